This is an optimization exercise on Yosys and OpenROAD, whose aim is a short achievable clock period and few clock cycles, not a production implementation.
Function was checked by simulation only, so behaviour that the tests miss may differ from the original.
Order is by start time. A run may have started before the one above it ended, and the first run may already hold edits.
The series may have gaps, and a smaller design here may also do less where the tests do not look.
No activity file was given, so power comes from the tool's default toggle rates.

--- flow/design.v ---
module simple_cpu (
    input  wire               clk,
    input  wire               rst,           
    input  wire               start,         
    input  wire               ld_valid,      
    input  wire signed [15:0] ld_word,
    input  wire               ld_fail,       
    input  wire        [1:0]  ld_fail_code,  
    input  wire               ld_done,       
    output wire               in_ready,
    input  wire               in_valid,
    input  wire signed [15:0] in_word,
    input  wire               in_bad,        
    output reg                out_valid,
    output reg         [1:0]  out_kind,
    output reg  signed [14:0] out_word,
    output wire        [2:0]  phase,
    output wire        [3:0]  cause,
    output wire signed [27:0] acc,
    output wire        [6:0]  ic,
    output wire signed [14:0] ir,
    output wire signed [7:0]  opc,
    output wire signed [7:0]  opd,
    input  wire        [6:0]  dbg_addr,
    output wire signed [14:0] dbg_data
);
    localparam [2:0] PH_IDLE    = 3'd0,
                     PH_LOADING = 3'd1,
                     PH_RUNNING = 3'd2,
                     PH_HALTED  = 3'd3,
                     PH_ERROR   = 3'd4;
    localparam [3:0] C_NONE         = 4'd0,
                     C_TOO_MANY     = 4'd4,
                     C_BAD_TOKEN    = 4'd3,
                     C_ACC_OVERFLOW = 4'd5,
                     C_DIV_ZERO     = 4'd6,
                     C_UNKNOWN_OP   = 4'd7,
                     C_MOD_ZERO     = 4'd8,
                     C_IC_RANGE     = 4'd9;
    localparam [1:0] EV_PROMPT = 2'd1,
                     EV_REJECT = 2'd2,
                     EV_VALUE  = 2'd3;
    localparam [1:0] S_FETCH = 2'd0,
                     S_EXEC  = 2'd1,
                     S_DIV   = 2'd2,
                     S_READ  = 2'd3;
    reg signed [14:0] mem [0:99];
    reg signed [27:0] acc_r;
    reg        [6:0]  ic_r;
    reg signed [14:0] ir_r;
    reg        [2:0]  phase_r;
    reg        [3:0]  cause_r;
    reg        [1:0]  state;
    reg        [6:0]  ld_ptr;
    reg        [3:0]  div_cnt;
    reg        [13:0] div_dvd;    
    reg        [13:0] div_dsr;    
    reg        [13:0] div_quo;
    reg        [14:0] div_rem;
    reg               div_qneg;
    reg               div_rneg;
    reg               div_is_mod;
    wire signed [14:0] opc_full = ir_r / 15'sd100;
    wire signed [14:0] opd_full = ir_r % 15'sd100;
    wire        [6:0]  addr     = opd_full[6:0];    
    wire signed [14:0] mem_op   = mem[addr];
    wire signed [27:0] mem_op_x = mem_op;
    wire signed [27:0] acc_add  = acc_r + mem_op_x;
    wire signed [27:0] acc_sub  = acc_r - mem_op_x;
    wire signed [27:0] acc_mul  = acc_r * mem_op_x;
    wire        add_ok = (acc_add >= -28'sd9999) && (acc_add <= 28'sd9999);
    wire        sub_ok = (acc_sub >= -28'sd9999) && (acc_sub <= 28'sd9999);
    wire        mul_ok = (acc_mul >= -28'sd9999) && (acc_mul <= 28'sd9999);
    wire        in_accept = !in_bad && (in_word >= -16'sd9999) && (in_word <= 16'sd9999);
    wire        ld_ok     = (ld_word >= -16'sd9999) && (ld_word <= 16'sd9999);
    wire [14:0] div_trial = {div_rem[13:0], div_dvd[13]};
    wire        div_fits  = div_trial >= {1'b0, div_dsr};
    wire [13:0] mem_op_mag = mem_op[14] ? -mem_op[13:0] : mem_op[13:0];
    wire [13:0] acc_mag    = acc_r[27]  ? -acc_r[13:0]  : acc_r[13:0];
    integer i;
    always @(posedge clk) begin
        out_valid <= 1'b0;
        out_kind  <= 2'd0;
        out_word  <= 15'sd0;
        if (rst) begin
            for (i = 0; i < 100; i = i + 1)
                mem[i] <= 15'sd0;
            acc_r      <= 28'sd0;
            ic_r       <= 7'd0;
            ir_r       <= 15'sd0;
            phase_r    <= PH_IDLE;
            cause_r    <= C_NONE;
            state      <= S_FETCH;
            ld_ptr     <= 7'd0;
            div_cnt    <= 4'd0;
            div_dvd    <= 14'd0;
            div_dsr    <= 14'd0;
            div_quo    <= 14'd0;
            div_rem    <= 15'd0;
            div_qneg   <= 1'b0;
            div_rneg   <= 1'b0;
            div_is_mod <= 1'b0;
        end else begin
            case (phase_r)
            PH_IDLE: begin
                if (start)
                    phase_r <= PH_LOADING;
            end
            PH_LOADING: begin
                if (ld_fail) begin
                    cause_r <= {2'b00, ld_fail_code};
                    phase_r <= PH_ERROR;
                end else if (ld_valid) begin
                    if (!ld_ok) begin
                        cause_r <= C_BAD_TOKEN;
                        phase_r <= PH_ERROR;
                    end else if (ld_ptr == 7'd100) begin
                        cause_r <= C_TOO_MANY;
                        phase_r <= PH_ERROR;
                    end else begin
                        mem[ld_ptr] <= ld_word[14:0];
                        ld_ptr      <= ld_ptr + 7'd1;
                    end
                end else if (ld_done) begin
                    phase_r <= PH_RUNNING;
                    state   <= S_FETCH;
                end
            end
            PH_RUNNING: begin
                case (state)
                S_FETCH: begin
                    if (ic_r == 7'd100) begin
                        cause_r <= C_IC_RANGE;
                        phase_r <= PH_ERROR;
                    end else begin
                        ir_r  <= mem[ic_r];
                        state <= S_EXEC;
                    end
                end
                S_EXEC: begin
                    state <= S_FETCH;
                    case (opc_full)
                    15'sd10: begin                         
                        out_valid <= 1'b1;
                        out_kind  <= EV_PROMPT;
                        state     <= S_READ;
                    end
                    15'sd11: begin                         
                        out_valid <= 1'b1;
                        out_kind  <= EV_VALUE;
                        out_word  <= mem_op;
                        ic_r      <= ic_r + 7'd1;
                    end
                    15'sd20: begin                         
                        acc_r <= mem_op_x;
                        ic_r  <= ic_r + 7'd1;
                    end
                    15'sd21: begin                         
                        mem[addr] <= acc_r[14:0];
                        ic_r      <= ic_r + 7'd1;
                    end
                    15'sd30: begin                         
                        acc_r <= acc_add;
                        if (add_ok)
                            ic_r <= ic_r + 7'd1;
                        else begin
                            cause_r <= C_ACC_OVERFLOW;
                            phase_r <= PH_ERROR;
                        end
                    end
                    15'sd31: begin                         
                        acc_r <= acc_sub;
                        if (sub_ok)
                            ic_r <= ic_r + 7'd1;
                        else begin
                            cause_r <= C_ACC_OVERFLOW;
                            phase_r <= PH_ERROR;
                        end
                    end
                    15'sd33: begin                         
                        acc_r <= acc_mul;
                        if (mul_ok)
                            ic_r <= ic_r + 7'd1;
                        else begin
                            cause_r <= C_ACC_OVERFLOW;
                            phase_r <= PH_ERROR;
                        end
                    end
                    15'sd32, 15'sd34: begin                
                        if (mem_op == 15'sd0) begin
                            cause_r <= (opc_full == 15'sd32) ? C_DIV_ZERO : C_MOD_ZERO;
                            phase_r <= PH_ERROR;
                        end else begin
                            div_dvd    <= acc_mag;
                            div_dsr    <= mem_op_mag;
                            div_quo    <= 14'd0;
                            div_rem    <= 15'd0;
                            div_cnt    <= 4'd0;
                            div_qneg   <= acc_r[27] ^ mem_op[14];
                            div_rneg   <= acc_r[27];
                            div_is_mod <= (opc_full == 15'sd34);
                            state      <= S_DIV;
                        end
                    end
                    15'sd40: begin                         
                        ic_r <= addr;
                    end
                    15'sd41: begin                         
                        if (acc_r < 0)
                            ic_r <= addr;
                        else
                            ic_r <= ic_r + 7'd1;
                    end
                    15'sd42: begin                         
                        if (acc_r == 0)
                            ic_r <= addr;
                        else
                            ic_r <= ic_r + 7'd1;
                    end
                    15'sd43: begin                         
                        phase_r <= PH_HALTED;
                    end
                    default: begin
                        cause_r <= C_UNKNOWN_OP;
                        phase_r <= PH_ERROR;
                    end
                    endcase
                end
                S_DIV: begin
                    if (div_cnt == 4'd14) begin
                        if (div_is_mod)
                            acc_r <= div_rneg ? -$signed({14'd0, div_rem[13:0]})
                                              :  $signed({14'd0, div_rem[13:0]});
                        else
                            acc_r <= div_qneg ? -$signed({14'd0, div_quo})
                                              :  $signed({14'd0, div_quo});
                        ic_r  <= ic_r + 7'd1;
                        state <= S_FETCH;
                    end else begin
                        div_cnt <= div_cnt + 4'd1;
                        div_dvd <= {div_dvd[12:0], 1'b0};
                        if (div_fits) begin
                            div_rem <= div_trial - {1'b0, div_dsr};
                            div_quo <= {div_quo[12:0], 1'b1};
                        end else begin
                            div_rem <= div_trial;
                            div_quo <= {div_quo[12:0], 1'b0};
                        end
                    end
                end
                S_READ: begin
                    if (in_valid) begin
                        state <= S_FETCH;
                        if (in_accept) begin
                            mem[addr] <= in_word[14:0];
                            ic_r      <= ic_r + 7'd1;
                        end else begin
                            out_valid <= 1'b1;
                            out_kind  <= EV_REJECT;
                        end
                    end
                end
                endcase
            end
            default: ;                                     
            endcase
        end
    end
    assign in_ready = (phase_r == PH_RUNNING) && (state == S_READ);
    assign phase    = phase_r;
    assign cause    = cause_r;
    assign acc      = acc_r;
    assign ic       = ic_r;
    assign ir       = ir_r;
    assign opc      = opc_full[7:0];
    assign opd      = opd_full[7:0];
    assign dbg_data = (dbg_addr < 7'd100) ? mem[dbg_addr] : 15'sd0;
endmodule
--- flow/run.sh ---
#!/bin/bash
# synth_recipe.tcl (not shown) runs the flow's synth.tcl, then flattens the netlist and writes it again
# the make line also repeats each setting of config.mk as NAME=value (left out here)
make -C /OpenROAD-flow-scripts/flow DESIGN_CONFIG=/design/flow/config.mk WORK_HOME=/design/flow/orfs CLKGATE_MAP_FILE= SYNTH_SCRIPT=/design/flow/synth_recipe.tcl finish
--- flow/config.mk ---
export PLATFORM = sky130hd
export DESIGN_NAME = simple_cpu
export DESIGN_NICKNAME = simple_cpu
export VERILOG_FILES = /design/flow/design.v
export SDC_FILE = /design/flow/constraint.sdc
export NUM_CORES = 4
export LEC_CHECK = 0
export CAP_MARGIN = 40
export CORE_MARGIN = 2
export CORE_UTILIZATION = 30
export PLACE_DENSITY = 0.5
export SLEW_MARGIN = 30
--- flow/constraint.sdc ---
create_clock -name core_clock -period 18.0 [get_ports {clk}]
set_input_delay 3.6000 -clock core_clock [delete_from_list [all_inputs] [get_ports {clk}]]
set_output_delay 3.6000 -clock core_clock [all_outputs]
set_load 0.01 [all_outputs]
==> results of run 1 <==
==> area by class of cell <==
| class | instances | area (um^2) |
|---|---|---|
| tap | 5928 | 7420 |
| sequential | 2067 | 60600 |
| inverter | 476 | 1800 |
| multi-input combinational | 6735 | 68800 |
| timing repair buffer | 1043 | 9450 |
| clock buffer | 293 | 6360 |
| fill | 43000 | 289000 |
| clock inverter | 140 | 1210 |
| antenna | 20 | 50.0 |
==> kinds of logic after synthesis <==
group,count (synthesis)
DFF,2067
muxes,1950
xor gates and xnor gates,180
AOI/OAI and AO/OA,981
adders and majority gates,406
and+or+nand+nor,3218
buffers and inverters,1411
==> state kept, by name (all words and copies together) (netlist names) <==
| signal | flops |
|---|---|
| out_valid | 1 |
| div_dvd | 14 |
| out_kind | 2 |
| phase_r | 3 |
| div_rem | 14 |
| out_word | 15 |
| mem | 1920 |
| div_cnt | 4 |
| ir_r | 15 |
| div_qneg | 1 |
| ld_ptr | 7 |
| div_dsr | 14 |
| div_is_mod | 1 |
| div_quo | 14 |
| acc_r | 28 |
| ic_r | 7 |
| cause_r | 4 |
| div_rneg | 1 |
| state | 2 |
==> routing by layer <==
metal  part of all wire  wire, um  vias to the layer above
met5            0.00053       312                        -
met4              0.062     36300                       24
met2               0.44    258000                     6693
met1               0.37    218000                    52800
met3               0.12     72900                     1193
li1                   -         -                    39700
==> report_power, final <==
part | internal [mW] | switching [mW]
logic | 4.40 | 7.72
clock network | 2.75 | 2.17
registers | 5.36 | 0.0916
==> placed cells by master (no fill, tap or decap), types with 52 or more instances in the layout <==
| cell type | instances |
|---|---|
| a221oi_1 | 52 |
| inv_1 | 458 |
| dfxtp_1 | 139 |
| fa_1 | 241 |
| mux2i_1 | 319 |
| xnor2_1 | 128 |
| clkinv_1 | 67 |
| o21ai_0 | 148 |
| nor2_1 | 1862 |
| nand2_1 | 725 |
| mux4_2 | 1569 |
| a21oi_1 | 217 |
| a211oi_1 | 77 |
| nand3_1 | 149 |
| buf_4 | 747 |
| clkdlybuf4s50_1 | 148 |
| nand2b_1 | 80 |
| edfxtp_1 | 1920 |
| buf_12 | 67 |
| nor3_1 | 59 |
| ha_1 | 164 |
| clkbuf_16 | 245 |
==> worst max-delay path by stage <==
stage | to | cells after the start | slack, ns | start
2_1_floorplan | ic_r[0] | 84 | 0.02 | ir_r[1]
6_report | ic_r[0] | 71 | 0.65 | ir_r[0]
5_1_grt | ic_r[4] | 77 | -0.02 | ir_r[0]
4_1_cts | cause_r[3] | 76 | 0.00004 | ir_r[0]
3_5_place_dp | cause_r[3] | 81 | -0.31 | ir_r[0]
3_3_place_gp | cause_r[0] | 75 | -0.32 | ir_r[0]
==> metrics by stage <==
step	cells	TNS, ns	setup WS, ns	total power, mW
global route	16700	-0.0284	-0.0216	23.2
floorplan	10200	0	0.0197	11.3
CTS	16700	0	0.0000409	22.1
finish	16700	0	0.654	22.5
detailed placement	16200	-2.20	-0.309	17.1
global placement	16100	-1.84	-0.322	17.0
==> timing repair <==
item | CTS | global route
setup endpoints to repair | 14 | 15
pin swaps | 2 | 13
setup buffers | 6 | 4
gates resized for setup | 11 | 44
==> critical path: cells and delay by family, from the launching register on <==
| family | cells | cell delay, ns |
|---|---|---|
| AOI/OAI and AO/OA | 29 | 5.73 |
| xor gates and xnor gates | 5 | 1.43 |
| adders and majority gates | 9 | 3.79 |
| buffers and inverters | 16 | 2.35 |
| DFF | 1 | 0.37 |
| muxes | 3 | 0.92 |
| and+or+nand+nor | 9 | 2.59 |
==> flow_summary.ini, run 1 <==
[layout]
final_nets = 11000
utilization = 0.350
layout-drive-gt1-share = 0.286
stdcell_area_um2 = 156000
area_delta_synth_final_pct = 16.3

[synth]
syn_nets = 10700
synth_common_cells = edfxtp_1 (1920), nor2_1 (1896), mux4_2 (1569)
synth-xor-area-share = 0.0125
syn_area_um2 = 134000
avgSynthCellArea_um2 = 13.1
yosys-top-cells-area = edfxtp_1 (43%), mux4_2 (26%), nor2_1 (5.3%)
synth_adder_area_share = 0.0514
yosys-mux-area-fraction = 0.293
ys_types = 110
synth-seq-cells = 2067
synth-async-reset-ratio = 0
synth_largest_area_cell = edfxtp_1
synth_comb_area_leader = multiplexers
ys_seq_area_frac = 0.452
yosysWarnings = 1
yosysMostFrequentCell = edfxtp_1
syn_inst = 10200
yosys.area_share.simple = 0.100
synth_compound_area_frac = 0.0500
synth-edff-count = 1920
synthFlopType = edfxtp_1
synth_top_area_share = 0.430

[min_path]
min_from = div_dvd[6]
whs_endpoint = div_dvd[6]
hp-class = reg -> reg
hold_path_depth = 2

[status]
status = finished clean

[cts]
cts_buffers = 241
cts_tree = built
cts.hold.buffers_added = 0
cts.path.max_buffers = 4
cts_htree_levels = 4
clk_pin_slew_ns = 0.07
insertion_delay_ns = 1.00
ctsRootBufferMaster = clkbuf_16
cts.sinks = 2067

[routing]
drtAntennaViolNets = 0
drc_errors = 0
wl_per_cell_um = 35.1
dr.pass1.iters = 6
routed_wl_um = 586000
viasPerCell = 6.01
vias = 100000
drtIter0Drc = 15600

[setup_path]
required_ns = 18.89
crit_type = reg -> reg
end_kind = flop
reg2reg_slack_ns = 0.65
r2r_start = ir_r[0]
reg2regPathDepth = 71
crit_fanout = 14
cpMaxStageDelayCell = or4_4
start_kind = flop
arrival_ns = 18.23
r2r-end = ic_r[0]
max_stage_delay_ns = 0.57

[run]
drv_cap = 0

[global_route]
grt_overflow_total = 0
grt_util_met1 = 0.332
antenna_found_initial = 40
grtUsageMet2 = 0.384
grt_max_degree = 102
grt_first_pass_wirelength_um = 808000
grt_pass1_vias = 97500
grt_use_total = 0.254
grt_util_met3 = 0.0761
gr-max-usage-layer = met2

[sta]
hold_slack_ns = 0.454
post-route-min-period_ns = 17.35
fmax_mhz = 57.6
final_hold_viol_count = 0
final_max_slew_viol_count = 0
setup_viol = 0
finalClockSkew_ns = 0.0687
worstMarginPinSlew_ns = 1.00
fin_crit_sh = 0.964
slew-limit-headroom = 0.323

[floorplanning]
coreArea_um2 = 445000
die_y_um = 672
boundaryPins = 156
die_area_um2 = 452000
die_w_um = 672
rows = 245
initial_utilization = 0.301

[placement]
place_area_um2 = 147000
io_buffers = 155
routabilityCongestion = 0.954
dp_hpwl_um = 413000

[power_and_ir_drop]
vdd_drop_max_mv = 0.190
powerDensity_nw_per_um2 = 144
p_leak_nw = 54.1
Testbench counts, summed over its fixed seeds: cycles 154,999.
==> run 2: changes to the inputs <==
==> flow/design.v (replaced) <==
module simple_cpu (
    input  wire               clk,
    input  wire               rst,           
    input  wire               start,         
    input  wire               ld_valid,      
    input  wire signed [15:0] ld_word,
    input  wire               ld_fail,       
    input  wire        [1:0]  ld_fail_code,  
    input  wire               ld_done,       
    output wire               in_ready,
    input  wire               in_valid,
    input  wire signed [15:0] in_word,
    input  wire               in_bad,        
    output wire               out_valid,
    output wire        [1:0]  out_kind,
    output wire signed [14:0] out_word,
    output wire        [2:0]  phase,
    output wire        [3:0]  cause,
    output wire signed [27:0] acc,
    output wire        [6:0]  ic,
    output wire signed [14:0] ir,
    output wire signed [7:0]  opc,
    output wire signed [7:0]  opd,
    input  wire        [6:0]  dbg_addr,
    output wire signed [14:0] dbg_data
);
    localparam [2:0] PH_IDLE    = 3'd0,
                     PH_LOADING = 3'd1,
                     PH_RUNNING = 3'd2,
                     PH_HALTED  = 3'd3,
                     PH_ERROR   = 3'd4;
    localparam [3:0] C_NONE         = 4'd0,
                     C_TOO_MANY     = 4'd4,
                     C_BAD_TOKEN    = 4'd3,
                     C_ACC_OVERFLOW = 4'd5,
                     C_DIV_ZERO     = 4'd6,
                     C_UNKNOWN_OP   = 4'd7,
                     C_MOD_ZERO     = 4'd8,
                     C_IC_RANGE     = 4'd9;
    localparam [1:0] EV_PROMPT = 2'd1,
                     EV_REJECT = 2'd2,
                     EV_VALUE  = 2'd3;
    localparam [2:0] S_EXEC  = 3'd0,    
                     S_READW = 3'd1,    
                     S_REJ   = 3'd2,    
                     S_DIV   = 3'd3,    
                     S_MUL   = 3'd4;    
    localparam OP_READ = 0, OP_WRITE = 1, OP_LOAD = 2, OP_STORE = 3,
               OP_ADD = 4, OP_SUB = 5, OP_DIV = 6, OP_MUL = 7, OP_MOD = 8,
               OP_BR = 9, OP_BRN = 10, OP_BRZ = 11, OP_HALT = 12;
    function [19:0] decode;
        input [14:0] w;
        reg   [12:0] h;
        reg   [6:0]  a;
        begin
            h = 13'd0;
            a = 7'd0;
            if (!w[14]) begin
                if (w >= 15'd1000 && w <= 15'd1099) begin h[OP_READ]  = 1'b1; a = w[6:0] - 7'd104; end
                if (w >= 15'd1100 && w <= 15'd1199) begin h[OP_WRITE] = 1'b1; a = w[6:0] - 7'd76;  end
                if (w >= 15'd2000 && w <= 15'd2099) begin h[OP_LOAD]  = 1'b1; a = w[6:0] - 7'd80;  end
                if (w >= 15'd2100 && w <= 15'd2199) begin h[OP_STORE] = 1'b1; a = w[6:0] - 7'd52;  end
                if (w >= 15'd3000 && w <= 15'd3099) begin h[OP_ADD]   = 1'b1; a = w[6:0] - 7'd56;  end
                if (w >= 15'd3100 && w <= 15'd3199) begin h[OP_SUB]   = 1'b1; a = w[6:0] - 7'd28;  end
                if (w >= 15'd3200 && w <= 15'd3299) begin h[OP_DIV]   = 1'b1; a = w[6:0] - 7'd0;   end
                if (w >= 15'd3300 && w <= 15'd3399) begin h[OP_MUL]   = 1'b1; a = w[6:0] - 7'd100; end
                if (w >= 15'd3400 && w <= 15'd3499) begin h[OP_MOD]   = 1'b1; a = w[6:0] - 7'd72;  end
                if (w >= 15'd4000 && w <= 15'd4099) begin h[OP_BR]    = 1'b1; a = w[6:0] - 7'd32;  end
                if (w >= 15'd4100 && w <= 15'd4199) begin h[OP_BRN]  = 1'b1; a = w[6:0] - 7'd4;   end
                if (w >= 15'd4200 && w <= 15'd4299) begin h[OP_BRZ]  = 1'b1; a = w[6:0] - 7'd104; end
                if (w >= 15'd4300 && w <= 15'd4399) begin h[OP_HALT] = 1'b1; a = w[6:0] - 7'd76;  end
            end
            decode = {h, a};
        end
    endfunction
    reg signed [14:0] mem [0:99];
    reg signed [27:0] acc_r;
    reg        [6:0]  ic_r;
    reg        [6:0]  icn_r;       
    reg signed [14:0] ir_r;
    reg        [12:0] op;          
    reg        [6:0]  ad_r;        
    reg               oob_r;       
    reg        [2:0]  phase_r;
    reg        [3:0]  cause_r;
    reg        [2:0]  st;
    reg        [6:0]  ld_ptr;
    reg signed [7:0]  opc_r;
    reg signed [7:0]  opd_r;
    localparam integer DK = 7;             
    reg        [13:0] dv_a;                
    reg        [13:0] dv_b;                
    reg        [13:0] dv_q;
    reg        [13:0] dv_r;
    reg               dv_qneg, dv_rneg, dv_mod;
    reg        [1:0]  dv_cnt;
    wire running = (phase_r == PH_RUNNING);
    wire signed [14:0] opv    = mem[ad_r];
    wire signed [15:0] acc16  = acc_r[15:0];
    wire signed [15:0] opv16  = opv;
    wire signed [15:0] sum    = acc16 + opv16;
    wire signed [15:0] dif    = acc16 - opv16;
    wire signed [27:0] prod   = $signed(acc_r[14:0]) * opv;
    wire        sum_ok  = (sum  >= -16'sd9999) && (sum  <= 16'sd9999);
    wire        dif_ok  = (dif  >= -16'sd9999) && (dif  <= 16'sd9999);
    wire        prod_ok = (prod >= -28'sd9999) && (prod <= 28'sd9999);
    reg  signed [27:0] prod_r;
    wire        prodr_ok = (prod_r >= -28'sd9999) && (prod_r <= 28'sd9999);
    wire        acc_neg  = acc_r[27];
    wire        acc_zero = (acc_r == 28'sd0);
    wire        opv_zero = (opv == 15'sd0);
    wire        in_accept = !in_bad && (in_word >= -16'sd9999) && (in_word <= 16'sd9999);
    wire        ld_ok     = (ld_word >= -16'sd9999) && (ld_word <= 16'sd9999);
    wire        exec = running && (st == S_EXEC) && !oob_r;
    wire        rd_wait = running && ((st == S_EXEC && !oob_r && op[OP_READ]) || st == S_READW);
    wire        rd_take = rd_wait && in_valid;
    wire        rd_acc  = rd_take && in_accept;
    reg  [13:0] dn_q, dn_r, dn_a;
    reg  [14:0] dn_t;
    integer k;
    always @* begin
        dn_q = dv_q; dn_r = dv_r; dn_a = dv_a;
        for (k = 0; k < DK; k = k + 1) begin
            dn_t = {dn_r, dn_a[13]};
            dn_a = {dn_a[12:0], 1'b0};
            if (dn_t >= {1'b0, dv_b}) begin
                dn_r = dn_t - {1'b0, dv_b};
                dn_q = {dn_q[12:0], 1'b1};
            end else begin
                dn_r = dn_t[13:0];
                dn_q = {dn_q[12:0], 1'b0};
            end
        end
    end
    wire        dv_last = (dv_cnt == 2'd1);
    wire signed [27:0] dv_res = dv_mod ? (dv_rneg ? -$signed({14'd0, dn_r}) : $signed({14'd0, dn_r}))
                                       : (dv_qneg ? -$signed({14'd0, dn_q}) : $signed({14'd0, dn_q}));
    wire [13:0] opv_mag = opv[14]   ? -opv[13:0]   : opv[13:0];
    wire [13:0] acc_mag = acc_r[27] ? -acc_r[13:0] : acc_r[13:0];
    reg         done;
    always @* begin
        done = 1'b0;
        if (running) begin
            case (st)
            S_EXEC:  if (!oob_r)
                         done = op[OP_READ]  ? (in_valid && in_accept) :
                                op[OP_ADD]   ? sum_ok :
                                op[OP_SUB]   ? dif_ok :
                                (op[OP_WRITE] | op[OP_LOAD] | op[OP_STORE] |
                                 op[OP_BR] | op[OP_BRN] | op[OP_BRZ]);
            S_READW: done = in_valid && in_accept;
            S_DIV:   done = dv_last;
            S_MUL:   done = prodr_ok;
            default: done = 1'b0;
            endcase
        end
    end
    wire        taken   = op[OP_BR] | (op[OP_BRN] & acc_neg) | (op[OP_BRZ] & acc_zero);
    wire [6:0]  nic     = taken ? ad_r : icn_r;
    wire [6:0]  nicn    = taken ? ad_r + 7'd1 : icn_r + 7'd1;
    wire        n_oob   = !taken && (icn_r == 7'd100);
    wire        wr_st   = exec && op[OP_STORE];
    wire        fwd     = (wr_st || rd_acc) && (ad_r == icn_r);
    wire [14:0] fwd_w   = op[OP_STORE] ? acc_r[14:0] : in_word[14:0];
    wire [14:0] seq_w   = mem[icn_r];
    wire [14:0] fetch_w = (phase_r == PH_LOADING) ? mem[0] :
                          taken ? opv : (fwd ? fwd_w : seq_w);
    wire [19:0] fdec    = decode(fetch_w);
    wire        ld_wr  = (phase_r == PH_LOADING) && !ld_fail && ld_valid && ld_ok && (ld_ptr != 7'd100);
    wire        mem_we = ld_wr || wr_st || rd_acc;
    wire [6:0]  mem_wa = (phase_r == PH_LOADING) ? ld_ptr : ad_r;
    wire [14:0] mem_wd = (phase_r == PH_LOADING) ? ld_word[14:0] :
                         op[OP_STORE] ? acc_r[14:0] : in_word[14:0];
    integer i;
    always @(posedge clk) begin
        if (rst) begin
            for (i = 0; i < 100; i = i + 1)
                mem[i] <= 15'sd0;
        end else if (mem_we) begin
            mem[mem_wa] <= mem_wd;
        end
    end
    wire [14:0] ir_mag = ir_r[14] ? -ir_r : ir_r;
    wire [29:0] ir_q30 = ir_mag * 15'd5243;
    wire [7:0]  ir_q   = ir_q30[26:19];
    wire [7:0]  ir_m   = ir_mag[7:0] - ir_q * 8'd100;
    always @(posedge clk) begin
        if (rst) begin
            acc_r   <= 28'sd0;
            ic_r    <= 7'd0;
            icn_r   <= 7'd1;
            ir_r    <= 15'sd0;
            op      <= 13'd0;
            ad_r    <= 7'd0;
            oob_r   <= 1'b0;
            phase_r <= PH_IDLE;
            cause_r <= C_NONE;
            st      <= S_EXEC;
            ld_ptr  <= 7'd0;
            opc_r   <= 8'sd0;
            opd_r   <= 8'sd0;
            prod_r  <= 28'sd0;
            dv_a    <= 14'd0;
            dv_b    <= 14'd0;
            dv_q    <= 14'd0;
            dv_r    <= 14'd0;
            dv_qneg <= 1'b0;
            dv_rneg <= 1'b0;
            dv_mod  <= 1'b0;
            dv_cnt  <= 2'd0;
        end else begin
            opc_r <= ir_r[14] ? -ir_q : ir_q;
            opd_r <= ir_r[14] ? -ir_m : ir_m;
            case (phase_r)
            PH_IDLE: begin
                if (start)
                    phase_r <= PH_LOADING;
            end
            PH_LOADING: begin
                if (ld_fail) begin
                    cause_r <= {2'b00, ld_fail_code};
                    phase_r <= PH_ERROR;
                end else if (ld_valid) begin
                    if (!ld_ok) begin
                        cause_r <= C_BAD_TOKEN;
                        phase_r <= PH_ERROR;
                    end else if (ld_ptr == 7'd100) begin
                        cause_r <= C_TOO_MANY;
                        phase_r <= PH_ERROR;
                    end else begin
                        ld_ptr <= ld_ptr + 7'd1;
                    end
                end else if (ld_done) begin
                    phase_r <= PH_RUNNING;
                    st      <= S_EXEC;
                    ic_r    <= 7'd0;
                    icn_r   <= 7'd1;
                    oob_r   <= 1'b0;
                    ir_r    <= fetch_w;
                    op      <= fdec[19:7];
                    ad_r    <= fdec[6:0];
                end
            end
            PH_RUNNING: begin
                if (done) begin
                    st    <= S_EXEC;
                    ic_r  <= nic;
                    icn_r <= nicn;
                    oob_r <= n_oob;
                    if (!n_oob) begin
                        ir_r <= fetch_w;
                        op   <= fdec[19:7];
                        ad_r <= fdec[6:0];
                    end
                end
                case (st)
                S_EXEC: begin
                    if (oob_r) begin
                        cause_r <= C_IC_RANGE;
                        phase_r <= PH_ERROR;
                    end else begin
                        if (op[OP_LOAD])
                            acc_r <= opv;
                        if (op[OP_ADD]) begin
                            acc_r <= sum;
                            if (!sum_ok) begin
                                cause_r <= C_ACC_OVERFLOW;
                                phase_r <= PH_ERROR;
                            end
                        end
                        if (op[OP_SUB]) begin
                            acc_r <= dif;
                            if (!dif_ok) begin
                                cause_r <= C_ACC_OVERFLOW;
                                phase_r <= PH_ERROR;
                            end
                        end
                        if (op[OP_MUL]) begin
                            prod_r <= prod;
                            st     <= S_MUL;
                        end
                        if (op[OP_DIV] | op[OP_MOD]) begin
                            if (opv_zero) begin
                                cause_r <= op[OP_DIV] ? C_DIV_ZERO : C_MOD_ZERO;
                                phase_r <= PH_ERROR;
                            end else begin
                                dv_a    <= acc_mag;
                                dv_b    <= opv_mag;
                                dv_q    <= 14'd0;
                                dv_r    <= 14'd0;
                                dv_qneg <= acc_r[27] ^ opv[14];
                                dv_rneg <= acc_r[27];
                                dv_mod  <= op[OP_MOD];
                                dv_cnt  <= 2'd2;
                                st      <= S_DIV;
                            end
                        end
                        if (op[OP_READ] && in_valid && !in_accept)
                            st <= S_REJ;
                        if (op[OP_READ] && !in_valid)
                            st <= S_READW;
                        if (op[OP_HALT])
                            phase_r <= PH_HALTED;
                        if (op == 13'd0) begin
                            cause_r <= C_UNKNOWN_OP;
                            phase_r <= PH_ERROR;
                        end
                    end
                end
                S_READW: begin
                    if (in_valid && !in_accept)
                        st <= S_REJ;
                end
                S_REJ: begin
                    st <= S_EXEC;
                end
                S_DIV: begin
                    dv_a   <= dn_a;
                    dv_q   <= dn_q;
                    dv_r   <= dn_r;
                    dv_cnt <= dv_cnt - 2'd1;
                    if (dv_last)
                        acc_r <= dv_res;
                end
                S_MUL: begin
                    acc_r <= prod_r;
                    if (!prodr_ok) begin
                        cause_r <= C_ACC_OVERFLOW;
                        phase_r <= PH_ERROR;
                    end
                end
                default: ;
                endcase
            end
            default: ;
            endcase
        end
    end
    assign in_ready  = rd_wait;
    assign out_valid = running && ((st == S_EXEC && !oob_r && (op[OP_READ] | op[OP_WRITE])) || st == S_REJ);
    assign out_kind  = (st == S_REJ) ? EV_REJECT : op[OP_READ] ? EV_PROMPT : EV_VALUE;
    assign out_word  = opv;
    assign phase     = phase_r;
    assign cause     = cause_r;
    assign acc       = acc_r;
    assign ic        = ic_r;
    assign ir        = ir_r;
    assign opc       = opc_r;
    assign opd       = opd_r;
    assign dbg_data  = (dbg_addr < 7'd100) ? mem[dbg_addr] : 15'sd0;
endmodule
==> run 2 against run 1 <==
- still clean on timing, DRC and antenna
- worst hold slack worse by 0.0018 ns
- sequential power grew 4.8%
- combinational power down 64%
- die area increased by 5.2%
- wire length is 10% higher
- synthesized cell count up 9.4%
- area after synthesis grew 5.3%
- largest cell class unchanged
==> flow_summary.ini, run 2 <==
[layout]
final_cell_mix = edfxtp_1 (1920), nor2_1 (1885), mux4_2 (1443)
largest_register_ffs = 1920
top_regs = mem (1920), acc_r (28), prod_r (28)
regMostFlops = mem
utilization = 0.348
layout_commonest_cell = edfxtp_1
area_delta_synth_final_pct = 15.5
final_nets = 12100
layout-drive-gt1-share = 0.261

[synth]
synth-seq-cells = 2127
avgSynthCellArea_um2 = 12.6
synth_top_area_share = 0.409
synth-async-reset-ratio = 0
syn_inst = 11200
syn_nets = 11900
synth_largest_area_cell = edfxtp_1
yosys-top-cells-area = edfxtp_1 (41%), mux4_2 (23%), nor2_1 (5.1%)
yosysWarnings = 1
synthFlopType = edfxtp_1
ys_seq_area_frac = 0.438
synth_common_cells = nor2_1 (1931), edfxtp_1 (1920), mux4_2 (1443)
yosysMostFrequentCell = nor2_1
synth-edff-count = 1920
ys_types = 111
syn_area_um2 = 141000

[run]
drv_cap = 0

[sta]
fmax_mhz = 57.1
post-route-min-period_ns = 17.52
worstMarginPinSlew_ns = 1.15
slew-limit-headroom = 0.237
setup_viol = 0
fin_crit_sh = 0.974
finalClockSkew_ns = 0.0925
hold_slack_ns = 0.452
post-route-worst-setup-slack_ns = 0.477
final_max_slew_viol_count = 0
rsz0062_at_grt = true
final_hold_viol_count = 0

[global_route]
gr-max-usage-layer = met2
grt_first_pass_wirelength_um = 877000
grt_overflow_total = 0
grt_max_degree = 124
antenna_found_initial = 57
grtUsageMet2 = 0.387
grt_util_met3 = 0.0948
grt_util_met1 = 0.342
grt_pass1_vias = 103000
grt_use_total = 0.264

[floorplanning]
die_area_um2 = 475000
rows = 251
boundaryPins = 156
coreArea_um2 = 468000
die_y_um = 689
die_w_um = 689
initial_utilization = 0.301

[routing]
routed_wl_um = 645000
dr.pass1.iters = 7
vias = 109000
drtAntennaViolNets = 0
drtIter0Drc = 16700
wl_per_cell_um = 36.2
viasPerCell = 6.11
drc_errors = 0

[setup_path]
crit_fanout = 7
arrival_ns = 18.31
cp_common_cell = nor2b_4
cpMaxStageDelayCell = or4_4
start_kind = flop
crit_type = reg -> reg
max_stage_delay_ns = 0.55
reg2regPathDepth = 78
end_kind = flop
required_ns = 18.79

[power_and_ir_drop]
p_leak_nw = 58.5
vdd_drop_max_mv = 0.158
powerDensity_nw_per_um2 = 94.8

[placement]
dp_hpwl_um = 456000
routabilityCongestion = 1.02
io_buffers = 155
dp_slack_ns = -0.558

[min_path]
hp-class = reg -> reg
hold_path_depth = 2

[cts]
ctsRootBufferMaster = clkbuf_16
cts_tree = built
cts.path.max_buffers = 4
cts.hold.buffers_added = 0
cts.sinks = 2127
clk_pin_slew_ns = 0.06
cts_htree_levels = 4
cts_buffers = 239
insertion_delay_ns = 1.00

[status]
status = finished clean
[run 2: worst paths after layout]
path	startpoint	to	slack (ns)
worst max register to register	dv_b[1]	acc_r[17]	0.48
worst min register to register	dv_b[10]	dv_b[10]	0.45
worst min-delay path	dv_b[10]	dv_b[10]	0.45
worst max-delay path	dv_b[1]	acc_r[17]	0.48
[run 2: metrics by stage]
stage / power, mW / instances / TNS [ns] / area (um^2)
global placement: 9.80 / 17200 / -6.08 / 152000
global route: 15.9 / 17800 / -2.81 / 163000
CTS: 15.1 / 17700 / 0 / 161000
finish: 15.4 / 17800 / 0 / 163000
detailed placement: 9.84 / 17300 / -8.42 / 153000
floorplan: 8.17 / 11200 / 0 / 141000
[run 2: critical path: cells and delay by family (launching register included)]
kind	cells	cell delay [ns]
AND/OR/NAND/NOR	21	4.07
buffers and inverters	6	0.79
adder cells (fa/ha/maj)	7	1.68
flip-flops	1	0.36
AO/OA/AOI/OAI	38	8.67
multiplexers	6	1.76
[run 2: logic make-up after synthesis]
kind of cell,synth area share
buf+inv,0.0414
fa+ha+maj,0.0713
compound gates,0.0748
mux,0.253
flops,0.438
simple gates,0.107
xor+xnor,0.0140
[run 2: layer usage]
metal	up-vias	part of all wire	routed length, um
met3	1492	0.14	87900
li1	43200	-	-
met1	56500	0.37	240000
met5	-	0.0013	809
met4	34	0.064	41500
met2	7763	0.43	274000
[run 2: cell type report]
| class | instances | area (um^2) |
|---|---|---|
| clock buffers | 283 | 6230 |
| diodes | 38 | 95.1 |
| inverters | 497 | 1870 |
| flip-flops and latches | 2127 | 61900 |
| clock inverters | 162 | 1990 |
| multi-input cells | 7607 | 75200 |
| fillers | 45400 | 305000 |
| repair buffers | 924 | 7920 |
| well taps | 6198 | 7750 |
[run 2: what timing repair did]
action                                  in CTS  in global routing
endpoints found under the setup margin      26                 42
resized for setup                           13                200
cloned                                       0                  1
setup buffers                                3                 65
pin swaps                                    3                 88
[run 2: power by group]
| group | internal, mW | switching (mW) | leakage, nW |
|---|---|---|---|
| clock network | 3.07 | 2.25 | 3.98 |
| logic | 1.52 | 2.89 | 33.6 |
| registers | 5.60 | 0.120 | 20.9 |
Testbench counts for the RTL of run 2, summed over its fixed seeds: cycles 61,546.
==> run 3: changes to the inputs <==
==> flow/design.v (replaced) <==
module simple_cpu (
    input  wire               clk,
    input  wire               rst,           
    input  wire               start,         
    input  wire               ld_valid,      
    input  wire signed [15:0] ld_word,
    input  wire               ld_fail,       
    input  wire        [1:0]  ld_fail_code,  
    input  wire               ld_done,       
    output wire               in_ready,
    input  wire               in_valid,
    input  wire signed [15:0] in_word,
    input  wire               in_bad,        
    output wire               out_valid,
    output wire        [1:0]  out_kind,
    output wire signed [14:0] out_word,
    output wire        [2:0]  phase,
    output wire        [3:0]  cause,
    output wire signed [27:0] acc,
    output wire        [6:0]  ic,
    output wire signed [14:0] ir,
    output wire signed [7:0]  opc,
    output wire signed [7:0]  opd,
    input  wire        [6:0]  dbg_addr,
    output wire signed [14:0] dbg_data
);
    localparam [2:0] PH_IDLE    = 3'd0,
                     PH_LOADING = 3'd1,
                     PH_RUNNING = 3'd2,
                     PH_HALTED  = 3'd3,
                     PH_ERROR   = 3'd4;
    localparam [3:0] C_NONE         = 4'd0,
                     C_TOO_MANY     = 4'd4,
                     C_BAD_TOKEN    = 4'd3,
                     C_ACC_OVERFLOW = 4'd5,
                     C_DIV_ZERO     = 4'd6,
                     C_UNKNOWN_OP   = 4'd7,
                     C_MOD_ZERO     = 4'd8,
                     C_IC_RANGE     = 4'd9;
    localparam [1:0] EV_PROMPT = 2'd1,
                     EV_REJECT = 2'd2,
                     EV_VALUE  = 2'd3;
    localparam [2:0] S_EXEC  = 3'd0,    
                     S_READW = 3'd1,    
                     S_REJ   = 3'd2,    
                     S_DIV   = 3'd3,    
                     S_MUL   = 3'd4,    
                     S_BAD   = 3'd5,    
                     S_DIV1  = 3'd6;    
    localparam OP_READ = 0, OP_WRITE = 1, OP_LOAD = 2, OP_STORE = 3,
               OP_ADD = 4, OP_SUB = 5, OP_DIV = 6, OP_MUL = 7, OP_MOD = 8,
               OP_BR = 9, OP_BRN = 10, OP_BRZ = 11, OP_HALT = 12;
    localparam integer DW = 135;    
    function [DW-1:0] decode;
        input [14:0] w;
        reg   [12:0]  h;
        reg   [6:0]   a;
        reg   [99:0]  ao;
        integer j;
        begin
            h = 13'd0;
            a = 7'd0;
            if (!w[14]) begin
                if (w >= 15'd1000 && w <= 15'd1099) begin h[OP_READ]  = 1'b1; a = w[6:0] - 7'd104; end
                if (w >= 15'd1100 && w <= 15'd1199) begin h[OP_WRITE] = 1'b1; a = w[6:0] - 7'd76;  end
                if (w >= 15'd2000 && w <= 15'd2099) begin h[OP_LOAD]  = 1'b1; a = w[6:0] - 7'd80;  end
                if (w >= 15'd2100 && w <= 15'd2199) begin h[OP_STORE] = 1'b1; a = w[6:0] - 7'd52;  end
                if (w >= 15'd3000 && w <= 15'd3099) begin h[OP_ADD]   = 1'b1; a = w[6:0] - 7'd56;  end
                if (w >= 15'd3100 && w <= 15'd3199) begin h[OP_SUB]   = 1'b1; a = w[6:0] - 7'd28;  end
                if (w >= 15'd3200 && w <= 15'd3299) begin h[OP_DIV]   = 1'b1; a = w[6:0] - 7'd0;   end
                if (w >= 15'd3300 && w <= 15'd3399) begin h[OP_MUL]   = 1'b1; a = w[6:0] - 7'd100; end
                if (w >= 15'd3400 && w <= 15'd3499) begin h[OP_MOD]   = 1'b1; a = w[6:0] - 7'd72;  end
                if (w >= 15'd4000 && w <= 15'd4099) begin h[OP_BR]    = 1'b1; a = w[6:0] - 7'd32;  end
                if (w >= 15'd4100 && w <= 15'd4199) begin h[OP_BRN]  = 1'b1; a = w[6:0] - 7'd4;   end
                if (w >= 15'd4200 && w <= 15'd4299) begin h[OP_BRZ]  = 1'b1; a = w[6:0] - 7'd104; end
                if (w >= 15'd4300 && w <= 15'd4399) begin h[OP_HALT] = 1'b1; a = w[6:0] - 7'd76;  end
            end
            for (j = 0; j < 100; j = j + 1)
                ao[j] = (a == j);
            decode = {w, h, a, ao};
        end
    endfunction
    reg  [1499:0] memv;
    function [14:0] rd;
        input [99:0]   sel;
        input [1499:0] m;
        integer j;
        begin
            rd = 15'd0;
            for (j = 0; j < 100; j = j + 1)
                rd = rd | (m[15 * j +: 15] & {15{sel[j]}});
        end
    endfunction
    function [99:0] onehot;
        input [6:0] x;
        integer j;
        begin
            for (j = 0; j < 100; j = j + 1)
                onehot[j] = (x == j);
        end
    endfunction
    function [17:0] dstep;        
        input [13:0]  r;
        input [3:0]   dg;
        input [284:0] mk;         
        input         n;          
        reg   [19:0]  t, d;
        reg   [15:0]  ge;
        reg   [3:0]   q;
        reg   [13:0]  rn;
        reg   [13:0]  rk [0:15];
        integer k;
        begin
            t = {2'b00, r, dg};
            ge = 16'd0;
            rk[0] = t[13:0];
            for (k = 1; k <= 15; k = k + 1) begin
                d = n ? t + {mk[19 * (k - 1) + 18], mk[19 * (k - 1) +: 19]}
                      : t - {mk[19 * (k - 1) + 18], mk[19 * (k - 1) +: 19]};
                ge[k] = !d[19];
                rk[k] = d[13:0];
            end
            q  = 4'd0;
            rn = ge[1] ? 14'd0 : rk[0];
            for (k = 1; k <= 15; k = k + 1) begin
                if (ge[k] && (k == 15 || !ge[(k + 1) % 16])) begin
                    q  = q | k;
                    rn = rn | rk[k];
                end
            end
            dstep = {q, rn};
        end
    endfunction
    reg signed [27:0] acc_r;
    reg        [2:0]  phase_r;
    reg        [3:0]  cause_r;
    reg        [2:0]  st;
    reg        [6:0]  ld_ptr;
    reg        [6:0]  ic_r;
    reg        [99:0] icoh;                    
    reg               v0, v1, v2;              
    reg signed [14:0] w0, w1, w2;              
    reg        [12:0] op0, op1, op2;
    reg        [6:0]  a0, a1, a2;              
    reg        [99:0] a0oh, a1oh, a2oh;
    wire [6:0] ic1 = ic_r + 7'd1;
    wire [6:0] ic2 = ic_r + 7'd2;
    wire [6:0] ic3 = ic_r + 7'd3;
    wire [6:0] ic4 = ic_r + 7'd4;
    wire [6:0] ic5 = ic_r + 7'd5;
    reg signed [27:0] prod_r;
    reg        [13:0] dA;                      
    reg        [9:0]  dQ;                      
    reg        [13:0] dR;                      
    reg        [284:0] dMk;                    
    reg               dbn, dqneg, drneg, dmod;
    reg        [14:0] bad_m;
    reg               bad_s;
    reg signed [7:0]  bad_opc, bad_opd;
    wire running = (phase_r == PH_RUNNING);
    wire signed [14:0] opv   = rd(a0oh, memv);
    wire        [14:0] r_a0p = rd({a0oh[98:0], 1'b0}, memv);
    wire        [14:0] r_a0q = rd({a0oh[97:0], 2'b0}, memv);
    wire signed [14:0] r_a1  = rd(a1oh, memv);
    wire        [14:0] r_a1p = rd({a1oh[98:0], 1'b0}, memv);
    wire        [14:0] r_a1q = rd({a1oh[97:0], 2'b0}, memv);
    wire        [14:0] r_a2  = rd(a2oh, memv);
    wire        [14:0] r_a2p = rd({a2oh[98:0], 1'b0}, memv);
    wire        [14:0] r_a2q = rd({a2oh[97:0], 2'b0}, memv);
    wire        [14:0] r_ic3 = rd({icoh[96:0], 3'b0}, memv);
    wire        [14:0] r_ic4 = rd({icoh[95:0], 4'b0}, memv);
    wire        [14:0] r_ic5 = rd({icoh[94:0], 5'b0}, memv);
    wire        ex = (st == S_EXEC) && v0;
    wire        lp = ex && op0[OP_LOAD] && v1 && (op1[OP_ADD] | op1[OP_SUB]);
    wire        lm = ex && op0[OP_LOAD] && v1 &&
                     (op1[OP_MUL] | ((op1[OP_DIV] | op1[OP_MOD]) && (r_a1 != 15'sd0)));
    wire signed [15:0] ain    = lp ? {opv[14], opv} : acc_r[15:0];
    wire signed [15:0] bin    = lp ? {r_a1[14], r_a1} : {opv[14], opv};
    wire signed [15:0] sum    = ain + bin;
    wire signed [15:0] dif    = ain - bin;
    wire signed [14:0] mx     = lm ? opv  : acc_r[14:0];
    wire signed [14:0] my     = lm ? r_a1 : opv;
    wire signed [27:0] prod   = mx * my;
    wire        sum_ok  = (sum  >= -16'sd9999) && (sum  <= 16'sd9999);
    wire        dif_ok  = (dif  >= -16'sd9999) && (dif  <= 16'sd9999);
    wire        prod_ok = (prod_r >= -28'sd9999) && (prod_r <= 28'sd9999);
    wire        acc_neg  = acc_r[27];
    wire        acc_zero = (acc_r == 28'sd0);
    wire        in_accept = !in_bad && (in_word >= -16'sd9999) && (in_word <= 16'sd9999);
    wire        ld_ok     = (ld_word >= -16'sd9999) && (ld_word <= 16'sd9999);
    wire [13:0] xa_mag = mx[14] ? -mx[13:0] : mx[13:0];
    reg  [284:0] mk_n;
    integer kk;
    always @* begin
        for (kk = 1; kk <= 15; kk = kk + 1)
            mk_n[19 * (kk - 1) +: 19] = $signed(my) * kk;
    end
    wire [17:0] ds1 = dstep(14'd0, {2'b00, dA[13:12]}, dMk, dbn);
    wire [17:0] ds2 = dstep(ds1[13:0], dA[11:8], dMk, dbn);
    wire [17:0] ds3 = dstep(ds2[13:0], dA[7:4], dMk, dbn);
    wire [17:0] ds4 = dstep(dR, dA[3:0], dMk, dbn);
    wire [13:0] dq_m   = {dQ, ds4[17:14]};
    wire [13:0] dres_m = dmod ? ds4[13:0] : dq_m;
    wire        dres_n = dmod ? drneg : dqneg;
    wire signed [27:0] dres = dres_n ? -$signed({14'd0, dres_m}) : $signed({14'd0, dres_m});
    wire        dres_z = (dres_m == 14'd0);
    reg         adv;
    always @* begin
        adv = 1'b0;
        if (running) begin
            case (st)
            S_EXEC:  adv = v0 && (op0[OP_READ] ? (in_valid && in_accept) :
                                  (op0[OP_WRITE] | op0[OP_LOAD] | op0[OP_STORE] | op0[OP_ADD] |
                                   op0[OP_SUB] | op0[OP_BR] | op0[OP_BRN] | op0[OP_BRZ]));
            S_READW: adv = in_valid && in_accept;
            S_DIV:   adv = 1'b1;
            S_MUL:   adv = 1'b1;
            default: adv = 1'b0;
            endcase
        end
    end
    wire        e_add = (st == S_EXEC) & (lp ? op1[OP_ADD] : op0[OP_ADD]);
    wire        e_sub = (st == S_EXEC) & (lp ? op1[OP_SUB] : op0[OP_SUB]);
    wire        e_load = (st == S_EXEC) & !lp & op0[OP_LOAD];
    wire        ovf  = (st == S_EXEC) ? ((e_add & !sum_ok) | (e_sub & !dif_ok))
                                      : ((st == S_MUL) & !prod_ok);
    wire        done = adv && !ovf;
    wire        i0_mul  = (st == S_MUL);
    wire        i0_div  = (st == S_DIV);
    wire signed [27:0] acc_new = e_load ? {{13{opv[14]}}, opv} :
                                 e_add  ? {{12{sum[15]}}, sum} :
                                 e_sub  ? {{12{dif[15]}}, dif} :
                                 i0_mul ? prod_r :
                                 i0_div ? dres : acc_r;
    wire        new_neg  = e_load ? opv[14]  : e_add ? sum[15]  : e_sub ? dif[15]  :
                           i0_mul ? prod_r[27] : i0_div ? (dres_n & !dres_z) : acc_neg;
    wire        new_zero = e_load ? (opv == 15'sd0) : e_add ? (sum == 16'sd0) :
                           e_sub  ? (dif == 16'sd0) : i0_mul ? (prod_r == 28'sd0) :
                           i0_div ? dres_z : acc_zero;
    wire        i0_st   = ex & op0[OP_STORE];
    wire        i0_rd   = (ex & op0[OP_READ]) | (st == S_READW);
    wire        we0     = running & (i0_st | (i0_rd & in_valid & in_accept));
    wire [14:0] wd0     = op0[OP_STORE] ? acc_r[14:0] : in_word[14:0];
    wire [12:0] q_op  = lp ? op2 : op1;
    wire [6:0]  q_a   = lp ? a2  : a1;
    wire [99:0] q_aoh = lp ? a2oh : a1oh;
    wire        q_v   = lp ? v2  : v1;
    wire        q_br  = q_op[OP_BR] | q_op[OP_BRN] | q_op[OP_BRZ];
    wire        q_st  = q_op[OP_STORE] && (lp ? ((a2 != ic3) && (a2 != ic4) && (a2 != ic5))
                                              : ((a1 != ic2) && (a1 != ic3) && (a1 != ic4)));
    wire        i0_nowr1 = (a0 != ic1);
    wire        fold_br = q_br && ((ex && (op0[OP_LOAD] | op0[OP_ADD] | op0[OP_SUB] | op0[OP_WRITE] |
                                           ((op0[OP_STORE] | op0[OP_READ]) & i0_nowr1))) ||
                                   ((st == S_READW) && i0_nowr1) ||
                                   (st == S_MUL) || (st == S_DIV));
    wire        fold_st = q_st && ((ex && (op0[OP_LOAD] | op0[OP_ADD] | op0[OP_SUB] | op0[OP_WRITE])) ||
                                   (st == S_MUL) || (st == S_DIV));
    wire        fold    = q_v && !lm && (fold_br || fold_st);
    wire        we1     = running && done && fold && q_op[OP_STORE];
    wire        taken0  = op0[OP_BR] | (op0[OP_BRN] & acc_neg) | (op0[OP_BRZ] & acc_zero);
    wire        takenq  = q_op[OP_BR] | (q_op[OP_BRN] & new_neg) | (q_op[OP_BRZ] & new_zero);
    wire [DW-1:0] d_wd0 = decode(wd0);
    wire [DW-1:0] d_w1  = {w1, op1, a1, a1oh};
    wire [DW-1:0] d_w2  = {w2, op2, a2, a2oh};
    wire [DW-1:0] d_a0  = decode(opv);
    wire [DW-1:0] d_a0p = decode(r_a0p);
    wire [DW-1:0] d_a0q = decode(r_a0q);
    wire [DW-1:0] d_a1  = decode(r_a1);
    wire [DW-1:0] d_a1p = decode(r_a1p);
    wire [DW-1:0] d_a1q = decode(r_a1q);
    wire [DW-1:0] d_a2  = decode(r_a2);
    wire [DW-1:0] d_a2p = decode(r_a2p);
    wire [DW-1:0] d_a2q = decode(r_a2q);
    wire [DW-1:0] d_ic3 = decode(r_ic3);
    wire [DW-1:0] d_ic4 = decode(r_ic4);
    wire [DW-1:0] d_ic5 = decode(r_ic5);
    wire [DW-1:0] d_m0  = decode(memv[14:0]);
    wire [DW-1:0] d_m1  = decode(memv[29:15]);
    wire [DW-1:0] d_m2  = decode(memv[44:30]);
    wire [DW-1:0] f1  = (we0 && a0 == ic1) ? d_wd0 : d_w1;
    wire [DW-1:0] f2  = (we0 && a0 == ic2) ? d_wd0 : d_w2;
    wire [DW-1:0] f3  = (we0 && a0 == ic3) ? d_wd0 : d_ic3;
    wire [DW-1:0] f4  = (we0 && a0 == ic4) ? d_wd0 : d_ic4;
    wire [DW-1:0] fd0 = (we0 && a0 == a1)           ? d_wd0 : d_a1;
    wire [DW-1:0] fd1 = (we0 && a0 == a1 + 7'd1)    ? d_wd0 : d_a1p;
    wire [DW-1:0] fd2 = (we0 && a0 == a1 + 7'd2)    ? d_wd0 : d_a1q;
    wire        selB = taken0;
    wire        selC = !taken0 && (lp ? !fold : (fold && !takenq));
    wire        selD = !taken0 && !lp && fold && takenq;
    wire        selF = lp && fold && !takenq;
    wire        selG = lp && fold && takenq;
    wire [DW-1:0] n0 = selB ? d_a0  : selC ? f2  : selD ? fd0 : selF ? d_ic3 : selG ? d_a2  : f1;
    wire [DW-1:0] n1 = selB ? d_a0p : selC ? f3  : selD ? fd1 : selF ? d_ic4 : selG ? d_a2p : f2;
    wire [DW-1:0] n2 = selB ? d_a0q : selC ? f4  : selD ? fd2 : selF ? d_ic5 : selG ? d_a2q : f3;
    wire [6:0]  nic  = selB ? a0 : selC ? ic2 : selD ? a1 : selF ? ic3 : selG ? a2 : ic1;
    wire [99:0] nicoh = selB ? a0oh : selC ? {icoh[97:0], 2'b0} : selD ? a1oh :
                        selF ? {icoh[96:0], 3'b0} : selG ? a2oh : {icoh[98:0], 1'b0};
    wire        nv0  = selB | selD | selG | (selC ? (ic2 <= 7'd99) : selF ? (ic3 <= 7'd99) : (ic1 <= 7'd99));
    wire        nv1  = selB ? (a0 <= 7'd98) : selD ? (a1 <= 7'd98) : selG ? (a2 <= 7'd98) :
                       selC ? (ic2 <= 7'd98) : selF ? (ic3 <= 7'd98) : (ic1 <= 7'd98);
    wire        nv2  = selB ? (a0 <= 7'd97) : selD ? (a1 <= 7'd97) : selG ? (a2 <= 7'd97) :
                       selC ? (ic2 <= 7'd97) : selF ? (ic3 <= 7'd97) : (ic1 <= 7'd97);
    wire [DW-1:0] nlast = selF ? d_w2 : selC ? d_w1 : {w0, op0, a0, a0oh};
    wire        loading = (phase_r == PH_LOADING);
    wire        ld_wr   = loading && !ld_fail && ld_valid && ld_ok && (ld_ptr != 7'd100);
    wire [99:0] ld_oh   = onehot(ld_ptr);
    wire [99:0] we_v    = ({100{ld_wr}} & ld_oh) | ({100{we0}} & a0oh) | ({100{we1}} & q_aoh);
    wire [14:0] mem_wd  = loading ? ld_word[14:0] : (we1 ? acc_new[14:0] : wd0);
    integer i;
    always @(posedge clk) begin
        for (i = 0; i < 100; i = i + 1) begin
            if (rst)
                memv[15 * i +: 15] <= 15'd0;
            else if (we_v[i])
                memv[15 * i +: 15] <= mem_wd;
        end
    end
    wire [29:0] bad_q30 = bad_m * 15'd5243;
    wire [7:0]  bad_q   = bad_q30[26:19];
    wire [7:0]  bad_r   = bad_m[7:0] - bad_q * 8'd100;
    reg  [7:0]  opc_code;
    always @* begin
        opc_code = 8'd0;
        if (op0[OP_READ])  opc_code = 8'd10;
        if (op0[OP_WRITE]) opc_code = 8'd11;
        if (op0[OP_LOAD])  opc_code = 8'd20;
        if (op0[OP_STORE]) opc_code = 8'd21;
        if (op0[OP_ADD])   opc_code = 8'd30;
        if (op0[OP_SUB])   opc_code = 8'd31;
        if (op0[OP_DIV])   opc_code = 8'd32;
        if (op0[OP_MUL])   opc_code = 8'd33;
        if (op0[OP_MOD])   opc_code = 8'd34;
        if (op0[OP_BR])    opc_code = 8'd40;
        if (op0[OP_BRN])   opc_code = 8'd41;
        if (op0[OP_BRZ])   opc_code = 8'd42;
        if (op0[OP_HALT])  opc_code = 8'd43;
    end
    wire        op0_ok = |op0;
    always @(posedge clk) begin
        if (rst) begin
            acc_r   <= 28'sd0;
            phase_r <= PH_IDLE;
            cause_r <= C_NONE;
            st      <= S_EXEC;
            ld_ptr  <= 7'd0;
            ic_r    <= 7'd0;
            icoh    <= 100'd1;
            v0      <= 1'b0;
            v1      <= 1'b0;
            v2      <= 1'b0;
            w0      <= 15'sd0;
            w1      <= 15'sd0;
            w2      <= 15'sd0;
            op0     <= 13'd0;
            op1     <= 13'd0;
            op2     <= 13'd0;
            a0      <= 7'd0;
            a1      <= 7'd0;
            a2      <= 7'd0;
            a0oh    <= 100'd0;
            a1oh    <= 100'd0;
            a2oh    <= 100'd0;
            prod_r  <= 28'sd0;
            dA      <= 14'd0;
            dQ      <= 10'd0;
            dR      <= 14'd0;
            dMk     <= 285'd0;
            dbn     <= 1'b0;
            dqneg   <= 1'b0;
            drneg   <= 1'b0;
            dmod    <= 1'b0;
            bad_m   <= 15'd0;
            bad_s   <= 1'b0;
            bad_opc <= 8'sd0;
            bad_opd <= 8'sd0;
        end else begin
            bad_m   <= w0[14] ? -w0 : w0;
            bad_s   <= w0[14];
            bad_opc <= bad_s ? -bad_q : bad_q;
            bad_opd <= bad_s ? -bad_r : bad_r;
            case (phase_r)
            PH_IDLE: begin
                if (start)
                    phase_r <= PH_LOADING;
            end
            PH_LOADING: begin
                if (ld_fail) begin
                    cause_r <= {2'b00, ld_fail_code};
                    phase_r <= PH_ERROR;
                end else if (ld_valid) begin
                    if (!ld_ok) begin
                        cause_r <= C_BAD_TOKEN;
                        phase_r <= PH_ERROR;
                    end else if (ld_ptr == 7'd100) begin
                        cause_r <= C_TOO_MANY;
                        phase_r <= PH_ERROR;
                    end else begin
                        ld_ptr <= ld_ptr + 7'd1;
                    end
                end else if (ld_done) begin
                    phase_r <= PH_RUNNING;
                    st      <= S_EXEC;
                    ic_r    <= 7'd0;
                    icoh    <= 100'd1;
                    v0      <= 1'b1;
                    v1      <= 1'b1;
                    v2      <= 1'b1;
                    {w0, op0, a0, a0oh} <= d_m0;
                    {w1, op1, a1, a1oh} <= d_m1;
                    {w2, op2, a2, a2oh} <= d_m2;
                end
            end
            PH_RUNNING: begin
                if (done) begin
                    st   <= S_EXEC;
                    ic_r <= nic;
                    icoh <= nicoh;
                    v0   <= nv0;
                    v1   <= nv1;
                    v2   <= nv2;
                    if (nv0)
                        {w0, op0, a0, a0oh} <= n0;
                    else
                        {w0, op0, a0, a0oh} <= nlast;
                    {w1, op1, a1, a1oh} <= n1;
                    {w2, op2, a2, a2oh} <= n2;
                    acc_r <= acc_new;
                end
                case (st)
                S_EXEC: begin
                    if (!v0) begin
                        cause_r <= C_IC_RANGE;
                        phase_r <= PH_ERROR;
                    end else begin
                        if (ovf) begin
                            acc_r   <= e_add ? {{12{sum[15]}}, sum} : {{12{dif[15]}}, dif};
                            cause_r <= C_ACC_OVERFLOW;
                            phase_r <= PH_ERROR;
                            if (lp) begin
                                ic_r <= ic1;
                                {w0, op0, a0, a0oh} <= d_w1;
                            end
                        end
                        if (op0[OP_MUL] | (lm & op1[OP_MUL])) begin
                            prod_r <= prod;
                            st     <= S_MUL;
                        end
                        if (op0[OP_DIV] | op0[OP_MOD] | (lm & (op1[OP_DIV] | op1[OP_MOD]))) begin
                            if (!lm && opv == 15'sd0) begin
                                cause_r <= op0[OP_DIV] ? C_DIV_ZERO : C_MOD_ZERO;
                                phase_r <= PH_ERROR;
                            end else begin
                                dA    <= xa_mag;
                                dMk   <= mk_n;
                                dbn   <= my[14];
                                dqneg <= mx[14] ^ my[14];
                                drneg <= mx[14];
                                dmod  <= lm ? op1[OP_MOD] : op0[OP_MOD];
                                st    <= S_DIV1;
                            end
                        end
                        if (op0[OP_READ] && in_valid && !in_accept)
                            st <= S_REJ;
                        if (op0[OP_READ] && !in_valid)
                            st <= S_READW;
                        if (op0[OP_HALT])
                            phase_r <= PH_HALTED;
                        if (!op0_ok)
                            st <= S_BAD;
                    end
                end
                S_READW: begin
                    if (in_valid && !in_accept)
                        st <= S_REJ;
                end
                S_REJ: begin
                    st <= S_EXEC;
                end
                S_DIV1: begin
                    dQ <= {ds1[15:14], ds2[17:14], ds3[17:14]};
                    dR <= ds3[13:0];
                    st <= S_DIV;
                end
                S_MUL: begin
                    if (ovf) begin
                        acc_r   <= prod_r;
                        cause_r <= C_ACC_OVERFLOW;
                        phase_r <= PH_ERROR;
                    end
                end
                S_BAD: begin
                    cause_r <= C_UNKNOWN_OP;
                    phase_r <= PH_ERROR;
                end
                default: ;
                endcase
            end
            default: ;
            endcase
        end
    end
    assign in_ready  = running && ((ex && op0[OP_READ]) || (st == S_READW));
    assign out_valid = running && ((ex && (op0[OP_READ] | op0[OP_WRITE])) || (st == S_REJ));
    assign out_kind  = (st == S_REJ) ? EV_REJECT : op0[OP_READ] ? EV_PROMPT : EV_VALUE;
    assign out_word  = opv;
    assign phase     = phase_r;
    assign cause     = cause_r;
    assign acc       = acc_r;
    assign ic        = ic_r;
    assign ir        = w0;
    assign opc       = op0_ok ? opc_code : bad_opc;
    assign opd       = op0_ok ? {1'b0, a0} : bad_opd;
    assign dbg_data  = rd(onehot(dbg_addr), memv);
endmodule
--- a/flow/config.mk
+++ b/flow/config.mk
@@ -8,5 +8,6 @@
 export CAP_MARGIN = 40
 export CORE_MARGIN = 2
-export CORE_UTILIZATION = 30
-export PLACE_DENSITY = 0.5
+export CORE_UTILIZATION = 40
+export PLACE_DENSITY = 0.6
+export SETUP_SLACK_MARGIN = 5
 export SLEW_MARGIN = 30
==> run 3 against run 2 <==
- the run now fails in global routing
- area after synthesis up 140%
- synthesized cell count rose to 4.2 times the previous value
==> flow_summary.ini, run 3 <==
[cts]
cts_buffers = 322
cts_htree_levels = 5
cts.sinks = 2288
cts.hold.buffers_added = 0
cts.path.max_buffers = 4
ctsRootBufferMaster = clkbuf_16

[status]
failed_stage = global routing
status = stopped before the end
error = [ERROR GRT-0116] Global routing finished with congestion. Check the congestion regions in the DRC Viewer.

[synth]
synth-xor-area-share = 0.0304
syn_inst = 47200
synth_top_area_share = 0.137
yosys-top-cells-area = dfxtp_1 (14%), a22oi_1 (10%), a221oi_1 (7.5%)
synth_compound_area_frac = 0.459
yosysWarnings = 5
syn_nets = 49000
synthFlopType = dfxtp_1
synth-seq-cells = 2288
yosys.area_share.simple = 0.197
ys_types = 149
synth-async-reset-ratio = 0
synth-edff-count = 0
yosysMostFrequentCell = a22oi_1
syn_area_um2 = 334000
synth_comb_area_leader = compound AO/OA/AOI/OAI gates
ys_seq_area_frac = 0.137
avgSynthCellArea_um2 = 7.07
synth_largest_area_cell = dfxtp_1
synth_common_cells = a22oi_1 (4608), clkbuf_1 (4568), nor2_1 (3762)
yosys-mux-area-fraction = 0.0116
synth_adder_area_share = 0.0754

[floorplanning]
boundaryPins = 156
die_y_um = 918
die_w_um = 918
rows = 335
initial_utilization = 0.401

[placement]
dp_hpwl_um = 3370000
routabilityCongestion = 1.69
io_buffers = 155

[global_route]
grt_overflow_total = 112000
grt_use_total = 1.12
grt_pass1_vias = 593000
grt_first_pass_wirelength_um = 6480000
grt_max_degree = 189
## run 3: changes by cell type after synthesis, sizes merged, moves of 1441 or more
| cell | before | now |
|---|---|---|
| edfxtp | 1920 | 0 |
| nand4 | 57 | 1542 |
| o21ai | 222 | 2097 |
| mux4 | 1443 | 2 |
| a22o | 73 | 2742 |
| nor2 | 1933 | 3775 |
| clkbuf | 633 | 4569 |
| a221oi | 62 | 2878 |
| a211oi | 72 | 1538 |
| dfxtp | 207 | 2288 |
| a21oi | 322 | 2627 |
| a22oi | 159 | 4609 |
| nand2 | 714 | 3356 |
## run 3: stage by stage
step | setup slack, ns | instance area (um^2) | utilization | std cells | total power, mW
2_1_floorplan | 5.02 | 334000 | - | 47200 | 8.13
3_3_place_gp | 2.62 | 366000 | 0.440 | 56900 | 12.9
3_5_place_dp | 2.98 | 371000 | 0.446 | 57200 | 13.0
4_1_cts | 5.00 | 383000 | 0.460 | 57800 | 20.1
## run 3: logic make-up after synthesis
logic type	count (synthesis)
XOR/XNOR	1156
multiplexers	378
AND/OR/NAND/NOR	13400
AO/OA/AOI/OAI	20700
flip-flops	2288
adder cells (fa/ha/maj)	1788
buffers and inverters	7476
## run 3: repair_timing
| item | in CTS |
|---|---|
| pin swaps | 4 |
| endpoints found under the setup margin | 25 |
| endpoints found under the hold margin | 0 |
| gates resized for setup | 66 |
| setup buffers | 12 |
## run 3: metal layers
metal / GRT usage / GRT overflow
met3: 1.00 / 13500
met1: 1.06 / 26500
met5: 0.907 / 1698
met2: 1.30 / 55700
met4: 1.09 / 14200
## run 3: power groups by stage
stage          registers, mW  clock network, mW  logic (mW)
2_1_floorplan           5.35                  0        2.78
4_1_cts                 5.90               7.18        7.02
3_5_place_dp            6.01                  0        7.00
3_3_place_gp            6.03                  0        6.89
## run 3: worst max path at each step
stage / to / depth (start not counted) / slack (ns)
after CTS: dR[0] / 53 / 5.00
after detailed placement: dR[0] / 52 / 2.98
after global placement: dR[6] / 51 / 2.62
after floorplan: dR[6] / 61 / 5.02
Testbench counts for the RTL of run 3, summed over its fixed seeds: cycles 38,488.
==> run 4: changes to the inputs <==
--- a/flow/design.v
+++ b/flow/design.v
@@ -46,6 +46,5 @@
                      S_DIV   = 3'd3,    
                      S_MUL   = 3'd4,    
-                     S_BAD   = 3'd5,    
-                     S_DIV1  = 3'd6;    
+                     S_BAD   = 3'd5;    
     localparam OP_READ = 0, OP_WRITE = 1, OP_LOAD = 2, OP_STORE = 3,
                OP_ADD = 4, OP_SUB = 5, OP_DIV = 6, OP_MUL = 7, OP_MOD = 8,
@@ -151,5 +150,5 @@
     reg signed [27:0] prod_r;
     reg        [13:0] dA;                      
-    reg        [9:0]  dQ;                      
+    reg        [5:0]  dQ;                      
     reg        [13:0] dR;                      
     reg        [284:0] dMk;                    
@@ -196,9 +195,23 @@
             mk_n[19 * (kk - 1) +: 19] = $signed(my) * kk;
     end
-    wire [17:0] ds1 = dstep(14'd0, {2'b00, dA[13:12]}, dMk, dbn);
-    wire [17:0] ds2 = dstep(ds1[13:0], dA[11:8], dMk, dbn);
-    wire [17:0] ds3 = dstep(ds2[13:0], dA[7:4], dMk, dbn);
-    wire [17:0] ds4 = dstep(dR, dA[3:0], dMk, dbn);
-    wire [13:0] dq_m   = {dQ, ds4[17:14]};
+    wire [13:0] xb_mag = my[14] ? -my[13:0] : my[13:0];
+    reg  [5:0]  sq;
+    reg  [6:0]  sr;
+    integer si;
+    always @* begin
+        sr = 7'd0;
+        for (si = 5; si >= 0; si = si - 1) begin
+            sr = {sr[5:0], xa_mag[8 + si]};
+            if ((xb_mag[13:7] == 7'd0) && (sr >= xb_mag[6:0])) begin
+                sr = sr - xb_mag[6:0];
+                sq[si] = 1'b1;
+            end else begin
+                sq[si] = 1'b0;
+            end
+        end
+    end
+    wire [17:0] ds3 = dstep(dR, dA[7:4], dMk, dbn);
+    wire [17:0] ds4 = dstep(ds3[13:0], dA[3:0], dMk, dbn);
+    wire [13:0] dq_m   = {dQ, ds3[17:14], ds4[17:14]};
     wire [13:0] dres_m = dmod ? ds4[13:0] : dq_m;
     wire        dres_n = dmod ? drneg : dqneg;
@@ -363,5 +376,5 @@
             prod_r  <= 28'sd0;
             dA      <= 14'd0;
-            dQ      <= 10'd0;
+            dQ      <= 6'd0;
             dR      <= 14'd0;
             dMk     <= 285'd0;
@@ -452,4 +465,6 @@
                             end else begin
                                 dA    <= xa_mag;
+                                dQ    <= sq;
+                                dR    <= {7'd0, sr};
                                 dMk   <= mk_n;
                                 dbn   <= my[14];
@@ -457,5 +472,5 @@
                                 drneg <= mx[14];
                                 dmod  <= lm ? op1[OP_MOD] : op0[OP_MOD];
-                                st    <= S_DIV1;
+                                st    <= S_DIV;
                             end
                         end
@@ -477,9 +492,4 @@
                     st <= S_EXEC;
                 end
-                S_DIV1: begin
-                    dQ <= {ds1[15:14], ds2[17:14], ds3[17:14]};
-                    dR <= ds3[13:0];
-                    st <= S_DIV;
-                end
                 S_MUL: begin
                     if (ovf) begin
==> run 4 against run 3 <==
- the run again fails in global routing
- area after synthesis is 4.5% lower
- synthesized cell count fell by 4.6%
==> flow_summary.ini, run 4 <==
[global_route]
grt_first_pass_wirelength_um = 6260000
grt_pass1_vias = 571000
grt_max_degree = 165
grt_use_total = 1.13
grt_overflow_total = 117000

[synth]
ys_seq_area_frac = 0.143
avgSynthCellArea_um2 = 7.08
syn_inst = 45000
synth_largest_area_cell = dfxtp_1
synthFlopType = dfxtp_1
synth_common_cells = clkbuf_1 (4475), a22oi_1 (4314), nand2_1 (3099)
synth-async-reset-ratio = 0
syn_nets = 46600
ys_types = 135
yosys-top-cells-area = dfxtp_1 (14%), a22oi_1 (10%), a221oi_1 (8.2%)
synth-seq-cells = 2271
yosysWarnings = 3
syn_area_um2 = 319000
synth-edff-count = 0
yosysMostFrequentCell = clkbuf_1
synth_top_area_share = 0.143

[placement]
dp_hpwl_um = 3390000
io_buffers = 155
routabilityCongestion = 1.64
dp_cells = 55200
dp_slack_ns = -0.422

[cts]
cts_buffers = 326
cts_htree_levels = 5
cts.path.max_buffers = 4
cts.sinks = 2271
ctsRootBufferMaster = clkbuf_16

[floorplanning]
die_w_um = 897
initial_utilization = 0.402
boundaryPins = 156
die_y_um = 897
rows = 327

[status]
failed_stage = global routing
status = stopped before the end
error = [ERROR GRT-0116] Global routing finished with congestion. Check the congestion regions in the DRC Viewer.
## run 4: power groups by stage
stage	Sequential (mW)	Clock (mW)	Combinational, mW
CTS	5.65	7.21	10.8
detailed placement	5.77	0	9.83
global placement	5.81	0	10.0
floorplan	5.30	0	4.73
## run 4: through the flow
step                instance area, um^2  hold slack [ns]  total power, mW   util
floorplan                        320000            0.445             10.0      -
global placement                 359000            0.459             15.9  0.452
detailed placement               364000            0.477             15.6  0.459
CTS                              378000            0.486             23.6  0.477
## run 4: worst max path at each step
stage,startpoint,to,slack (ns),cells after the start
floorplan,memv[121],dR[4],3.37,89
global placement,a1oh[14],dR[3],-1.89,85
detailed placement,a1oh[26],dR[1],-0.42,88
CTS,a1oh[10],dR[1],1.36,88
## run 4: cell families after synthesis
group | synth area share
adders and majority gates | 0.0669
DFF | 0.143
buffers and inverters | 0.0895
AOI/OAI and AO/OA | 0.466
xor gates and xnor gates | 0.0261
and+or+nand+nor | 0.184
muxes | 0.0243
## run 4: what timing repair did
action                                  4_1_cts
pin swaps                                    59
hold endpoints to repair                      0
gates cloned                                  2
resized for setup                           194
setup buffers                               216
hold buffers                                  0
endpoints found under the setup margin     2011
## run 4: routing by layer
| metal | global-route usage | GRT overflow |
|---|---|---|
| met5 | 0.951 | 1734 |
| met4 | 1.08 | 13600 |
| met3 | 1.01 | 14000 |
| met2 | 1.34 | 60100 |
| met1 | 1.08 | 27300 |
Testbench counts for the RTL of run 4, summed over its fixed seeds: cycles 34,350.
==> run 5: changes to the inputs <==
==> flow/design.v (replaced) <==
module simple_cpu (
    input  wire               clk,
    input  wire               rst,           
    input  wire               start,         
    input  wire               ld_valid,      
    input  wire signed [15:0] ld_word,
    input  wire               ld_fail,       
    input  wire        [1:0]  ld_fail_code,  
    input  wire               ld_done,       
    output wire               in_ready,
    input  wire               in_valid,
    input  wire signed [15:0] in_word,
    input  wire               in_bad,        
    output wire               out_valid,
    output wire        [1:0]  out_kind,
    output wire signed [14:0] out_word,
    output wire        [2:0]  phase,
    output wire        [3:0]  cause,
    output wire signed [27:0] acc,
    output wire        [6:0]  ic,
    output wire signed [14:0] ir,
    output wire signed [7:0]  opc,
    output wire signed [7:0]  opd,
    input  wire        [6:0]  dbg_addr,
    output wire signed [14:0] dbg_data
);
    localparam [2:0] PH_IDLE    = 3'd0,
                     PH_LOADING = 3'd1,
                     PH_RUNNING = 3'd2,
                     PH_HALTED  = 3'd3,
                     PH_ERROR   = 3'd4;
    localparam [3:0] C_NONE         = 4'd0,
                     C_TOO_MANY     = 4'd4,
                     C_BAD_TOKEN    = 4'd3,
                     C_ACC_OVERFLOW = 4'd5,
                     C_DIV_ZERO     = 4'd6,
                     C_UNKNOWN_OP   = 4'd7,
                     C_MOD_ZERO     = 4'd8,
                     C_IC_RANGE     = 4'd9;
    localparam [1:0] EV_PROMPT = 2'd1,
                     EV_REJECT = 2'd2,
                     EV_VALUE  = 2'd3;
    localparam [2:0] S_EXEC  = 3'd0,    
                     S_READW = 3'd1,    
                     S_REJ   = 3'd2,    
                     S_DIV   = 3'd3,    
                     S_MUL   = 3'd4,    
                     S_DIV1  = 3'd5;    
    localparam OP_READ = 0, OP_WRITE = 1, OP_LOAD = 2, OP_STORE = 3,
               OP_ADD = 4, OP_SUB = 5, OP_DIV = 6, OP_MUL = 7, OP_MOD = 8,
               OP_BR = 9, OP_BRN = 10, OP_BRZ = 11, OP_HALT = 12;
    function [41:0] decode;
        input [14:0] w;
        reg   [12:0] h;
        reg   [6:0]  a, b;
        begin
            h = 13'd0;
            a = 7'd0;
            b = 7'd0;
            if (!w[14]) begin
                if (w >= 15'd1000 && w <= 15'd1099) begin h[OP_READ]  = 1'b1; a = w[6:0] - 7'd104; b = w[6:0] - 7'd103; end
                if (w >= 15'd1100 && w <= 15'd1199) begin h[OP_WRITE] = 1'b1; a = w[6:0] - 7'd76;  b = w[6:0] - 7'd75;  end
                if (w >= 15'd2000 && w <= 15'd2099) begin h[OP_LOAD]  = 1'b1; a = w[6:0] - 7'd80;  b = w[6:0] - 7'd79;  end
                if (w >= 15'd2100 && w <= 15'd2199) begin h[OP_STORE] = 1'b1; a = w[6:0] - 7'd52;  b = w[6:0] - 7'd51;  end
                if (w >= 15'd3000 && w <= 15'd3099) begin h[OP_ADD]   = 1'b1; a = w[6:0] - 7'd56;  b = w[6:0] - 7'd55;  end
                if (w >= 15'd3100 && w <= 15'd3199) begin h[OP_SUB]   = 1'b1; a = w[6:0] - 7'd28;  b = w[6:0] - 7'd27;  end
                if (w >= 15'd3200 && w <= 15'd3299) begin h[OP_DIV]   = 1'b1; a = w[6:0] - 7'd0;   b = w[6:0] - 7'd127; end
                if (w >= 15'd3300 && w <= 15'd3399) begin h[OP_MUL]   = 1'b1; a = w[6:0] - 7'd100; b = w[6:0] - 7'd99;  end
                if (w >= 15'd3400 && w <= 15'd3499) begin h[OP_MOD]   = 1'b1; a = w[6:0] - 7'd72;  b = w[6:0] - 7'd71;  end
                if (w >= 15'd4000 && w <= 15'd4099) begin h[OP_BR]    = 1'b1; a = w[6:0] - 7'd32;  b = w[6:0] - 7'd31;  end
                if (w >= 15'd4100 && w <= 15'd4199) begin h[OP_BRN]  = 1'b1; a = w[6:0] - 7'd4;   b = w[6:0] - 7'd3;   end
                if (w >= 15'd4200 && w <= 15'd4299) begin h[OP_BRZ]  = 1'b1; a = w[6:0] - 7'd104; b = w[6:0] - 7'd103; end
                if (w >= 15'd4300 && w <= 15'd4399) begin h[OP_HALT] = 1'b1; a = w[6:0] - 7'd76;  b = w[6:0] - 7'd75;  end
            end
            decode = {w, h, a, b};
        end
    endfunction
    reg        [1499:0] memv;              
    function [14:0] rdb;
        input [6:0]    x;
        input [1499:0] m;
        integer j;
        begin
            rdb = 15'd0;
            for (j = 0; j < 100; j = j + 1)
                rdb = rdb | (m[15 * j +: 15] & {15{x == j}});
        end
    endfunction
    reg signed [27:0] acc_r;
    reg        [2:0]  phase_r;
    reg        [3:0]  cause_r;
    reg        [2:0]  st;
    reg        [6:0]  ld_ptr;
    reg signed [7:0]  opc_r;
    reg signed [7:0]  opd_r;
    reg        [6:0]  ic_r, ic1, ic2, ic3;     
    reg               v0, v1;                  
    reg signed [14:0] w0, w1;                  
    reg        [12:0] op0, op1;
    reg        [6:0]  a0, a0p, a1, a1p;        
    reg signed [27:0] prod_r;
    reg        [13:0] dA;
    reg        [17:0] dM [1:15];               
    reg               dqneg, drneg, dmod;
    wire running = (phase_r == PH_RUNNING);
    wire signed [14:0] opv   = rdb(a0, memv);
    wire        [14:0] r_a0p = rdb(a0p, memv);
    wire        [14:0] r_a1  = rdb(a1, memv);
    wire        [14:0] r_a1p = rdb(a1p, memv);
    wire        [14:0] r_ic2 = rdb(ic2, memv);
    wire        [14:0] r_ic3 = rdb(ic3, memv);
    wire signed [15:0] acc16  = acc_r[15:0];
    wire signed [15:0] opv16  = opv;
    wire signed [15:0] sum    = acc16 + opv16;
    wire signed [15:0] dif    = acc16 - opv16;
    wire signed [27:0] prod   = $signed(acc_r[14:0]) * opv;
    wire        sum_ok  = (sum  >= -16'sd9999) && (sum  <= 16'sd9999);
    wire        dif_ok  = (dif  >= -16'sd9999) && (dif  <= 16'sd9999);
    wire        prod_ok = (prod_r >= -28'sd9999) && (prod_r <= 28'sd9999);
    wire        acc_neg  = acc_r[27];
    wire        acc_zero = (acc_r == 28'sd0);
    wire        in_accept = !in_bad && (in_word >= -16'sd9999) && (in_word <= 16'sd9999);
    wire        ld_ok     = (ld_word >= -16'sd9999) && (ld_word <= 16'sd9999);
    wire [13:0] opv_mag = opv[14]   ? -opv[13:0]   : opv[13:0];
    wire [13:0] acc_mag = acc_r[27] ? -acc_r[13:0] : acc_r[13:0];
    reg  [15:0] dq;
    reg  [13:0] drm;
    reg  [17:0] dt;
    reg  [18:0] dd [1:15];
    reg  [15:0] dge;
    reg  [3:0]  dqd;
    reg  [13:0] drn;
    integer s, k;
    reg        [11:0] dq1;
    reg        [13:0] dr1;
    reg        [11:0] dq1_n;
    reg        [13:0] dr1_n;
    always @* begin
        drm = 14'd0;
        dq  = 16'd0;
        dq1_n = 12'd0;
        dr1_n = 14'd0;
        for (s = 3; s >= 0; s = s - 1) begin
            if (s == 0) begin
                dq1_n = dq[11:0];
                dr1_n = drm;
                drm   = dr1;
                dq    = {4'd0, dq1};
            end
            dt = {drm, 4'd0} | {14'd0, ({2'b00, dA} >> (4 * s)) & 16'hf};
            dge = 16'd0;
            for (k = 1; k <= 15; k = k + 1) begin
                dd[k]  = {1'b0, dt} - {1'b0, dM[k]};
                dge[k] = !dd[k][18];
            end
            dqd = 4'd0;
            drn = dge[1] ? 14'd0 : dt[13:0];
            for (k = 1; k <= 15; k = k + 1) begin
                if (dge[k] && (k == 15 || !dge[(k + 1) % 16])) begin
                    dqd = dqd | k;
                    drn = drn | dd[k][13:0];
                end
            end
            drm = drn;
            dq  = {dq[11:0], dqd};
        end
    end
    wire [13:0] dres_m = dmod ? drm : dq[13:0];    
    wire        dres_n = dmod ? drneg : dqneg;
    wire signed [27:0] dres = dres_n ? -$signed({14'd0, dres_m}) : $signed({14'd0, dres_m});
    reg         adv;
    always @* begin
        adv = 1'b0;
        if (running) begin
            case (st)
            S_EXEC:  adv = v0 && (op0[OP_READ] ? (in_valid && in_accept) :
                                  (op0[OP_WRITE] | op0[OP_LOAD] | op0[OP_STORE] | op0[OP_ADD] |
                                   op0[OP_SUB] | op0[OP_BR] | op0[OP_BRN] | op0[OP_BRZ]));
            S_READW: adv = in_valid && in_accept;
            S_DIV:   adv = 1'b1;
            S_MUL:   adv = 1'b1;
            default: adv = 1'b0;
            endcase
        end
    end
    wire        ovf  = (st == S_EXEC) ? ((op0[OP_ADD] & !sum_ok) | (op0[OP_SUB] & !dif_ok))
                                      : ((st == S_MUL) & !prod_ok);
    wire        done = adv && !ovf;
    wire        i0_load = (st == S_EXEC) & op0[OP_LOAD];
    wire        i0_add  = (st == S_EXEC) & op0[OP_ADD];
    wire        i0_sub  = (st == S_EXEC) & op0[OP_SUB];
    wire        i0_mul  = (st == S_MUL);
    wire        i0_div  = (st == S_DIV);
    wire signed [27:0] acc_new = i0_load ? {{13{opv[14]}}, opv} :
                                 i0_add  ? {{12{sum[15]}}, sum} :
                                 i0_sub  ? {{12{dif[15]}}, dif} :
                                 i0_mul  ? prod_r :
                                 i0_div  ? dres : acc_r;
    wire        new_neg  = i0_load ? opv[14]  : i0_add ? sum[15]  : i0_sub ? dif[15]  :
                           i0_mul  ? prod_r[27] : acc_neg;
    wire        new_zero = i0_load ? (opv == 15'sd0) : i0_add ? (sum == 16'sd0) :
                           i0_sub  ? (dif == 16'sd0) : i0_mul ? (prod_r == 28'sd0) : acc_zero;
    wire        i0_st   = (st == S_EXEC) & v0 & op0[OP_STORE];
    wire        i0_rd   = ((st == S_EXEC) & v0 & op0[OP_READ]) | (st == S_READW);
    wire        we0     = running & (i0_st | (i0_rd & in_valid & in_accept));
    wire [14:0] wd0     = op0[OP_STORE] ? acc_r[14:0] : in_word[14:0];
    wire        i1_br   = op1[OP_BR] | op1[OP_BRN] | op1[OP_BRZ];
    wire        i1_st   = op1[OP_STORE] && (a1 != ic2) && (a1 != ic3);
    wire        i0_nowr1 = (a0 != ic1);
    wire        fold_br = i1_br && (((st == S_EXEC) && (op0[OP_LOAD] | op0[OP_ADD] | op0[OP_SUB] |
                                                       op0[OP_WRITE] |
                                                       ((op0[OP_STORE] | op0[OP_READ]) & i0_nowr1))) ||
                                    ((st == S_READW) && i0_nowr1) ||
                                    (st == S_MUL));
    wire        fold_st = i1_st && (((st == S_EXEC) && (op0[OP_LOAD] | op0[OP_ADD] | op0[OP_SUB] |
                                                       op0[OP_WRITE])) ||
                                    (st == S_MUL) || (st == S_DIV));
    wire        fold    = v1 && (fold_br || fold_st);
    wire        we1     = running && done && fold && op1[OP_STORE];
    wire        taken0  = op0[OP_BR] | (op0[OP_BRN] & acc_neg) | (op0[OP_BRZ] & acc_zero);
    wire        taken1  = op1[OP_BR] | (op1[OP_BRN] & new_neg) | (op1[OP_BRZ] & new_zero);
    wire [41:0] d_wd0 = decode(wd0);
    wire [41:0] d_w1  = {w1, op1, a1, a1p};
    wire [41:0] d_a0  = decode(opv);
    wire [41:0] d_a0p = decode(r_a0p);
    wire [41:0] d_a1  = decode(r_a1);
    wire [41:0] d_a1p = decode(r_a1p);
    wire [41:0] d_ic2 = decode(r_ic2);
    wire [41:0] d_ic3 = decode(r_ic3);
    wire [41:0] nA0 = (we0 && a0 == ic1) ? d_wd0 : d_w1;
    wire [41:0] nA1 = (we0 && a0 == ic2) ? d_wd0 : d_ic2;
    wire [41:0] nC0 = nA1;
    wire [41:0] nC1 = (we0 && a0 == ic3) ? d_wd0 : d_ic3;
    wire [41:0] nD0 = (we0 && a0 == a1)  ? d_wd0 : d_a1;
    wire [41:0] nD1 = (we0 && a0 == a1p) ? d_wd0 : d_a1p;
    wire        selB = taken0;
    wire        selC = fold && !taken1;
    wire        selD = fold && taken1;
    wire [41:0] n0 = selB ? d_a0  : selD ? nD0 : selC ? nC0 : nA0;
    wire [41:0] n1 = selB ? d_a0p : selD ? nD1 : selC ? nC1 : nA1;
    wire [6:0]  nic  = selB ? a0 : selD ? a1 : selC ? ic2 : ic1;
    wire [6:0]  nic1 = selB ? a0p : selD ? a1p : selC ? ic3 : ic2;
    wire [6:0]  nic2 = selB ? a0 + 7'd2 : selD ? a1 + 7'd2 : selC ? ic3 + 7'd1 : ic3;
    wire [6:0]  nic3 = selB ? a0 + 7'd3 : selD ? a1 + 7'd3 : selC ? ic3 + 7'd2 : ic3 + 7'd1;
    wire        nv0  = selB ? 1'b1 : selD ? 1'b1 : selC ? (ic2 <= 7'd99) : v1;
    wire        nv1  = selB ? (a0 != 7'd99) : selD ? (a1 != 7'd99) : selC ? (ic2 <= 7'd98) : (ic1 <= 7'd98);
    wire        ld_wr  = (phase_r == PH_LOADING) && !ld_fail && ld_valid && ld_ok && (ld_ptr != 7'd100);
    wire        mem_we = ld_wr || we0 || we1;
    wire [6:0]  mem_wa = (phase_r == PH_LOADING) ? ld_ptr : (we1 ? a1 : a0);
    wire [14:0] mem_wd = (phase_r == PH_LOADING) ? ld_word[14:0] : (we1 ? acc_new[14:0] : wd0);
    integer i;
    always @(posedge clk) begin
        for (i = 0; i < 100; i = i + 1) begin
            if (rst)
                memv[15 * i +: 15] <= 15'd0;
            else if (mem_we && mem_wa == i)
                memv[15 * i +: 15] <= mem_wd;
        end
    end
    wire [14:0] ir_mag = w0[14] ? -w0 : w0;
    wire [29:0] ir_q30 = ir_mag * 15'd5243;
    wire [7:0]  ir_q   = ir_q30[26:19];
    wire [7:0]  ir_m   = ir_mag[7:0] - ir_q * 8'd100;
    always @(posedge clk) begin
        if (rst) begin
            acc_r   <= 28'sd0;
            phase_r <= PH_IDLE;
            cause_r <= C_NONE;
            st      <= S_EXEC;
            ld_ptr  <= 7'd0;
            opc_r   <= 8'sd0;
            opd_r   <= 8'sd0;
            ic_r    <= 7'd0;
            ic1     <= 7'd1;
            ic2     <= 7'd0;       
            ic3     <= 7'd1;
            v0      <= 1'b0;
            v1      <= 1'b0;
            w0      <= 15'sd0;
            w1      <= 15'sd0;
            op0     <= 13'd0;
            op1     <= 13'd0;
            a0      <= 7'd0;
            a0p     <= 7'd0;
            a1      <= 7'd0;
            a1p     <= 7'd0;
            prod_r  <= 28'sd0;
            dA      <= 14'd0;
            dqneg   <= 1'b0;
            drneg   <= 1'b0;
            dmod    <= 1'b0;
            dq1     <= 12'd0;
            dr1     <= 14'd0;
            for (i = 1; i <= 15; i = i + 1)
                dM[i] <= 18'd0;
        end else begin
            opc_r <= w0[14] ? -ir_q : ir_q;
            opd_r <= w0[14] ? -ir_m : ir_m;
            case (phase_r)
            PH_IDLE: begin
                if (start)
                    phase_r <= PH_LOADING;
            end
            PH_LOADING: begin
                if (ld_fail) begin
                    cause_r <= {2'b00, ld_fail_code};
                    phase_r <= PH_ERROR;
                end else if (ld_valid) begin
                    if (!ld_ok) begin
                        cause_r <= C_BAD_TOKEN;
                        phase_r <= PH_ERROR;
                    end else if (ld_ptr == 7'd100) begin
                        cause_r <= C_TOO_MANY;
                        phase_r <= PH_ERROR;
                    end else begin
                        ld_ptr <= ld_ptr + 7'd1;
                    end
                end else if (ld_done) begin
                    phase_r <= PH_RUNNING;
                    st      <= S_EXEC;
                    ic_r    <= 7'd0;
                    ic1     <= 7'd1;
                    ic2     <= 7'd2;
                    ic3     <= 7'd3;
                    v0      <= 1'b1;
                    v1      <= 1'b1;
                    {w0, op0, a0, a0p} <= d_ic2;
                    {w1, op1, a1, a1p} <= d_ic3;
                end
            end
            PH_RUNNING: begin
                if (done) begin
                    st   <= S_EXEC;
                    ic_r <= nic;
                    ic1  <= nic1;
                    ic2  <= nic2;
                    ic3  <= nic3;
                    v0   <= nv0;
                    v1   <= nv1;
                    if (nv0)
                        {w0, op0, a0, a0p} <= n0;
                    else if (fold)
                        w0 <= w1;
                    {w1, op1, a1, a1p} <= n1;
                    acc_r <= acc_new;
                end
                case (st)
                S_EXEC: begin
                    if (!v0) begin
                        cause_r <= C_IC_RANGE;
                        phase_r <= PH_ERROR;
                    end else begin
                        if (ovf) begin
                            acc_r   <= op0[OP_ADD] ? {{12{sum[15]}}, sum} : {{12{dif[15]}}, dif};
                            cause_r <= C_ACC_OVERFLOW;
                            phase_r <= PH_ERROR;
                        end
                        if (op0[OP_MUL]) begin
                            prod_r <= prod;
                            st     <= S_MUL;
                        end
                        if (op0[OP_DIV] | op0[OP_MOD]) begin
                            if (opv == 15'sd0) begin
                                cause_r <= op0[OP_DIV] ? C_DIV_ZERO : C_MOD_ZERO;
                                phase_r <= PH_ERROR;
                            end else begin
                                dA    <= acc_mag;
                                for (i = 1; i <= 15; i = i + 1)
                                    dM[i] <= opv_mag * i;
                                dqneg <= acc_r[27] ^ opv[14];
                                drneg <= acc_r[27];
                                dmod  <= op0[OP_MOD];
                                st    <= S_DIV1;
                            end
                        end
                        if (op0[OP_READ] && in_valid && !in_accept)
                            st <= S_REJ;
                        if (op0[OP_READ] && !in_valid)
                            st <= S_READW;
                        if (op0[OP_HALT])
                            phase_r <= PH_HALTED;
                        if (op0 == 13'd0) begin
                            cause_r <= C_UNKNOWN_OP;
                            phase_r <= PH_ERROR;
                        end
                    end
                end
                S_READW: begin
                    if (in_valid && !in_accept)
                        st <= S_REJ;
                end
                S_REJ: begin
                    st <= S_EXEC;
                end
                S_DIV1: begin
                    dq1 <= dq1_n;
                    dr1 <= dr1_n;
                    st  <= S_DIV;
                end
                S_MUL: begin
                    if (ovf) begin
                        acc_r   <= prod_r;
                        cause_r <= C_ACC_OVERFLOW;
                        phase_r <= PH_ERROR;
                    end
                end
                default: ;
                endcase
            end
            default: ;
            endcase
        end
    end
    assign in_ready  = running && (((st == S_EXEC) && v0 && op0[OP_READ]) || (st == S_READW));
    assign out_valid = running && (((st == S_EXEC) && v0 && (op0[OP_READ] | op0[OP_WRITE])) || (st == S_REJ));
    assign out_kind  = (st == S_REJ) ? EV_REJECT : op0[OP_READ] ? EV_PROMPT : EV_VALUE;
    assign out_word  = opv;
    assign phase     = phase_r;
    assign cause     = cause_r;
    assign acc       = acc_r;
    assign ic        = ic_r;
    assign ir        = w0;
    assign opc       = opc_r;
    assign opd       = opd_r;
    assign dbg_data  = rdb(dbg_addr, memv);
endmodule
--- a/flow/config.mk
+++ b/flow/config.mk
@@ -8,6 +8,6 @@
 export CAP_MARGIN = 40
 export CORE_MARGIN = 2
-export CORE_UTILIZATION = 40
-export PLACE_DENSITY = 0.6
+export CORE_UTILIZATION = 25
+export PLACE_DENSITY = 0.45
 export SETUP_SLACK_MARGIN = 5
 export SLEW_MARGIN = 30
==> run 5 against run 4 <==
- the flow again stops in global routing
- area after synthesis decreased by 28%
- synthesized cell count fell by 29%
==> flow_summary.ini, run 5 <==
[synth]
synth-async-reset-ratio = 0
synth_common_cells = nand2_1 (2781), clkbuf_1 (2391), nor2_1 (2255)
yosysMostFrequentCell = nand2_1
yosys-mux-area-fraction = 0.0276
synth_largest_area_cell = dfxtp_1
synth_top_area_share = 0.162
synth_comb_area_leader = compound AO/OA/AOI/OAI gates
yosys.area_share.simple = 0.264
synth_compound_area_frac = 0.340
synth-seq-cells = 1863
yosys-top-cells-area = dfxtp_1 (16%), a22oi_1 (7.3%), ha_1 (6.4%)
synth-xor-area-share = 0.0307
yosysWarnings = 3
syn_inst = 31900
synthFlopType = dfxtp_1
ys_types = 133
avgSynthCellArea_um2 = 7.22
synth_adder_area_share = 0.0964
syn_area_um2 = 231000
ys_seq_area_frac = 0.162
synth-edff-count = 0
syn_nets = 33500

[cts]
cts.sinks = 1863
ctsRootBufferMaster = clkbuf_16
cts_buffers = 317
cts_htree_levels = 5
cts.path.max_buffers = 5

[status]
error = [ERROR GRT-0116] Global routing finished with congestion. Check the congestion regions in the DRC Viewer.
failed_stage = global routing
status = stopped before the end

[placement]
io_buffers = 155
routabilityCongestion = 1.74
dp_cells = 44900
dp_hpwl_um = 2980000

[floorplanning]
die_w_um = 964
initial_utilization = 0.251
rows = 352
die_y_um = 964
boundaryPins = 156

[global_route]
grt_max_degree = 130
grt_use_total = 0.999
grt_pass1_vias = 453000
grt_first_pass_wirelength_um = 6280000
grt_overflow_total = 65400
run 5: power groups by stage:
| stage | registers [mW] | logic, mW | clock network, mW |
|---|---|---|---|
| 3_5_place_dp | 4.31 | 4.10 | 0 |
| 3_3_place_gp | 4.32 | 4.04 | 0 |
| 2_1_floorplan | 4.27 | 1.52 | 0 |
| 4_1_cts | 4.22 | 4.12 | 6.76 |
run 5: what timing repair did:
action | CTS
pin swaps | 6
hold endpoints to repair | 0
endpoints found under the setup margin | 496
gates cloned | 0
setup buffers | 14
hold buffers | 0
resized for setup | 8
run 5: worst max path at each step:
stage,from,endpoint
after floorplan,dM[13][1],dr1[5]
after global placement,a0[1],memv[413]
after detailed placement,a0[0],memv[564]
after CTS,a0[1],memv[1164]
run 5: layer usage:
metal	GRT usage	overflow
met5	0.827	829
met4	0.962	10200
met3	0.936	7667
met2	1.13	36000
met1	0.962	10700
run 5: metrics by stage:
| stage | setup WS [ns] | area (um^2) |
|---|---|---|
| 2_1_floorplan | 7.48 | 231000 |
| 3_3_place_gp | 3.28 | 267000 |
| 3_5_place_dp | 4.53 | 273000 |
| 4_1_cts | 5.02 | 284000 |
run 5: cells by family after synthesis:
kind of cell / Yosys count
AOI/OAI and AO/OA: 10900
xor gates and xnor gates: 809
adders and majority gates: 1555
buffers and inverters: 4464
DFF: 1863
muxes: 580
and+or+nand+nor: 11700
Testbench counts for the RTL of run 5, summed over its fixed seeds: cycles 50,481.

## afterwards: timing with drivers on the ports
The flow's constraints put no driver on any port. The routed layouts listed below were extracted and timed again, unchanged, in two steps.
Step 1 (the two cells are an assumption about what drives the block):
set clk [get_ports {clk}]
set_driving_cell -lib_cell sky130_fd_sc_hd__clkbuf_16 $clk
set_driving_cell -lib_cell sky130_fd_sc_hd__buf_2 [delete_from_list [all_inputs] $clk]
Step 2 also shifts input and output timing later by t, the mid clock arrival at the registers, as if the neighbouring blocks saw the same clock.
Three values: ideal, step 1, step 2; two values: the first two.
| run | t, ns | setup slack, ns | hold WS [ns] | worst setup path at the end | pins driven straight from the clock port |
|---|---|---|---|---|---|
| run 1 | 1.070 | 0.654 / 0.654 / 0.654 | 0.454 / 0.454 / 0.454 | register to register | 1 |
| run 2 | 1.063 | 0.477 / 0.477 / 0.477 | 0.452 / 0.452 / 0.452 | register to register | 1 |
After both steps every run listed still meets setup and hold.
